Source: an optimization exercise on an open RTL-to-GDS flow (aim: small area). Production flows keep margins and buffers that such runs may drop. The RTL was checked by simulation tests, not by an equivalence proof against the original design. Order is by start time. A run may have started before the one above it ended, and the first run may already hold edits. Some runs may be left out. An edit can pass the tests and still lose a function that they never use. In runs 3 to 10 the design's own scripts or RTL, not TritonCTS, make the clock network. No driver is modelled on the clock port, so clock power and skew are understated where the tree is cut down; a real chip needs a root buffer or a tree. Power is estimated from default activity; no workload was simulated.

`flow/config.mk`:
```
export PLATFORM = sky130hd
export DESIGN_NAME = volf_core
export DESIGN_NICKNAME = volf_core
export VERILOG_FILES = /design/flow/design.v
export SDC_FILE = /design/flow/constraint.sdc
export NUM_CORES = 4
export LEC_CHECK = 0
export CAP_MARGIN = 20
export CORE_MARGIN = 2
export CORE_UTILIZATION = 40
export SLEW_MARGIN = 20
```
`flow/constraint.sdc`:
```
create_clock -name core_clock -period 10.0 [get_ports {clk}]
set_input_delay 2.0000 -clock core_clock [delete_from_list [all_inputs] [get_ports {clk}]]
set_output_delay 2.0000 -clock core_clock [all_outputs]
set_load 0.01 [all_outputs]
```
`flow/design.v`:
```
module volf_demod #(
    parameter SAMPLE_BITS = 12,
    parameter THRESHOLD   = 200
) (
    input  wire [SAMPLE_BITS-1:0] prev_sample,
    input  wire                   prev_symbol,
    input  wire [SAMPLE_BITS-1:0] sample,
    output wire                   symbol
);
    localparam [SAMPLE_BITS:0] THR = THRESHOLD;
    wire [SAMPLE_BITS:0] s_ext = {1'b0, sample};
    wire [SAMPLE_BITS:0] p_ext = {1'b0, prev_sample};
    wire from_high = (s_ext + THR) > p_ext;
    wire from_low  = s_ext >= (p_ext + THR);
    assign symbol = prev_symbol ? from_high : from_low;
endmodule
module volf_rx #(
    parameter SAMPLE_BITS = 12,
    parameter THRESHOLD   = 200
) (
    input  wire                   clk,
    input  wire                   rst,
    input  wire                   rx_tick,
    input  wire [SAMPLE_BITS-1:0] sample_in,
    output wire                   rx_symbol,
    output wire                   rx_framing,
    output reg                    rx_sync,
    output reg                    rx_valid,
    output reg  [7:0]             rx_byte
);
    localparam [7:0] PREAMBLE = 8'hB2;
    localparam       SCAN     = 1'b0;
    localparam       FRAME    = 1'b1;
    reg [SAMPLE_BITS-1:0] prev_sample;
    reg                   prev_symbol;
    reg [7:0]             scan_acc;
    reg                   rx_mode;
    reg [7:0]             pay_acc;
    reg [2:0]             pay_count;
    wire sym;
    volf_demod #(
        .SAMPLE_BITS(SAMPLE_BITS),
        .THRESHOLD  (THRESHOLD)
    ) u_demod (
        .prev_sample(prev_sample),
        .prev_symbol(prev_symbol),
        .sample     (sample_in),
        .symbol     (sym)
    );
    wire [7:0] scan_next = {scan_acc[6:0], sym};
    wire [7:0] pay_next  = {pay_acc[6:0], sym};
    wire       rx_last   = (pay_count == 3'd7);
    always @(posedge clk) begin
        if (rst) begin
            prev_sample <= {SAMPLE_BITS{1'b0}};
            prev_symbol <= 1'b0;
            scan_acc    <= 8'h00;
            rx_mode     <= SCAN;
            pay_acc     <= 8'h00;
            pay_count   <= 3'd0;
            rx_byte     <= 8'h00;
            rx_sync     <= 1'b0;
            rx_valid    <= 1'b0;
        end else begin
            rx_sync  <= 1'b0;
            rx_valid <= 1'b0;
            if (rx_tick) begin
                prev_sample <= sample_in;
                prev_symbol <= sym;
                if (rx_mode == SCAN) begin
                    scan_acc <= scan_next;
                    if (scan_next == PREAMBLE) begin
                        rx_mode   <= FRAME;
                        pay_acc   <= 8'h00;
                        pay_count <= 3'd0;
                        rx_sync   <= 1'b1;
                    end
                end else if (!rx_last) begin
                    pay_acc   <= pay_next;
                    pay_count <= pay_count + 3'd1;
                end else begin
                    pay_acc   <= pay_next;
                    rx_byte   <= pay_next;
                    rx_valid  <= 1'b1;
                    pay_count <= 3'd0;
                    rx_mode   <= SCAN;
                end
            end
        end
    end
    assign rx_symbol  = prev_symbol;
    assign rx_framing = rx_mode;
endmodule
module volf_tx (
    input  wire       clk,
    input  wire       rst,
    input  wire       tx_tick,
    input  wire       tx_start,
    input  wire [7:0] tx_data,
    output reg        line_out,
    output wire       tx_busy
);
    localparam [7:0] PREAMBLE = 8'hB2;
    localparam [1:0] IDLE  = 2'b00;
    localparam [1:0] ARMED = 2'b01;
    localparam [1:0] SEND  = 2'b10;
    reg [1:0]  tx_state;
    reg [15:0] tx_frame;
    reg [4:0]  tx_index;
    wire       tx_last = (tx_index >= 5'd16);
    wire [3:0] bit_sel = 4'd15 - tx_index[3:0];
    always @(posedge clk) begin
        if (rst) begin
            tx_state <= IDLE;
            tx_frame <= 16'h0000;
            tx_index <= 5'd0;
            line_out <= 1'b0;
        end else begin
            case (tx_state)
                IDLE: begin
                    line_out <= 1'b0;
                    if (tx_start) begin
                        tx_frame <= {PREAMBLE, tx_data};
                        tx_index <= 5'd0;
                        tx_state <= ARMED;
                    end
                end
                ARMED: begin
                    if (tx_tick) begin
                        line_out <= tx_frame[15];
                        tx_index <= 5'd1;
                        tx_state <= SEND;
                    end
                end
                SEND: begin
                    if (tx_tick) begin
                        if (!tx_last) begin
                            line_out <= tx_frame[bit_sel];
                            tx_index <= tx_index + 5'd1;
                        end else begin
                            line_out <= 1'b0;
                            tx_state <= IDLE;
                            tx_index <= 5'd0;
                        end
                    end
                end
                default: begin
                    line_out <= 1'b0;
                    tx_state <= IDLE;
                    tx_index <= 5'd0;
                end
            endcase
        end
    end
    assign tx_busy = (tx_state != IDLE);
endmodule
module volf_core #(
    parameter SAMPLE_BITS = 12,
    parameter THRESHOLD   = 200
) (
    input  wire                   clk,
    input  wire                   rst,
    input  wire                   rx_tick,
    input  wire [SAMPLE_BITS-1:0] sample_in,
    input  wire                   tx_tick,
    input  wire                   tx_start,
    input  wire [7:0]             tx_data,
    output wire                   rx_symbol,
    output wire                   rx_framing,
    output wire                   rx_sync,
    output wire                   rx_valid,
    output wire [7:0]             rx_byte,
    output wire                   line_out,
    output wire                   tx_busy
);
    volf_rx #(
        .SAMPLE_BITS(SAMPLE_BITS),
        .THRESHOLD  (THRESHOLD)
    ) u_rx (
        .clk       (clk),
        .rst       (rst),
        .rx_tick   (rx_tick),
        .sample_in (sample_in),
        .rx_symbol (rx_symbol),
        .rx_framing(rx_framing),
        .rx_sync   (rx_sync),
        .rx_valid  (rx_valid),
        .rx_byte   (rx_byte)
    );
    volf_tx u_tx (
        .clk     (clk),
        .rst     (rst),
        .tx_tick (tx_tick),
        .tx_start(tx_start),
        .tx_data (tx_data),
        .line_out(line_out),
        .tx_busy (tx_busy)
    );
endmodule
```
`flow/run.sh`:
```
#!/bin/bash
# synth_recipe.tcl (not shown) runs the flow's synth.tcl, then flattens the netlist and writes it again
# the make line also repeats each setting of config.mk as NAME=value (left out here)
make -C /OpenROAD-flow-scripts/flow DESIGN_CONFIG=/design/flow/config.mk WORK_HOME=/design/flow/orfs CLKGATE_MAP_FILE= SYNTH_SCRIPT=/design/flow/synth_recipe.tcl finish
```
==> summary.txt, run 1 <==
----------------------------------------------------
[CTS]
  Quantity of gates resized following cts ... 0
  Clock input transition at the sequential cells of the worst setup and hold paths ... approximately 0.060 ns
  Number of hold buffers added after CTS ... 0
  Maximum buffer depth of the clock tree ... 2
  Buffers inserted during post-CTS setup optimization ... 0
  Sinks on the clock net ... slightly below 60
  Cell at the root of the clock tree ... clkbuf_8
  CTS Buf Count ... 9
  Clk latency of the worst-skew pair ... 0.32 ns
  TritonCTS clock tree ... built
  Number of H-tree branching levels ... 3

[STA]
  Final Hold Viols ... 0
  Setup repair after global routing missed its margin ... no
  Fin crit share ... between 50 and 60%
  Worst clock skew ... between 0.008 and 0.009 ns
  Endpoints failing setup ... 0
  Achievable clock frequency ... slightly below 0.2 GHz
  Pin slew with the least headroom to its limit ... about 0.94 ns
  Setup TNS ... 0 ns
  Headroom to the max-slew limit ... 37.1%
  Pins over their slew limit ... 0
  Time the final worst path needs with I/O delays and setup ... roughly 5.2 ns

[Global route]
  Total routing resource utilization after global routing ... about 16%
  Via count of the first global-routing pass ... between 2,000 and 2,500
  Wire length of the first global-routing pass ... 11.2 mm
  Leftover overflow at the end of global routing ... 0
  Number of antenna violations at the first check in global routing ... 0
  Pin count of the biggest net entering global routing ... 52

[Setup path]
  Element type at the critical path start ... input pin
  Critical-path top delay cell ... clkdlybuf4s50_1
  Ordered cell list for the critical path ... clkdlybuf4s50_1, ha_1, a21oi_1, nand2b_1, nand4_1, xnor2_1, ha_1, and3_4, a221oi_2, o21ai_0, o31a_1, or3_1, a32o_1
  Start-to-end type of the worst setup path ... in2reg
  Slowest Stage Delay on Critical Path ... between 0.6 and 0.7 ns
  Highest fanout seen on the critical path ... 9
  Most used cell along the critical path ... ha_1
  Data arrival time at the worst-slack endpoint ... about 5.4 ns
  Crit path capture type ... register
  Required arrival time at the worst endpoint ... roughly 10 ns

[Logic synthesis]
  Cell area after synthesis ... between 0.003 and 0.004 mm²
  Multiplexer fraction of the synthesized cell area ... about 6.3%
  Synth Warn # ... 2
  Area share of xor/xnor cells in the synthesized design ... just under 4%
  Fraction of the mapped netlist area in simple logic gates ... about 19%
  Syn Nets ... a little over 400
  Synthesis-stage register bit count ... between 50 and 60
  Leading register cell type out of synthesis ... dfxtp_1
  Count of flip-flops with a built-in enable after synthesis ... 0
  Synth top area share ... a little under two fifths
  Main combinational cell family by area after synthesis ... simple AND/OR/NAND/NOR gates
  Cell accounting for the most synthesized area ... dfxtp_1
  Area fraction in compound gates after synthesis ... around 16%
  Sequential element share of the synthesized area ... between 30% and 40%
  Post-synthesis share of cell area spent on full adders, half adders and majority gates ... 12.2%
  Fraction of synthesis flops using an asynchronous set or reset pin ... 0%
  Area contributors post-synth ... dfxtp_1, ha_1, nand2_1, a21oi_1, mux2i_1
  Synth cell types ... 44
  Avg Inst Size Synth ... between 8 and 9 µm²
  Number of standard cells after synthesis ... between 300 and 400

[Placement]
  Post-placement cell area ... ~0.0035 mm²
  Cell total after placement ... just under 500
  Weighted congestion reported at the end of routability-driven placement ... 0.797
  PortBufs ... 38
  Estimated wirelength of the detail-placed design ... between 4 and 5 mm

[Layout]
  Filler Cell Count ... 734
  Inserted Diodes ... 0
  Fraction of layout cells with a size suffix above 1 ... under 10%
  Total number of nets in the final design ... ~450
  Most frequent standard cell in the layout excluding fill and tap cells ... dfxtp_1
  Layout Area Growth over Synthesis ... 20.6%
  Commonest non-fill, non-tap cells in the layout ... dfxtp_1, nand2_1, a21oi_1, clkdlybuf4s50_1, ha_1
  Number of standard cells in the layout, taps in and fillers out ... ~500
  Post-route design area ... about 0.0037 mm²

[Power and ir drop]
  Internal power ... around 420 µW
  Logic pwr share ... 23.9%
  Clock power frac ... about a third
  Cell area power density ... roughly 160 mW/mm²
  Leakage dissipation ... ~0.0015 µW
  Worst ir drop on vdd ... between 80 and 90 µV
  Share of total power in sequential cells ... 42.5%
  Switching portion of total power ... about 30%
  Net Sw Power ... ~180 µW

[Route]
  Routed via count ... approximately 2,600
  Routed len/inst ... around 13 µm
  Final routed wirelength across all metal layers ... ~6.4 mm
  Via/cell ratio ... slightly above 5
  1st-pass router iterations ... 6
  Remaining routing DRC violations ... 0
  Post-DRT Antenna Nets ... 0
  Count of routing violations after the opening detailed-route iteration ... 73

[Die]
  Placement Rows ... 32
  Die Width ... approximately 92 µm
  Std-Cell Core Area ... 0.00761 mm²
  Height of the die ... 91.8 µm
  Area of the die ... 0.00843 mm²
  Initial Util ... between 40 and 50%
  Ports ... 39

[Worst hold path]
  Type of the tightest min-delay check ... reg2reg

[Outcome]
  Result of the run ... finished clean

[Job]
  Number of violations of the max-capacitance limit ... 0

----------------------------------------------------
==> Yosys cell counts (4+ instances only) <==
library cell / instances
a21o_1: 4
a21oi_1: 37
a32o_1: 7
clkbuf_1: 11
dfxtp_1: 58
ha_1: 30
inv_1: 21
mux2i_1: 15
nand2_1: 52
nand3_1: 15
nand4_1: 6
nor2_1: 29
nor2b_1: 4
nor3_1: 6
o21ai_0: 5
xnor2_1: 10
xor2_1: 4
==> stage by stage <==
step                      power (µW)  utilization, %  setup slack (ns)  hold slack [ns]
after detailed placement         407            46.5              4.47            0.448
after CTS                        612            48.9              4.82            0.458
final                            603            48.9              4.82            0.454
after global routing             641            48.9              4.63            0.477
after floorplan                  361               -              5.36            0.432
after global placement           405            46.5              4.54            0.443
==> layout make-up <==
cell class	instances	area, µm²	area share [%]
flip-flops and latches	58	1160	31.2
repair buffers	39	383	10.3
well taps	102	128	3.43
multi-input cells	263	1790	48.0
inverters	21	78.8	2.12
clock buffers	9	124	3.33
clock inverters	6	58.8	1.58
==> per-layer routing <==
layer / vias to the layer above / wire, µm / global-route usage (%)
met3: 2 / 171 / 4.60
met4: 0 / 36 / 4.23
met5: - / 0 / 0
met1: 1228 / 3270 / 21.7
met2: 27 / 2970 / 25.7
li1: 1323 / - / -
==> registers in the layout, indices dropped and copies added, names as in the netlist, 2 cells and up <==
name              count
u_tx.tx_state         2
u_rx.prev_sample     12
u_rx.pay_acc          7
u_tx.tx_frame         9
u_rx.pay_count        3
u_rx.scan_acc         7
u_rx.rx_byte          8
u_tx.tx_index         5
==> cells by family (layout without fill, tap and decap cells) <==
kind of cell             after synthesis  in the layout
AND/OR/NAND/NOR                      128            128
flip-flops                            58             58
XOR/XNOR                              14             14
multiplexers                          17             17
AO/OA/AOI/OAI                         74             74
adder cells (fa/ha/maj)               30             30
buffers and inverters                 34             75
==> power groups by stage <==
| stage | Sequential (µW) | Combinational, µW | Clock, µW |
|---|---|---|---|
| floorplan | 259 | 102 | 0 |
| global placement | 262 | 143 | 0 |
| detailed placement | 262 | 145 | 0 |
| CTS | 256 | 146 | 209 |
| global route | 259 | 163 | 219 |
| finish | 256 | 144 | 202 |
==> worst max-delay path: cells and delay by family <==
family / cells / cell delay (ns)
AND/OR/NAND/NOR: 4 / 0.96
adder cells (fa/ha/maj): 2 / 0.55
buffers and inverters: 1 / 0.62
AO/OA/AOI/OAI: 5 / 1.09
XOR/XNOR: 1 / 0.16
==> final timing paths <==
check | slack (ns) | start | cells after the start | to
worst max register to register | 6.78 | u_rx.prev_sample[3] | 12 | u_rx.pay_acc[6]
worst min-delay path | 0.45 | u_rx.pay_acc[6] | 2 | u_rx.rx_byte[7]
worst min register to register | 0.45 | u_rx.pay_acc[6] | 2 | u_rx.rx_byte[7]
worst max-delay path | 4.82 | sample_in[3] | 13 | u_rx.pay_acc[6]
==> inputs of run 2 (changes only) <==
==> flow/design.v (replaced) <==
module volf_demod #(
    parameter SAMPLE_BITS = 12,
    parameter THRESHOLD   = 200
) (
    input  wire [SAMPLE_BITS-1:0] prev_sample,
    input  wire                   prev_symbol,
    input  wire                   first,
    input  wire [SAMPLE_BITS-1:0] sample,
    output wire                   symbol
);
    wire [11:0] s  = sample;
    wire [11:0] pn = ~prev_sample;
    wire [3:0] c;
    assign c[0] = !prev_symbol;
    genvar i;
    generate for (i = 0; i < 3; i = i + 1) begin : g_lo
        assign c[i+1] = (s[i] & pn[i]) | (s[i] & c[i]) | (pn[i] & c[i]);
    end endgenerate
    wire [9:0] k = prev_symbol ? 10'd537 : 10'd487;
    wire [9:0] fs, fc;
    assign fc[0] = 1'b0;
    generate for (i = 0; i < 9; i = i + 1) begin : g_csa
        assign fs[i]   = s[i+3] ^ pn[i+3] ^ k[i];
        assign fc[i+1] = (s[i+3] & pn[i+3]) | (s[i+3] & k[i]) | (pn[i+3] & k[i]);
    end endgenerate
    assign fs[9] = k[9];
    wire [10:0] t;
    assign t[0] = c[3];
    generate for (i = 0; i < 10; i = i + 1) begin : g_cc
        assign t[i+1] = (fs[i] & fc[i]) | (fs[i] & t[i]) | (fc[i] & t[i]);
    end endgenerate
    wire cmp = t[10];
    wire ge0 = (sample >= THRESHOLD);
    assign symbol = first ? ge0 : cmp;
endmodule
module volf_rx #(
    parameter SAMPLE_BITS = 12,
    parameter THRESHOLD   = 200
) (
    input  wire                   clk,
    input  wire                   rst,
    input  wire                   rx_tick,
    input  wire [SAMPLE_BITS-1:0] sample_in,
    output wire                   rx_symbol,
    output wire                   rx_framing,
    output reg                    rx_sync,
    output reg                    rx_valid,
    output reg  [7:0]             rx_byte
);
    reg [SAMPLE_BITS-1:0] prev_sample;
    reg                   prev_symbol;
    reg                   rx_mode;
    reg [7:0]             ctl;
    wire sym;
    wire first = !rx_mode && ctl[3];
    volf_demod #(
        .SAMPLE_BITS(SAMPLE_BITS),
        .THRESHOLD  (THRESHOLD)
    ) u_demod (
        .prev_sample(prev_sample),
        .prev_symbol(prev_symbol),
        .first      (first),
        .sample     (sample_in),
        .symbol     (sym)
    );
    reg [2:0] kn;
    always @(*) begin
        case (ctl[2:0])
            3'd0: kn = sym ? 3'd1 : 3'd0;
            3'd1: kn = sym ? 3'd1 : 3'd2;
            3'd2: kn = sym ? 3'd3 : 3'd0;
            3'd3: kn = sym ? 3'd4 : 3'd2;
            3'd4: kn = sym ? 3'd1 : 3'd5;
            3'd5: kn = sym ? 3'd3 : 3'd6;
            3'd6: kn = sym ? 3'd7 : 3'd0;
            default: kn = sym ? 3'd1 : 3'd2;
        endcase
    end
    wire match = (ctl[2:0] == 3'd7) && !sym;
    always @(posedge clk) begin
        if (rx_tick)
            prev_sample <= sample_in;
    end
    always @(posedge clk) begin
        if (rst) begin
            prev_symbol <= 1'b0;
            rx_mode     <= 1'b0;
            ctl         <= 8'b0000_1000;
            rx_byte     <= 8'h00;
            rx_sync     <= 1'b0;
            rx_valid    <= 1'b0;
        end else begin
            rx_sync  <= 1'b0;
            rx_valid <= 1'b0;
            if (rx_tick) begin
                prev_symbol <= sym;
                if (!rx_mode) begin
                    if (match) begin
                        rx_mode <= 1'b1;
                        ctl     <= 8'b0000_0001;
                        rx_sync <= 1'b1;
                    end else begin
                        ctl     <= {5'b00000, kn};
                    end
                end else if (!ctl[7]) begin
                    ctl <= {ctl[6:0], sym};
                end else begin
                    rx_byte  <= {ctl[6:0], sym};
                    rx_valid <= 1'b1;
                    rx_mode  <= 1'b0;
                    ctl      <= 8'b0000_0010;
                end
            end
        end
    end
    assign rx_symbol  = prev_symbol;
    assign rx_framing = rx_mode;
endmodule
module volf_tx (
    input  wire       clk,
    input  wire       rst,
    input  wire       tx_tick,
    input  wire       tx_start,
    input  wire [7:0] tx_data,
    output wire       line_out,
    output wire       tx_busy
);
    localparam [7:0] PREAMBLE = 8'hB2;
    reg [4:0] cnt;
    reg [7:0] data;
    wire idle = cnt[4] && !cnt[0];
    always @(posedge clk) begin
        if (idle)
            data <= tx_data;
    end
    always @(posedge clk) begin
        if (rst)
            cnt <= 5'b10000;
        else if (idle) begin
            if (tx_start)
                cnt <= 5'b11111;
        end else if (tx_tick)
            cnt <= cnt + 5'd1;
    end
    wire [2:0] sel = ~cnt[2:0];
    assign line_out = !cnt[4] && (cnt[3] ? data[sel] : PREAMBLE[sel]);
    assign tx_busy  = !idle;
endmodule
module volf_core #(
    parameter SAMPLE_BITS = 12,
    parameter THRESHOLD   = 200
) (
    input  wire                   clk,
    input  wire                   rst,
    input  wire                   rx_tick,
    input  wire [SAMPLE_BITS-1:0] sample_in,
    input  wire                   tx_tick,
    input  wire                   tx_start,
    input  wire [7:0]             tx_data,
    output wire                   rx_symbol,
    output wire                   rx_framing,
    output wire                   rx_sync,
    output wire                   rx_valid,
    output wire [7:0]             rx_byte,
    output wire                   line_out,
    output wire                   tx_busy
);
    volf_rx #(
        .SAMPLE_BITS(SAMPLE_BITS),
        .THRESHOLD  (THRESHOLD)
    ) u_rx (
        .clk       (clk),
        .rst       (rst),
        .rx_tick   (rx_tick),
        .sample_in (sample_in),
        .rx_symbol (rx_symbol),
        .rx_framing(rx_framing),
        .rx_sync   (rx_sync),
        .rx_valid  (rx_valid),
        .rx_byte   (rx_byte)
    );
    volf_tx u_tx (
        .clk     (clk),
        .rst     (rst),
        .tx_tick (tx_tick),
        .tx_start(tx_start),
        .tx_data (tx_data),
        .line_out(line_out),
        .tx_busy (tx_busy)
    );
endmodule
--- a/flow/config.mk
+++ b/flow/config.mk
@@ -5,6 +5,7 @@
 export SDC_FILE = /design/flow/constraint.sdc
 export NUM_CORES = 4
 export LEC_CHECK = 0
+export ABC_AREA = 1
 export CAP_MARGIN = 20
 export CORE_MARGIN = 2
 export CORE_UTILIZATION = 40
==> run 2 against run 1 <==
Compared with the run above: register-to-register slack better by 0.87 ns; fmax up 31%; sequential power down 18%; routed wire length down 34%; highest routed layer unchanged; first-iteration DRC count down 49%; worst hold slack better by 0.014 ns; synthesized area down 31%; critical path type unchanged.
==> summary.txt, run 2 <==
----------------------------------------------------
[Setup path]
  Data arrival time at the worst-slack endpoint ... 4.13 ns (-1.26 ns)
  Start of the worst register-to-register path ... u_rx.prev_symbol
  Required arrival time at the worst endpoint ... 10.17 ns (-0.04 ns)
  Highest fanout seen on the critical path ... 6 (-3)
  Setup slack of the worst register-to-register path ... 7.65 ns (+0.87 ns)
  Element type at the critical path start ... input pin
  Kind of cell adding the most delay to the critical path ... simple AND/OR/NAND/NOR gates
  Most used cell along the critical path ... nand2_1
  Ordered cell list for the critical path ... clkdlybuf4s50_1, fa_1, nor2_1, nor2_1, nand2_1, nand2_1, nand2_1, nand2_1, nand2_1, nand2_1, nand2_1, nand2_1, nand2_1, nand2_2, nand2_4, nand2_2, nand2_1, nand2_1, nand2_1, nand2_1, a21oi_2
  Slowest Stage Delay on Critical Path ... 0.58 ns (-0.04 ns)
  Number of logic stages on the critical path including buffering ... 21 (+8)
  Buffers & Inverters on Critical Path ... 1 (unchanged)
  Start point of the critical path ... sample_in[4]
  Start-to-end type of the worst setup path ... in2reg
  Last element of the critical path ... u_rx.ctl[1]
  Crit path capture type ... register
  Register-to-Register Path Depth ... 21 (+9)
  Critical-path top delay cell ... fa_1
  RR Endpoint ... u_rx.ctl[1]

[Logic synthesis]
  Synth cell types ... 30 (-32%)
  Sequential element share of the synthesized area ... 51.4% (+14 points)
  Post-synth top cells ... nand2_1, inv_1, dfxtp_1, a21oi_1, edfxtp_1
  Synth Warn # ... 2 (unchanged)
  Syn Nets ... 278 (-32%)
  Synthesis-stage register bit count ... 45 (-22%)
  Synth top area share ... 28.0% (-9.6 points)
  Number of standard cells after synthesis ... 243 (-32%)
  Area contributors post-synth ... edfxtp_1, dfxtp_1, nand2_1, fa_1, inv_1
  Fraction of synthesis flops using an asynchronous set or reset pin ... 0% (unchanged)
  Leading register cell type out of synthesis ... dfxtp_1
  Count of flip-flops with a built-in enable after synthesis ... 20 (+20)
  Most frequently used cell type in the post-synthesis netlist ... nand2_1
  Cell accounting for the most synthesized area ... edfxtp_1
  Cell area after synthesis ... 0.00214 mm² (-31%)
  Avg Inst Size Synth ... 8.82 µm² (+1.5%)

[Layout]
  Fraction of layout cells with a size suffix above 1 ... 4.88% (-1.9 points)
  Most frequent standard cell in the layout excluding fill and tap cells ... nand2_1
  Flip-flop count of the largest register, all copies and words added ... 12 (unchanged)
  Total number of nets in the final design ... 321 (-28%)
  Inserted Diodes ... 0 (unchanged)
  Layout Area Growth over Synthesis ... 26.8%
  Register ranked first by flip-flop count ... u_rx.prev_sample
  Post-route design area ... 0.00272 mm² (-27%)
  Commonest non-fill, non-tap cells in the layout ... nand2_1, inv_1, clkdlybuf4s50_1
  Number of standard cells in the layout, taps in and fillers out ... 357 (-28%)

[Die]
  Placement Rows ... 26 (-19%)
  Area of the die ... 0.00596 mm² (-29%)
  Height of the die ... 77.2 µm (-16%)
  Std-Cell Core Area ... 0.00514 mm² (-32%)
  Initial Util ... 41.7% (+1.1 points)
  Ports ... 39 (unchanged)
  Die Width ... 77.2 µm (-16%)

[Global route]
  Number of antenna violations at the first check in global routing ... 0 (unchanged)
  Pin count of the biggest net entering global routing ... 24 (-54%)
  Wire length of the first global-routing pass ... 7.47 mm (-33%)
  Total routing resource utilization after global routing ... 15.5% (-0.75 points)
  Leftover overflow at the end of global routing ... 0 (unchanged)
  Via count of the first global-routing pass ... 1,669 (-33%)

[Route]
  1st-pass router iterations ... 4 (-2)
  Routed wl met3 ... 212 µm (+24%)
  Final routed wirelength across all metal layers ... 4.26 mm (-34%)
  Count of routing violations after the opening detailed-route iteration ... 37 (-49%)
  Remaining routing DRC violations ... 0 (unchanged)
  Post-DRT Antenna Nets ... 0 (unchanged)
  Uppermost signal routing layer after detailed routing ... met4
  Routed len/inst ... 11.9 µm (-7.9%)
  Via/cell ratio ... 4.77 (-7.9%)
  Met2 wire length ... 2.00 mm (-33%)
  Routed via count ... 1,703 (-34%)
  Met1 routed wirelength after detailed routing ... 2.01 mm (-39%)

[CTS]
  Number of hold buffers added after CTS ... 0 (unchanged)
  Buffers inserted during post-CTS setup optimization ... 0 (unchanged)
  TritonCTS clock tree ... built
  Maximum buffer depth of the clock tree ... 2 (unchanged)
  Clock input transition at the sequential cells of the worst setup and hold paths ... 0.08 ns (+0.02 ns)
  Clk latency of the worst-skew pair ... 0.29 ns (-0.03 ns)
  Sinks on the clock net ... 45 (-22%)
  Cell at the root of the clock tree ... clkbuf_8
  Number of H-tree branching levels ... 2 (-1)
  CTS Buf Count ... 5 (-4)
  Quantity of gates resized following cts ... 0 (unchanged)

[STA]
  Headroom to the max-slew limit ... 46.3% (+9.1 points)
  Worst clock skew ... 0.00505 ns (-0.00337 ns)
  Setup repair after global routing missed its margin ... no
  Final hold slack ... 0.468 ns (+0.0142 ns)
  Final Hold Viols ... 0 (unchanged)
  Endpoints failing setup ... 0 (unchanged)
  Setup TNS ... 0 ns (unchanged)
  Time the final worst path needs with I/O delays and setup ... 3.96 ns (-1.22 ns)
  Achievable clock frequency ... 0.253 GHz (+31%)
  Pins over their slew limit ... 0 (unchanged)
  Fin crit share ... 39.6% (-12 points)
  Pin slew with the least headroom to its limit ... 0.803 ns (-0.140 ns)

[Placement]
  Cell total after placement ... 349 (-28%)
  Estimated wirelength of the detail-placed design ... 3.20 mm (-32%)
  Weighted congestion reported at the end of routability-driven placement ... 0.820 (+2.8%)
  PortBufs ... 38 (unchanged)
  Post-placement cell area ... 0.00261 mm² (-26%)

[Power and ir drop]
  Worst ir drop on vdd ... 72.2 µV (-18%)
  Cell area power density ... 151 mW/mm² (-6.7%)
  Leakage dissipation ... 0.00114 µW (-22%)

[Job]
  Number of violations of the max-capacitance limit ... 0 (unchanged)

[Outcome]
  Result of the run ... finished clean

[Worst hold path]
  Type of the tightest min-delay check ... reg2reg

----------------------------------------------------
-- run 2: cell types whose count changed in the layout (fill, tap and decap cells not counted), sizes merged, moves of 6 or more --
| cell | before | now |
|---|---|---|
| mux2i | 15 | 0 |
| fa | 0 | 8 |
| dfxtp | 58 | 25 |
| o21ai | 5 | 18 |
| a21oi | 37 | 24 |
| ha | 30 | 2 |
| a32o | 7 | 0 |
| edfxtp | 0 | 20 |
| xnor2 | 10 | 0 |
| inv | 21 | 42 |
| nand4 | 6 | 0 |
| nor2 | 29 | 14 |
-- run 2: tightest hold or removal path: stages (launching register included) --
cell and delay [ns]:
dfxtp_1 0.32, nand2_1 0.06, a21oi_1 0.05
-- run 2: per-layer routing --
metal  GRT usage [%]  up-vias
met3            3.06        4
met1            20.3      771
li1                -      889
met5               0        -
met2            24.8       39
met4            6.61        0
-- run 2: final cells by class --
type / count / area [µm²]
multi-input combinational: 153 / 871
clock buffer: 6 / 93.8
inverter: 42 / 158
timing repair buffer: 39 / 388
tap: 70 / 87.6
sequential: 45 / 1100
clock inverter: 2 / 16.3
fill: 508 / 2420
-- run 2: cells by family after synthesis --
group | count (synthesis) | share of synthesized area [%]
xor gates and xnor gates | 2 | 0.818
AOI/OAI and AO/OA | 53 | 14.0
buffers and inverters | 45 | 7.94
adders and majority gates | 10 | 8.64
and+or+nand+nor | 88 | 17.2
DFF | 45 | 51.4
-- run 2: metrics by stage --
step | util (%) | setup WS (ns) | total power (µW)
global route | 52.8 | 5.82 | 435
CTS | 52.8 | 6.03 | 416
finish | 52.8 | 6.04 | 410
floorplan | - | 6.38 | 261
global placement | 50.7 | 5.78 | 286
detailed placement | 50.7 | 5.74 | 287
-- run 2: where the power goes --
| group | leakage, µW | internal [µW] | switching [µW] |
|---|---|---|---|
| clock network | 0.0000525 | 64.8 | 63.3 |
| logic | 0.000684 | 31.7 | 39.4 |
| registers | 0.000403 | 204 | 6.96 |
| total | 0.00114 | 301 | 110 |
-- run 2: worst min-delay path by stage --
stage | slack, ns | startpoint | end | cells after the start
4_1_cts | 0.47 | u_rx.ctl[3] | u_rx.ctl[4] | 2
6_report | 0.47 | u_rx.ctl[3] | u_rx.ctl[4] | 2
3_3_place_gp | 0.46 | u_rx.ctl[3] | u_rx.ctl[4] | 2
2_1_floorplan | 0.44 | u_rx.ctl[4] | u_rx.rx_byte[5] | 2
3_5_place_dp | 0.46 | u_rx.ctl[3] | u_rx.ctl[4] | 2
5_1_grt | 0.50 | u_rx.ctl[3] | u_rx.ctl[4] | 2
==> inputs of run 3 (changes only) <==
--- a/flow/design.v
+++ b/flow/design.v
@@ -10,27 +10,21 @@
 );
     wire [11:0] s  = sample;
     wire [11:0] pn = ~prev_sample;
-    wire [3:0] c;
+    wire [12:0] c;
+    wire [8:0]  y;
     assign c[0] = !prev_symbol;
     genvar i;
-    generate for (i = 0; i < 3; i = i + 1) begin : g_lo
+    generate for (i = 0; i < 12; i = i + 1) begin : g_sub
         assign c[i+1] = (s[i] & pn[i]) | (s[i] & c[i]) | (pn[i] & c[i]);
+        if (i >= 3) begin : g_sum
+            assign y[i-3] = s[i] ^ pn[i] ^ c[i];
+        end
     end endgenerate
-    wire [9:0] k = prev_symbol ? 10'd537 : 10'd487;
-    wire [9:0] fs, fc;
-    assign fc[0] = 1'b0;
-    generate for (i = 0; i < 9; i = i + 1) begin : g_csa
-        assign fs[i]   = s[i+3] ^ pn[i+3] ^ k[i];
-        assign fc[i+1] = (s[i+3] & pn[i+3]) | (s[i+3] & k[i]) | (pn[i+3] & k[i]);
-    end endgenerate
-    assign fs[9] = k[9];
-    wire [10:0] t;
-    assign t[0] = c[3];
-    generate for (i = 0; i < 10; i = i + 1) begin : g_cc
-        assign t[i+1] = (fs[i] & fc[i]) | (fs[i] & t[i]) | (fc[i] & t[i]);
-    end endgenerate
-    wire cmp = t[10];
-    wire ge0 = (sample >= THRESHOLD);
+    wire [9:0] Y = {c[12], y};
+    wire ge_lo = Y[9] & (Y[8] | Y[7] | Y[6] | Y[5] | (Y[4] & Y[3] & (Y[2] | Y[1] | Y[0])));
+    wire ge_hi = Y[9] | (Y[8] & Y[7] & Y[6] & Y[5] & (Y[4] | Y[3] | (Y[2] & Y[1] & Y[0])));
+    wire cmp   = prev_symbol ? ge_hi : ge_lo;
+    wire ge0   = (sample >= THRESHOLD);
     assign symbol = first ? ge0 : cmp;
 endmodule
 module volf_rx #(
==> flow/flow/run.sh (new file) <==
#!/bin/bash
# Standard ORFS layout (standard.sh) with three changes, made through ORFS's
# own hooks and variables:
#  - port buffers are buf_1 instead of the resizer's default pick;
#  - after the post-placement repair, every logic cell is swapped to its
#    smallest drive and repair_design is run again (downsize.tcl);
#  - the clock sinks are split into 4 groups by position, each driven by one
#    clock buffer straight from the clock port, instead of a TritonCTS tree
#    (clockbuf.tcl); a buffer whose estimated slew is too high is upsized.
# Each tool's full output goes to the ORFS logs under orfs/logs and make's
# output to flow.log in this folder.
set -euo pipefail
W=$PWD
cat >> config.mk <<EOC
export BUFFER_PORTS_ARGS = -buffer_cell sky130_fd_sc_hd__buf_1
export POST_RESIZE_TCL = $W/flow/downsize.tcl
export PRE_CTS_TCL = $W/flow/clockbuf.tcl
export CLOCK_ROOT_BUF = sky130_fd_sc_hd__clkbuf_4
export CLOCK_BIG_BUF = sky130_fd_sc_hd__clkbuf_8
export CLOCK_CLUSTERS = 4
export CLOCK_SLEW_LIMIT = 0.118
EOC
bash standard.sh > flow.log 2>&1
==> flow/flow/clockbuf.tcl (new file) <==
# Clock tree: the clock sinks are split into CLOCK_CLUSTERS groups by
# position (k-means); each group is driven by one CLOCK_ROOT_BUF placed at its
# centroid, and every buffer is driven straight from the clock port. All
# sinks are one buffer level from the port.
set block [ord::get_db_block]
set db [ord::get_db]
set clknet [$block findNet clk]
set k $::env(CLOCK_CLUSTERS)
set master [$db findMaster $::env(CLOCK_ROOT_BUF)]
set sinks {}
set pts {}
foreach it [$clknet getITerms] {
  lappend sinks $it
  set loc [[$it getInst] getLocation]
  lappend pts [list [expr {double([lindex $loc 0])}] [expr {double([lindex $loc 1])}]]
}
set n [llength $sinks]
# deterministic init: sinks sorted by x, evenly spaced picks
set order [lsort -real -indices -index 0 $pts]
set cent {}
for {set c 0} {$c < $k} {incr c} {
  lappend cent [lindex $pts [lindex $order [expr {int(($c + 0.5) * $n / $k)}]]]
}
for {set iter 0} {$iter < 50} {incr iter} {
  set asg {}
  foreach p $pts {
    set best 0; set bd 1e30
    for {set c 0} {$c < $k} {incr c} {
      set q [lindex $cent $c]
      set d [expr {abs([lindex $p 0]-[lindex $q 0]) + abs([lindex $p 1]-[lindex $q 1])}]
      if {$d < $bd} { set bd $d; set best $c }
    }
    lappend asg $best
  }
  set newc {}
  for {set c 0} {$c < $k} {incr c} {
    set sx 0.0; set sy 0.0; set m 0
    foreach p $pts a $asg { if {$a == $c} { set sx [expr {$sx + [lindex $p 0]}]; set sy [expr {$sy + [lindex $p 1]}]; incr m } }
    if {$m > 0} { lappend newc [list [expr {$sx / $m}] [expr {$sy / $m}]] } else { lappend newc [lindex $cent $c] }
  }
  set cent $newc
}
# final assignment: nearest centroid, at most ceil(n/k) sinks per buffer
set cap [expr {($n + $k - 1) / $k}]
set pairs {}
set i 0
foreach p $pts {
  for {set c 0} {$c < $k} {incr c} {
    set q [lindex $cent $c]
    lappend pairs [list [expr {abs([lindex $p 0]-[lindex $q 0]) + abs([lindex $p 1]-[lindex $q 1])}] $i $c]
  }
  incr i
}
set asg [lrepeat $n -1]
set fill [lrepeat $k 0]
foreach pr [lsort -real -index 0 $pairs] {
  lassign $pr d i c
  if {[lindex $asg $i] >= 0 || [lindex $fill $c] >= $cap} { continue }
  lset asg $i $c
  lset fill $c [expr {[lindex $fill $c] + 1}]
}
for {set c 0} {$c < $k} {incr c} {
  set sx 0.0; set sy 0.0; set m 0
  foreach p $pts a $asg { if {$a == $c} { set sx [expr {$sx + [lindex $p 0]}]; set sy [expr {$sy + [lindex $p 1]}]; incr m } }
  if {$m > 0} { lset cent $c [list [expr {$sx / $m}] [expr {$sy / $m}]] }
}
for {set c 0} {$c < $k} {incr c} {
  set buf [odb::dbInst_create $block $master clkbuf_root_$c]
  set net [odb::dbNet_create $block clknet_root_$c]
  $net setSigType CLOCK
  set m 0
  foreach it $sinks a $asg { if {$a == $c} { $it disconnect; $it connect $net; incr m } }
  set q [lindex $cent $c]
  $buf setLocation [expr {int([lindex $q 0])}] [expr {int([lindex $q 1])}]
  $buf setPlacementStatus PLACED
  [$buf findITerm A] connect $clknet
  [$buf findITerm X] connect $net
  puts "clockbuf: cluster $c has $m sinks on [$master getName]"
}
set_propagated_clock [all_clocks]
estimate_parasitics -placement
set big [$db findMaster $::env(CLOCK_BIG_BUF)]
for {set c 0} {$c < $k} {incr c} {
  set s [get_property [get_pins clkbuf_root_$c/X] slew_max]
  puts "clockbuf: cluster $c estimated slew $s"
  if {$s > $::env(CLOCK_SLEW_LIMIT)} {
    [$block findInst clkbuf_root_$c] swapMaster $big
    puts "clockbuf: cluster $c upsized to [$big getName]"
  }
}
# The buffers above are the whole clock tree: keep clock_tree_synthesis from
# building another one below them.
proc clock_tree_synthesis {args} { puts "clock_tree_synthesis: tree built by clockbuf.tcl" }
set_propagated_clock [all_clocks]
==> flow/flow/downsize.tcl (new file) <==
# Swap every logic cell to the smallest-area variant of the same function
# (same base name, different drive suffix), then let repair_design fix any
# slew/cap/fanout violations this creates.
set db [ord::get_db]
set block [ord::get_db_block]
set dont_use $::env(DONT_USE_CELLS)
set variants [dict create]
foreach lib [$db getLibs] {
  foreach m [$lib getMasters] {
    set n [$m getName]
    if {[lsearch -exact $dont_use $n] >= 0} { continue }
    if {[regexp {^(sky130_fd_sc_hd__[a-z0-9]+)_([0-9]+)$} $n -> base drv]} {
      dict lappend variants $base $m
    }
  }
}
set nswap 0
foreach inst [$block getInsts] {
  set m [$inst getMaster]
  set n [$m getName]
  if {![regexp {^(sky130_fd_sc_hd__[a-z0-9]+)_([0-9]+)$} $n -> base drv]} { continue }
  if {[regexp {tap|fill|decap|clkbuf|clkinv|dlygate|clkdly|conb} $base]} { continue }
  if {![dict exists $variants $base]} { continue }
  set best $m
  set barea [expr {[$m getWidth] * [$m getHeight]}]
  foreach c [dict get $variants $base] {
    set a [expr {[$c getWidth] * [$c getHeight]}]
    if {$a < $barea} { set best $c; set barea $a }
  }
  if {$best ne $m} {
    replace_cell [$inst getName] [$best getName]
    incr nswap
  }
}
puts "downsize: swapped $nswap cells"
repair_design_helper
==> flow/standard.sh (new file) <==
#!/bin/bash
# synth_recipe.tcl (not shown) runs the flow's synth.tcl, then flattens the netlist and writes it again
# the make line also repeats each setting of config.mk as NAME=value (left out here)
make -C /OpenROAD-flow-scripts/flow DESIGN_CONFIG=/design/flow/config.mk WORK_HOME=/design/flow/orfs CLKGATE_MAP_FILE= SYNTH_SCRIPT=/design/flow/synth_recipe.tcl "${@:-finish}"
--- a/flow/config.mk
+++ b/flow/config.mk
@@ -10,3 +10,10 @@
 export CORE_MARGIN = 2
 export CORE_UTILIZATION = 40
 export SLEW_MARGIN = 20
+export BUFFER_PORTS_ARGS = -buffer_cell sky130_fd_sc_hd__buf_1
+export POST_RESIZE_TCL = /design/flow/flow/downsize.tcl
+export PRE_CTS_TCL = /design/flow/flow/clockbuf.tcl
+export CLOCK_ROOT_BUF = sky130_fd_sc_hd__clkbuf_4
+export CLOCK_BIG_BUF = sky130_fd_sc_hd__clkbuf_8
+export CLOCK_CLUSTERS = 4
+export CLOCK_SLEW_LIMIT = 0.118
removed: flow/run.sh
==> run 3 against run 2 <==
Compared with the run above: global-route usage down 2.0 points; synthesized area grew 3.8%; final cell count is 2.2% lower; clock power fell by 38%; power fell by 15%; critical path depth is 7 higher; worst setup slack got worse by 2.8 ns; critical path type unchanged; highest routed layer unchanged.
==> summary.txt, run 3 <==
----------------------------------------------------
[Layout]
  Register ranked first by flip-flop count ... u_rx.prev_sample
  Number of standard cells in the layout, taps in and fillers out ... 349 (-2.2%)
  Commonest non-fill, non-tap cells in the layout ... nand2_1, buf_1, inv_1
  Total number of nets in the final design ... 314 (-2.2%)
  Flip-flop count of the largest register, all copies and words added ... 12 (unchanged)
  Fraction of layout cells with a size suffix above 1 ... 4.69% (-0.18 points)
  Most frequent standard cell in the layout excluding fill and tap cells ... nand2_1
  Fin util ... 43.7% (-9.1 points)
  Inserted Diodes ... 0 (unchanged)
  Layout Area Growth over Synthesis ... 6.92%

[CTS]
  Number of hold buffers added after CTS ... 0 (unchanged)
  Clk latency of the worst-skew pair ... 0.16 ns (-0.13 ns)
  Quantity of gates resized following cts ... 0 (unchanged)
  Buffers inserted during post-CTS setup optimization ... 0 (unchanged)
  Clock input transition at the sequential cells of the worst setup and hold paths ... 0.10 ns (+0.02 ns)

[Job]
  Number of violations of the max-capacitance limit ... 0 (unchanged)

[Route]
  Via/cell ratio ... 4.67 (-2.0%)
  Final routed wirelength across all metal layers ... 4.15 mm (-2.5%)
  1st-pass router iterations ... 4 (unchanged)
  Post-DRT Antenna Nets ... 0 (unchanged)
  Count of routing violations after the opening detailed-route iteration ... 47 (+27%)
  Routed len/inst ... 11.9 µm (-0.28%)
  Remaining routing DRC violations ... 0 (unchanged)
  Routed via count ... 1,631 (-4.2%)

[Power and ir drop]
  Share of total power in sequential cells ... 60.8% (+9.3 points)
  Clock power frac ... 22.7% (-8.5 points)
  Cell area power density ... 146 mW/mm² (-3.2%)
  Internal power ... 259 µW (-14%)
  Switching portion of total power ... 25.7% (-1.1 points)
  Worst ir drop on vdd ... 87.6 µV (+21%)
  Logic pwr share ... 16.5% (-0.8 points)
  Leakage dissipation ... 0.000962 µW (-16%)
  Overall power after layout ... 348 µW (-15%)
  Net Sw Power ... 89.3 µW (-19%)

[Setup path]
  Slowest Stage Delay on Critical Path ... 0.42 ns (-0.16 ns)
  Highest fanout seen on the critical path ... 5 (-1)
  Start-to-end type of the worst setup path ... in2reg
  Kind of cell adding the most delay to the critical path ... adder cells
  Critical-path top delay cell ... fa_1
  Most used cell along the critical path ... fa_1
  Data arrival time at the worst-slack endpoint ... 6.85 ns (+2.72 ns)
  Element type at the critical path start ... input pin
  Required arrival time at the worst endpoint ... 10.07 ns (-0.10 ns)
  Buffers & Inverters on Critical Path ... 7 (+6)
  Crit path capture type ... register

[Worst hold path]
  Type of the tightest min-delay check ... reg2reg

[Logic synthesis]
  Sequential element share of the synthesized area ... 49.5% (-1.9 points)
  Synth Warn # ... 2 (unchanged)
  Multiplexer fraction of the synthesized cell area ... 0% (unchanged)
  Main combinational cell family by area after synthesis ... simple AND/OR/NAND/NOR gates
  Avg Inst Size Synth ... 9.34 µm² (+6.0%)
  Post-synth top cells ... nand2_1, inv_1, dfxtp_1, edfxtp_1, a21oi_1
  Count of flip-flops with a built-in enable after synthesis ... 20 (unchanged)
  Syn Nets ... 273 (-1.8%)
  Fraction of synthesis flops using an asynchronous set or reset pin ... 0% (unchanged)
  Post-synthesis share of cell area spent on full adders, half adders and majority gates ... 9.57% (+0.92 points)
  Fraction of the mapped netlist area in simple logic gates ... 17.3% (+0.10 points)
  Cell area after synthesis ... 0.00222 mm² (+3.8%)
  Cell accounting for the most synthesized area ... edfxtp_1
  Area share of xor/xnor cells in the synthesized design ... 0.788% (-0.030 points)
  Most frequently used cell type in the post-synthesis netlist ... nand2_1
  Area fraction in compound gates after synthesis ... 13.7% (-0.23 points)
  Synthesis-stage register bit count ... 45 (unchanged)
  Area contributors post-synth ... edfxtp_1, dfxtp_1, fa_1, nand2_1, inv_1
  Leading register cell type out of synthesis ... dfxtp_1
  Number of standard cells after synthesis ... 238 (-2.1%)
  Synth top area share ... 27.0% (-1.0 points)
  Synth cell types ... 35 (+17%)

[Placement]
  Estimated wirelength of the detail-placed design ... 3.12 mm (-2.4%)
  Cell total after placement ... 345 (-1.1%)
  Weighted congestion reported at the end of routability-driven placement ... 0.781 (-4.7%)
  PortBufs ... 38 (unchanged)

[Outcome]
  Result of the run ... finished clean

[STA]
  Time the final worst path needs with I/O delays and setup ... 6.77 ns (+2.81 ns)
  Headroom to the max-slew limit ... 49.1% (+2.9 points)
  Final hold slack ... 0.463 ns (-0.00522 ns)
  Worst clock skew ... 0.0213 ns (+0.0163 ns)
  Achievable clock frequency ... 0.148 GHz (-42%)
  Fin crit share ... 67.7% (+28 points)
  Setup repair after global routing missed its margin ... no
  Endpoints failing setup ... 0 (unchanged)
  Setup TNS ... 0 ns (unchanged)
  Pins over their slew limit ... 0 (unchanged)
  Pin slew with the least headroom to its limit ... 0.760 ns (-0.0429 ns)
  Final Hold Viols ... 0 (unchanged)

[Die]
  Initial Util ... 40.9% (-0.80 points)
  Height of the die ... 78.6 µm (+1.8%)
  Placement Rows ... 27 (+3.8%)
  Ports ... 39 (unchanged)
  Std-Cell Core Area ... 0.00544 mm² (+5.8%)
  Area of the die ... 0.00617 mm² (+3.6%)
  Die Width ... 78.6 µm (+1.8%)

[Global route]
  Total routing resource utilization after global routing ... 13.5% (-2.0 points)
  Leftover overflow at the end of global routing ... 0 (unchanged)
  Wire length of the first global-routing pass ... 6.93 mm (-7.2%)
  Via count of the first global-routing pass ... 1,513 (-9.3%)
  Number of antenna violations at the first check in global routing ... 0 (unchanged)
  Pin count of the biggest net entering global routing ... 30 (+25%)

----------------------------------------------------
==> run 3: changes by cell type in the layout (fill, tap and decap cells not counted), sizes merged, moves of 3 or more <==
cell           delta
clkdlybuf4s50    -38
a21oi             -5
nand2             -3
buf              +38
o21ai             +4
==> run 3: logic make-up after synthesis <==
kind of cell | after synthesis
DFF | 45
xor gates and xnor gates | 2
adders and majority gates | 12
buffers and inverters | 47
AOI/OAI and AO/OA | 50
and+or+nand+nor | 82
==> run 3: metrics by stage <==
step | instance area, µm² | worst slack (ns)
3_5_place_dp | 2330 | 3.06
4_1_cts | 2380 | 3.21
5_1_grt | 2380 | 2.86
3_3_place_gp | 2420 | 3.22
6_report | 2380 | 3.23
2_1_floorplan | 2220 | 3.52
==> run 3: final cells by class <==
cell class | count | area [µm²]
Buffer | 4 | 48.8
Fill cell | 532 | 3060
Inverter | 43 | 161
Multi-Input combinational cell | 146 | 828
Sequential cell | 45 | 1100
Tap cell | 72 | 90.1
Timing Repair Buffer | 39 | 148
==> run 3: worst reg2reg max path: cells and delay by family, from the launching register on <==
kind / cells / cell delay, ns
AO/OA/AOI/OAI: 4 / 0.56
adder cells (fa/ha/maj): 11 / 3.35
buffers and inverters: 6 / 0.37
flip-flops: 1 / 0.42
AND/OR/NAND/NOR: 7 / 0.53
==> run 3: layer usage <==
| layer | global-route usage (%) | share of wire [%] | routed length [µm] |
|---|---|---|---|
| met2 | 22.4 | 44 | 1820 |
| met4 | 1.40 | 1.2 | 50 |
| met1 | 19.4 | 50 | 2070 |
| met3 | 1.72 | 5.2 | 215 |
| met5 | 0 | 0 | 0 |
==> run 3: path summary, 6_finish.rpt <==
| path | from | end | slack, ns | depth (start not counted) |
|---|---|---|---|---|
| min | u_rx.ctl[3] | u_rx.ctl[4] | 0.46 | 2 |
| max | sample_in[0] | u_rx.ctl[0] | 3.23 | 28 |
| max reg2reg | u_rx.prev_symbol | u_rx.ctl[0] | 4.71 | 28 |
| min reg2reg | u_rx.ctl[3] | u_rx.ctl[4] | 0.46 | 2 |
==> run 3: power by group through the flow <==
stage	Combinational (µW)	Clock (µW)	Sequential, µW
final	57.6	78.9	211
after floorplan	49.1	0	214
after CTS	58.4	83.6	212
after detailed placement	58.1	0	216
after global routing	68.3	89.9	213
after global placement	62.6	0	216
==> inputs of run 4 (changes only) <==
--- a/flow/design.v
+++ b/flow/design.v
@@ -2,30 +2,46 @@
     parameter SAMPLE_BITS = 12,
     parameter THRESHOLD   = 200
 ) (
-    input  wire [SAMPLE_BITS-1:0] prev_sample,
+    input  wire [SAMPLE_BITS-1:0] prev_sample_n,
     input  wire                   prev_symbol,
-    input  wire                   first,
     input  wire [SAMPLE_BITS-1:0] sample,
     output wire                   symbol
 );
     wire [11:0] s  = sample;
-    wire [11:0] pn = ~prev_sample;
+    wire [11:0] pn = prev_sample_n;
     wire [12:0] c;
     wire [8:0]  y;
     assign c[0] = !prev_symbol;
     genvar i;
     generate for (i = 0; i < 12; i = i + 1) begin : g_sub
-        assign c[i+1] = (s[i] & pn[i]) | (s[i] & c[i]) | (pn[i] & c[i]);
-        if (i >= 3) begin : g_sum
-            assign y[i-3] = s[i] ^ pn[i] ^ c[i];
+        if (i < 3) begin : g_lo
+            volf_maj u_maj (.a(s[i]), .b(pn[i]), .c(c[i]), .y(c[i+1]));
+        end else begin : g_hi
+            volf_fa u_fa (.a(s[i]), .b(pn[i]), .ci(c[i]), .s(y[i-3]), .co(c[i+1]));
         end
     end endgenerate
     wire [9:0] Y = {c[12], y};
     wire ge_lo = Y[9] & (Y[8] | Y[7] | Y[6] | Y[5] | (Y[4] & Y[3] & (Y[2] | Y[1] | Y[0])));
     wire ge_hi = Y[9] | (Y[8] & Y[7] & Y[6] & Y[5] & (Y[4] | Y[3] | (Y[2] & Y[1] & Y[0])));
-    wire cmp   = prev_symbol ? ge_hi : ge_lo;
-    wire ge0   = (sample >= THRESHOLD);
-    assign symbol = first ? ge0 : cmp;
+    assign symbol = prev_symbol ? ge_hi : ge_lo;
+endmodule
+module volf_fa (
+    input  wire a,
+    input  wire b,
+    input  wire ci,
+    output wire s,
+    output wire co
+);
+    assign s  = a ^ b ^ ci;
+    assign co = (a & b) | (a & ci) | (b & ci);
+endmodule
+module volf_maj (
+    input  wire a,
+    input  wire b,
+    input  wire c,
+    output wire y
+);
+    assign y = (a & b) | (a & c) | (b & c);
 endmodule
 module volf_rx #(
     parameter SAMPLE_BITS = 12,
@@ -41,19 +57,17 @@
     output reg                    rx_valid,
     output reg  [7:0]             rx_byte
 );
-    reg [SAMPLE_BITS-1:0] prev_sample;
+    reg [SAMPLE_BITS-1:0] prev_sample_n;
     reg                   prev_symbol;
     reg                   rx_mode;
     reg [7:0]             ctl;
     wire sym;
-    wire first = !rx_mode && ctl[3];
     volf_demod #(
         .SAMPLE_BITS(SAMPLE_BITS),
         .THRESHOLD  (THRESHOLD)
     ) u_demod (
-        .prev_sample(prev_sample),
+        .prev_sample_n(prev_sample_n),
         .prev_symbol(prev_symbol),
-        .first      (first),
         .sample     (sample_in),
         .symbol     (sym)
     );
@@ -72,14 +86,16 @@
     end
     wire match = (ctl[2:0] == 3'd7) && !sym;
     always @(posedge clk) begin
-        if (rx_tick)
-            prev_sample <= sample_in;
+        if (rst)
+            prev_sample_n <= {SAMPLE_BITS{1'b1}};
+        else if (rx_tick)
+            prev_sample_n <= ~sample_in;
     end
     always @(posedge clk) begin
         if (rst) begin
             prev_symbol <= 1'b0;
             rx_mode     <= 1'b0;
-            ctl         <= 8'b0000_1000;
+            ctl         <= 8'b0000_0000;
             rx_byte     <= 8'h00;
             rx_sync     <= 1'b0;
             rx_valid    <= 1'b0;
@@ -123,18 +139,18 @@
     reg [4:0] cnt;
     reg [7:0] data;
     wire idle = cnt[4] && !cnt[0];
+    always @(posedge clk) if (idle) data <= tx_data;
+    wire t0 = tx_tick & !idle;
+    wire t1 = t0 & cnt[0];
+    wire t2 = t1 & cnt[1];
+    wire t3 = t2 & cnt[2];
+    wire t4 = t3 & cnt[3];
     always @(posedge clk) begin
-        if (idle)
-            data <= tx_data;
-    end
-    always @(posedge clk) begin
-        if (rst)
-            cnt <= 5'b10000;
-        else if (idle) begin
-            if (tx_start)
-                cnt <= 5'b11111;
-        end else if (tx_tick)
-            cnt <= cnt + 5'd1;
+        cnt[0] <= !rst & (idle ? tx_start : cnt[0] ^ t0);
+        cnt[1] <= !rst & (idle ? tx_start : cnt[1] ^ t1);
+        cnt[2] <= !rst & (idle ? tx_start : cnt[2] ^ t2);
+        cnt[3] <= !rst & (idle ? tx_start : cnt[3] ^ t3);
+        cnt[4] <= rst | idle | (cnt[4] ^ t4);
     end
     wire [2:0] sel = ~cnt[2:0];
     assign line_out = !cnt[4] && (cnt[3] ? data[sel] : PREAMBLE[sel]);
==> run 4 against run 3 <==
Compared with the run above: die area shrank 6.7%; sequential share of layout area shrank 3.5 points; clock skew grew 0.0077 ns; critical path type unchanged; routed wire length shrank 7.4%; worst setup slack lost 0.20 ns; global-route usage grew 0.18 points; critical endpoint is now u_rx.ctl[1]; sequential power shrank 5%; register-to-register slack lost 0.17 ns; via count grew 1.2%; power shrank 5.3%; first-iteration DRC count grew 32%; flip-flop and latch count is the same; largest power group unchanged.
==> summary.txt, run 4 <==
----------------------------------------------------
[Route]
  Remaining routing DRC violations ... 0 (unchanged)
  Routed len/inst ... 11.0 µm (-7.7%)
  1st-pass router iterations ... 4 (unchanged)
  Count of routing violations after the opening detailed-route iteration ... 62 (+32%)
  Final routed wirelength across all metal layers ... 3.84 mm (-7.4%)
  Post-DRT Antenna Nets ... 0 (unchanged)
  Routed via count ... 1,650 (+1.2%)
  Via/cell ratio ... 4.71 (+0.88%)

[Logic synthesis]
  Leading register cell type out of synthesis ... dfxtp_1
  Post-synth top cells ... nand2_1, dfxtp_1, inv_1, a21oi_1
  Syn Nets ... 282 (+3.3%)
  Most frequently used cell type in the post-synthesis netlist ... nand2_1
  Count of flip-flops with a built-in enable after synthesis ... 8 (-60%)
  Synth Warn # ... 2 (unchanged)
  Number of standard cells after synthesis ... 245 (+2.9%)
  Cell area after synthesis ... 0.00207 mm² (-7.0%)
  Synthesis-stage register bit count ... 45 (unchanged)
  Area contributors post-synth ... dfxtp_1, edfxtp_1, fa_1, nand2_1, a21oi_1
  Synth top area share ... 35.8% (+8.8 points)
  Avg Inst Size Synth ... 8.44 µm² (-9.7%)
  Sequential element share of the synthesized area ... 47.5% (-2.1 points)
  Cell accounting for the most synthesized area ... dfxtp_1
  Synth cell types ... 31 (-11%)
  Fraction of synthesis flops using an asynchronous set or reset pin ... 0% (unchanged)

[Layout]
  Inserted Diodes ... 0 (unchanged)
  Total number of nets in the final design ... 319 (+1.6%)
  Register ranked first by flip-flop count ... u_rx.prev_sample_n
  Fraction of layout cells with a size suffix above 1 ... 3.93% (-0.76 points)
  Flip-flop count of the largest register, all copies and words added ... 12 (unchanged)
  Layout Area Growth over Synthesis ... 10.8%
  Number of standard cells in the layout, taps in and fillers out ... 350 (+0.29%)
  Most frequent standard cell in the layout excluding fill and tap cells ... nand2_1
  Fin util ... 45.4% (+1.7 points)
  Commonest non-fill, non-tap cells in the layout ... nand2_1, buf_1, dfxtp_1

[Worst hold path]
  Type of the tightest min-delay check ... reg2reg
  Hold Path Origin ... u_rx.ctl[3]

[Setup path]
  Start of the worst register-to-register path ... u_rx.prev_symbol
  Slowest Stage Delay on Critical Path ... 0.43 ns (about the same)
  Critical-path top delay cell ... fa_1
  Start point of the critical path ... sample_in[0]
  Crit path capture type ... register
  Required arrival time at the worst endpoint ... 9.99 ns (-0.08 ns)
  Data arrival time at the worst-slack endpoint ... 6.96 ns (+0.11 ns)
  Start-to-end type of the worst setup path ... in2reg
  Highest fanout seen on the critical path ... 6 (+1)
  Element type at the critical path start ... input pin

[STA]
  Final Hold Viols ... 0 (unchanged)
  Setup repair after global routing missed its margin ... no
  Slack of the critical path ... 3.03 ns (-0.200 ns)
  Achievable clock frequency ... 0.143 GHz (-2.9%)
  Pin slew with the least headroom to its limit ... 0.896 ns (+0.136 ns)
  Worst clock skew ... 0.0290 ns (+0.00769 ns)
  Headroom to the max-slew limit ... 40.0% (-9.1 points)
  Time the final worst path needs with I/O delays and setup ... 6.97 ns (+0.200 ns)
  Pins over their slew limit ... 0 (unchanged)
  Setup TNS ... 0 ns (unchanged)
  Fin crit share ... 69.7% (+2.0 points)
  Endpoints failing setup ... 0 (unchanged)

[Power and ir drop]
  Leakage dissipation ... 0.000968 µW (+0.57%)
  Worst ir drop on vdd ... 96.8 µV (+11%)
  Overall power after layout ... 329 µW (-5.3%)
  Cell area power density ... 144 mW/mm² (-1.7%)

[Die]
  Std-Cell Core Area ... 0.00504 mm² (-7.3%)
  Placement Rows ... 26 (-3.7%)
  Die Width ... 75.9 µm (-3.4%)
  Height of the die ... 75.9 µm (-3.4%)
  Ports ... 39 (unchanged)
  Initial Util ... 41.0% (+0.11 points)
  Area of the die ... 0.00576 mm² (-6.7%)

[CTS]
  Quantity of gates resized following cts ... 0 (unchanged)
  Clk latency of the worst-skew pair ... 0.16 ns (about the same)
  Clock input transition at the sequential cells of the worst setup and hold paths ... 0.08 ns (-0.02 ns)
  Number of hold buffers added after CTS ... 0 (unchanged)
  Buffers inserted during post-CTS setup optimization ... 0 (unchanged)

[Global route]
  Wire length of the first global-routing pass ... 6.38 mm (-7.9%)
  Total routing resource utilization after global routing ... 13.7% (+0.18 points)
  Leftover overflow at the end of global routing ... 0 (unchanged)
  Via count of the first global-routing pass ... 1,461 (-3.4%)
  Number of antenna violations at the first check in global routing ... 0 (unchanged)
  Pin count of the biggest net entering global routing ... 27 (-10%)

[Placement]
  Worst slack at placement ... 2.82 ns (-0.236 ns)
  Cell total after placement ... 346 (+0.29%)
  PortBufs ... 38 (unchanged)
  Weighted congestion reported at the end of routability-driven placement ... 0.863 (+10%)
  Estimated wirelength of the detail-placed design ... 2.81 mm (-10%)

[Outcome]
  Result of the run ... finished clean

[Job]
  Number of violations of the max-capacitance limit ... 0 (unchanged)

----------------------------------------------------
==> run 4: changes by cell type in the layout (fill, tap and decap cells not counted), sizes merged, moves of 2 or more <==
cell | before | now
dfxtp | 25 | 37
edfxtp | 20 | 8
inv | 41 | 32
nand3 | 13 | 20
a21oi | 19 | 25
nand2 | 52 | 48
o21ai | 22 | 26
a31oi | 3 | 1
ha | 1 | 3
nor2 | 14 | 16
xor2 | 2 | 0
==> run 4: cells by family after synthesis <==
| logic type | Yosys count | share of synthesized area [%] |
|---|---|---|
| flops | 45 | 47.5 |
| buf+inv | 40 | 7.32 |
| xor+xnor | 1 | 0.424 |
| compound gates | 56 | 14.3 |
| simple gates | 89 | 18.9 |
| fa+ha+maj | 14 | 11.6 |
==> run 4: worst paths after layout <==
check                                        to  slack [ns]  cells after the start
worst min-delay path            u_rx.rx_byte[4]        0.46                      2
worst min register to register  u_rx.rx_byte[4]        0.46                      2
worst max register to register      u_rx.ctl[1]        4.54                     30
worst max-delay path                u_rx.ctl[1]        3.03                     30
==> run 4: final cells by class <==
type,instances,area (µm²)
fill,545,2750
tap,70,87.6
timing repair buffer,38,143
multi-input combinational,160,907
buffer,4,48.8
inverter,33,124
sequential,45,981
==> run 4: stage by stage <==
step	cell area, µm²	hold WS, ns
floorplan	2070	0.436
global placement	2270	0.453
detailed placement	2240	0.457
CTS	2290	0.469
global route	2290	0.496
finish	2290	0.463
==> run 4: metal layers <==
metal | share of wire [%] | vias to the layer above | track usage (%) | wire, µm
li1 | - | 873 | - | -
met1 | 48 | 748 | 17.9 | 1860
met2 | 46 | 25 | 24.9 | 1770
met3 | 4.2 | 4 | 1.59 | 161
met4 | 1.3 | 0 | 1.36 | 49
met5 | 0 | - | 0 | 0
==> run 4: power by group <==
group | internal [µW] | total [µW] | switching, µW
clock | 32.3 | 77.5 | 45.2
sequential | 195 | 201 | 6.81
combinational | 19.8 | 50.6 | 30.8
==> run 4: critical path: cells and delay by family <==
| family | cells | cell delay [ns] |
|---|---|---|
| AND/OR/NAND/NOR | 11 | 0.85 |
| buffers and inverters | 6 | 0.43 |
| AO/OA/AOI/OAI | 2 | 0.11 |
| adder cells (fa/ha/maj) | 11 | 3.57 |
==> inputs of run 5 (changes only) <==
--- a/flow/design.v
+++ b/flow/design.v
@@ -57,68 +57,63 @@
     output reg                    rx_valid,
     output reg  [7:0]             rx_byte
 );
+    localparam [2:0] S0 = 3'd2, S1 = 3'd1, S2 = 3'd4, S3 = 3'd3,
+                     S4 = 3'd5, S5 = 3'd0, S6 = 3'd6, S7 = 3'd7;
     reg [SAMPLE_BITS-1:0] prev_sample_n;
     reg                   prev_symbol;
     reg                   rx_mode;
     reg [7:0]             ctl;
     wire sym;
-    volf_demod #(
-        .SAMPLE_BITS(SAMPLE_BITS),
-        .THRESHOLD  (THRESHOLD)
-    ) u_demod (
-        .prev_sample_n(prev_sample_n),
-        .prev_symbol(prev_symbol),
-        .sample     (sample_in),
-        .symbol     (sym)
-    );
+    volf_demod #(.SAMPLE_BITS(SAMPLE_BITS), .THRESHOLD(THRESHOLD)) u_demod (
+        .prev_sample_n(prev_sample_n), .prev_symbol(prev_symbol),
+        .sample(sample_in), .symbol(sym));
     reg [2:0] kn;
     always @(*) begin
         case (ctl[2:0])
-            3'd0: kn = sym ? 3'd1 : 3'd0;
-            3'd1: kn = sym ? 3'd1 : 3'd2;
-            3'd2: kn = sym ? 3'd3 : 3'd0;
-            3'd3: kn = sym ? 3'd4 : 3'd2;
-            3'd4: kn = sym ? 3'd1 : 3'd5;
-            3'd5: kn = sym ? 3'd3 : 3'd6;
-            3'd6: kn = sym ? 3'd7 : 3'd0;
-            default: kn = sym ? 3'd1 : 3'd2;
+            S0: kn = sym ? S1 : S0;
+            S1: kn = sym ? S1 : S2;
+            S2: kn = sym ? S3 : S0;
+            S3: kn = sym ? S4 : S2;
+            S4: kn = sym ? S1 : S5;
+            S5: kn = sym ? S3 : S6;
+            S6: kn = sym ? S7 : S0;
+            default: kn = sym ? S1 : S2;
         endcase
     end
-    wire match = (ctl[2:0] == 3'd7) && !sym;
+    wire match = (ctl[2:0] == S7) && !sym;
     always @(posedge clk) begin
         if (rst)
             prev_sample_n <= {SAMPLE_BITS{1'b1}};
         else if (rx_tick)
             prev_sample_n <= ~sample_in;
     end
+    wire last = ctl[7];
+    always @(posedge clk) begin
+        if (rx_tick)
+            ctl[7:3] <= (rx_mode && !last) ? ctl[6:2] : 5'b00000;
+    end
     always @(posedge clk) begin
         if (rst) begin
             prev_symbol <= 1'b0;
             rx_mode     <= 1'b0;
-            ctl         <= 8'b0000_0000;
+            ctl[2:0]    <= S0;
             rx_byte     <= 8'h00;
             rx_sync     <= 1'b0;
             rx_valid    <= 1'b0;
         end else begin
-            rx_sync  <= 1'b0;
-            rx_valid <= 1'b0;
+            rx_sync  <= rx_tick && !rx_mode && match;
+            rx_valid <= rx_tick && rx_mode && last;
             if (rx_tick) begin
                 prev_symbol <= sym;
                 if (!rx_mode) begin
-                    if (match) begin
-                        rx_mode <= 1'b1;
-                        ctl     <= 8'b0000_0001;
-                        rx_sync <= 1'b1;
-                    end else begin
-                        ctl     <= {5'b00000, kn};
-                    end
-                end else if (!ctl[7]) begin
-                    ctl <= {ctl[6:0], sym};
+                    rx_mode  <= match;
+                    ctl[2:0] <= match ? 3'b001 : kn;
+                end else if (!last) begin
+                    ctl[2:0] <= {ctl[1:0], sym};
                 end else begin
                     rx_byte  <= {ctl[6:0], sym};
-                    rx_valid <= 1'b1;
                     rx_mode  <= 1'b0;
-                    ctl      <= 8'b0000_0010;
+                    ctl[2:0] <= S2;
                 end
             end
         end
--- a/flow/flow/run.sh
+++ b/flow/flow/run.sh
@@ -18,6 +18,6 @@
 export CLOCK_ROOT_BUF = sky130_fd_sc_hd__clkbuf_4
 export CLOCK_BIG_BUF = sky130_fd_sc_hd__clkbuf_8
 export CLOCK_CLUSTERS = 4
-export CLOCK_SLEW_LIMIT = 0.118
+export CLOCK_SLEW_LIMIT = 0.122
 EOC
 bash standard.sh > flow.log 2>&1
--- a/flow/config.mk
+++ b/flow/config.mk
@@ -16,4 +16,4 @@
 export CLOCK_ROOT_BUF = sky130_fd_sc_hd__clkbuf_4
 export CLOCK_BIG_BUF = sky130_fd_sc_hd__clkbuf_8
 export CLOCK_CLUSTERS = 4
-export CLOCK_SLEW_LIMIT = 0.118
+export CLOCK_SLEW_LIMIT = 0.122
==> run 5 against run 4 <==
Compared with the run above: still clean; flip-flop and latch count unchanged; synthesized area down 1.8%; worst setup slack better by 0.13 ns; critical endpoint is now u_rx.ctl[2].
==> summary.txt, run 5 <==
----------------------------------------------------
[Logic synthesis]
  Leading register cell type out of synthesis ... dfxtp_1
  Most frequently used cell type in the post-synthesis netlist ... dfxtp_1
  Syn Nets ... 262 (-7.1%)
  Number of standard cells after synthesis ... 225 (-8.2%)
  Cell area after synthesis ... 0.00203 mm² (-1.8%)
  Synth cell types ... 29 (-6.5%)
  Synthesis-stage register bit count ... 45 (unchanged)
  Fraction of synthesis flops using an asynchronous set or reset pin ... 0% (unchanged)
  Synth top area share ... 31.6% (-4.3 points)
  Post-synth top cells ... dfxtp_1, inv_1, nand2_1, a21oi_1, o21ai_1
  Sequential element share of the synthesized area ... 50.8% (+3.3 points)
  Cell accounting for the most synthesized area ... dfxtp_1
  Avg Inst Size Synth ... 9.02 µm² (+6.9%)
  Area contributors post-synth ... dfxtp_1, edfxtp_1, fa_1, a21oi_1, inv_1
  Synth Warn # ... 2 (unchanged)
  Count of flip-flops with a built-in enable after synthesis ... 13 (+5)

[Setup path]
  Setup slack of the worst register-to-register path ... 4.74 ns (+0.20 ns)
  Most used cell along the critical path ... fa_1
  Slowest Stage Delay on Critical Path ... 0.43 ns (about the same)
  Critical-path top delay cell ... fa_1
  Required arrival time at the worst endpoint ... 10.11 ns (+0.12 ns)
  Start-to-end type of the worst setup path ... in2reg
  Crit path capture type ... register
  Data arrival time at the worst-slack endpoint ... 6.95 ns (about the same)
  Register-to-Register Path Depth ... 29 (-3.3%)
  Element type at the critical path start ... input pin
  Highest fanout seen on the critical path ... 6 (unchanged)

[Route]
  Remaining routing DRC violations ... 0 (unchanged)
  Routed via count ... 1,509 (-8.5%)
  Count of routing violations after the opening detailed-route iteration ... 63 (+1.6%)
  Post-DRT Antenna Nets ... 0 (unchanged)
  Routed len/inst ... 10.7 µm (-2.3%)
  1st-pass router iterations ... 4 (unchanged)
  Final routed wirelength across all metal layers ... 3.53 mm (-8.2%)
  Via/cell ratio ... 4.59 (-2.7%)

[Global route]
  Via count of the first global-routing pass ... 1,310 (-10%)
  Wire length of the first global-routing pass ... 5.75 mm (-9.8%)
  Leftover overflow at the end of global routing ... 0 (unchanged)
  Pin count of the biggest net entering global routing ... 29 (+7.4%)
  Total routing resource utilization after global routing ... 12.6% (-1.0 points)
  Number of antenna violations at the first check in global routing ... 0 (unchanged)

[Worst hold path]
  Number of cells traversed by the worst hold path ... 2 (unchanged)
  Type of the tightest min-delay check ... reg2reg

[Die]
  Die Width ... 75.2 µm (-0.86%)
  Placement Rows ... 25 (-3.8%)
  Std-Cell Core Area ... 0.00482 mm² (-4.5%)
  Ports ... 39 (unchanged)
  Height of the die ... 75.2 µm (-0.86%)
  Area of the die ... 0.00566 mm² (-1.7%)
  Initial Util ... 42.1% (+1.1 points)

[Layout]
  Flip-flop count of the largest register, all copies and words added ... 12 (unchanged)
  Total number of nets in the final design ... 301 (-5.6%)
  Filler Cell Count ... 523 (-4.0%)
  Inserted Diodes ... 0 (unchanged)
  Number of standard cells in the layout, taps in and fillers out ... 329 (-6.0%)
  Fraction of layout cells with a size suffix above 1 ... 3.82% (-0.11 points)
  Register ranked first by flip-flop count ... u_rx.prev_sample_n
  Layout Area Growth over Synthesis ... 10.8% (about the same)
  Most frequent standard cell in the layout excluding fill and tap cells ... buf_1
  Commonest non-fill, non-tap cells in the layout ... buf_1, nand2_1, dfxtp_1

[STA]
  Worst clock skew ... 0.0325 ns (+0.00349 ns)
  Setup repair after global routing missed its margin ... no
  Pin slew with the least headroom to its limit ... 0.925 ns (+0.0293 ns)
  Final Hold Viols ... 0 (unchanged)
  Fin crit share ... 68.4% (-1.3 points)
  Setup TNS ... 0 ns (unchanged)
  Headroom to the max-slew limit ... 38.1% (-2.0 points)
  Endpoints failing setup ... 0 (unchanged)
  Pins over their slew limit ... 0 (unchanged)
  Time the final worst path needs with I/O delays and setup ... 6.84 ns (-0.132 ns)
  Achievable clock frequency ... 0.146 GHz (+1.9%)

[Job]
  Number of violations of the max-capacitance limit ... 0 (unchanged)

[CTS]
  Clk latency of the worst-skew pair ... 0.17 ns (about the same)
  Number of hold buffers added after CTS ... 0 (unchanged)
  Buffers inserted during post-CTS setup optimization ... 0 (unchanged)
  Quantity of gates resized following cts ... 0 (unchanged)
  Clock input transition at the sequential cells of the worst setup and hold paths ... 0.11 ns (+0.03 ns)

[Placement]
  PortBufs ... 38 (unchanged)
  Cell total after placement ... 325 (-6.1%)
  Weighted congestion reported at the end of routability-driven placement ... 0.754 (-13%)
  Estimated wirelength of the detail-placed design ... 2.66 mm (-5.4%)

[Power and ir drop]
  Worst ir drop on vdd ... 87.2 µV (-9.9%)
  Leakage dissipation ... 0.000959 µW (-0.88%)
  Cell area power density ... 143 mW/mm² (-0.79%)

[Outcome]
  Result of the run ... finished clean

----------------------------------------------------
-- run 5: changes by cell type after synthesis, sizes merged, moves of 2 or more --
| cell | previous run | this run |
|---|---|---|
| clkbuf | 5 | 1 |
| inv | 32 | 37 |
| nor2 | 16 | 22 |
| dfxtp | 37 | 32 |
| nand2 | 48 | 33 |
| nand3 | 20 | 5 |
| buf | 2 | 4 |
| edfxtp | 8 | 13 |
| o21ai | 26 | 24 |
-- run 5: critical path, delay by kind of cell --
kind | cells | cell delay [ns]
and+or+nand+nor | 9 | 0.64
buffers and inverters | 6 | 0.43
AOI/OAI and AO/OA | 3 | 0.32
adders and majority gates | 11 | 3.54
-- run 5: kinds of logic after synthesis --
group,count (synthesis),synth area share (%)
adders and majority gates,14,11.8
and+or+nand+nor,67,14.2
AOI/OAI and AO/OA,56,14.9
xor gates and xnor gates,1,0.432
buffers and inverters,42,7.83
DFF,45,50.8
-- run 5: report_power, final --
group / total (µW) / leakage [µW] / internal, µW / switching, µW
Clock: 67.9 / 0.0000210 / 23.6 / 44.3
Combinational: 49.1 / 0.000542 / 19.4 / 29.8
Sequential: 204 / 0.000396 / 198 / 6.13
Total: 321 / 0.000959 / 241 / 80.2
-- run 5: layout make-up --
class	count	area, µm²	share of cell area, %
multi-input cells	138	816	36.3
inverters	37	139	6.18
flip-flops and latches	45	1030	45.9
well taps	67	83.8	3.73
repair buffers	38	143	6.34
plain buffers	4	36.3	1.61
-- run 5: through the flow --
step           setup WS (ns)  hold WS (ns)  power (µW)  cell area, µm²  utilization, %
2_1_floorplan           3.29         0.449         246            2030               -
3_3_place_gp            2.97         0.453         259            2240            46.4
3_5_place_dp            2.91         0.470         258            2210            45.9
4_1_cts                 3.12         0.490         326            2250            46.7
5_1_grt                 2.73         0.512         344            2250            46.7
6_report                3.16         0.484         321            2250            46.7
-- run 5: worst paths after layout --
kind	start	endpoint
setup / recovery	sample_in[0]	u_rx.ctl[2]
hold / removal	u_rx.prev_sample_n[0]	u_rx.prev_sample_n[0]
setup reg to reg	u_rx.prev_symbol	u_rx.ctl[2]
hold reg to reg	u_rx.prev_sample_n[0]	u_rx.prev_sample_n[0]
-- run 5: layer usage --
layer,global-route usage (%),share of wire [%]
met3,1.34,4.7
met5,0,0
met4,2.34,2.2
met1,18.0,47
met2,21.2,46
==> inputs of run 6 (changes only) <==
==> flow/flow/run.sh (replaced) <==
#!/bin/bash
# Standard ORFS layout (standard.sh) with four changes, made through ORFS's
# own hooks and variables:
#  - Yosys's synth runs with -noabc (no quick abc pass before full-adder
#    extraction; the final abc mapping is unchanged), so the subtractor's
#    full adders are found in their natural polarity;
#  - port buffers are buf_1 instead of the resizer's default pick;
#  - after the post-placement repair, every logic cell is swapped to its
#    smallest drive and repair_design is run again (downsize.tcl);
#  - the clock sinks are split into 4 groups by position (best of several
#    k-means starts), each driven by one
#    clock buffer straight from the clock port, instead of a TritonCTS tree
#    (clockbuf.tcl); a buffer whose estimated slew is too high is upsized.
# Each tool's full output goes to the ORFS logs under orfs/logs and make's
# output to flow.log in this folder.
set -euo pipefail
W=$PWD
cat >> config.mk <<EOC
export SYNTH_ARGS = -noabc
export BUFFER_PORTS_ARGS = -buffer_cell sky130_fd_sc_hd__buf_1
export POST_RESIZE_TCL = $W/flow/downsize.tcl
export PRE_CTS_TCL = $W/flow/clockbuf.tcl
export CLOCK_ROOT_BUF = sky130_fd_sc_hd__clkbuf_4
export CLOCK_BIG_BUF = sky130_fd_sc_hd__clkbuf_8
export CLOCK_CLUSTERS = 4
export CLOCK_SLEW_LIMIT = 0.118
EOC
bash standard.sh > flow.log 2>&1
==> flow/flow/clockbuf.tcl (replaced) <==
# Clock tree: the clock sinks are split into CLOCK_CLUSTERS groups by
# position (k-means); each group is driven by one CLOCK_ROOT_BUF placed at its
# centroid, and every buffer is driven straight from the clock port. All
# sinks are one buffer level from the port.
set block [ord::get_db_block]
set db [ord::get_db]
set clknet [$block findNet clk]
set k $::env(CLOCK_CLUSTERS)
set master [$db findMaster $::env(CLOCK_ROOT_BUF)]
set sinks {}
set pts {}
foreach it [$clknet getITerms] {
  lappend sinks $it
  set loc [[$it getInst] getLocation]
  lappend pts [list [expr {double([lindex $loc 0])}] [expr {double([lindex $loc 1])}]]
}
set n [llength $sinks]
# k-means from several starts; keep the split whose heaviest cluster (pins
# plus a wire estimate) is lightest.
proc kmeans {pts k init} {
  set cent $init
  set n [llength $pts]
  for {set iter 0} {$iter < 30} {incr iter} {
    set asg {}
    foreach p $pts {
      set best 0; set bd 1e30
      for {set c 0} {$c < $k} {incr c} {
        set q [lindex $cent $c]
        set d [expr {abs([lindex $p 0]-[lindex $q 0]) + abs([lindex $p 1]-[lindex $q 1])}]
        if {$d < $bd} { set bd $d; set best $c }
      }
      lappend asg $best
    }
    set newc {}
    for {set c 0} {$c < $k} {incr c} {
      set sx 0.0; set sy 0.0; set m 0
      foreach p $pts a $asg { if {$a == $c} { set sx [expr {$sx + [lindex $p 0]}]; set sy [expr {$sy + [lindex $p 1]}]; incr m } }
      if {$m > 0} { lappend newc [list [expr {$sx / $m}] [expr {$sy / $m}]] } else { lappend newc [lindex $cent $c] }
    }
    set cent $newc
  }
  return [list $cent $asg]
}
proc split_cost {pts k cent asg} {
  set worst 0.0
  for {set c 0} {$c < $k} {incr c} {
    set q [lindex $cent $c]
    set m 0; set wl 0.0
    foreach p $pts a $asg {
      if {$a == $c} {
        incr m
        set wl [expr {$wl + abs([lindex $p 0]-[lindex $q 0]) + abs([lindex $p 1]-[lindex $q 1])}]
      }
    }
    # fF: clock pin ~1.8 each, routed tree ~0.6 of the star length at ~0.15 fF/um
    set cost [expr {1.8 * $m + 0.15 * 0.6 * $wl / 1000.0}]
    if {$cost > $worst} { set worst $cost }
  }
  return $worst
}
expr {srand(12345)}
set best_cost 1e30
for {set start 0} {$start < 40} {incr start} {
  set init {}
  foreach i [lrange [lsort -real -index 1 [lmap p $pts {list $p [expr {rand()}]}]] 0 [expr {$k - 1}]] {
    lappend init [lindex $i 0]
  }
  lassign [kmeans $pts $k $init] cent asg
  set cost [split_cost $pts $k $cent $asg]
  if {$cost < $best_cost} { set best_cost $cost; set best_cent $cent; set best_asg $asg }
}
set cent $best_cent
set asg $best_asg

for {set c 0} {$c < $k} {incr c} {
  set buf [odb::dbInst_create $block $master clkbuf_root_$c]
  set net [odb::dbNet_create $block clknet_root_$c]
  $net setSigType CLOCK
  set m 0
  foreach it $sinks a $asg { if {$a == $c} { $it disconnect; $it connect $net; incr m } }
  set q [lindex $cent $c]
  $buf setLocation [expr {int([lindex $q 0])}] [expr {int([lindex $q 1])}]
  $buf setPlacementStatus PLACED
  [$buf findITerm A] connect $clknet
  [$buf findITerm X] connect $net
  puts "clockbuf: cluster $c has $m sinks on [$master getName]"
}
set_propagated_clock [all_clocks]
estimate_parasitics -placement
set big [$db findMaster $::env(CLOCK_BIG_BUF)]
for {set c 0} {$c < $k} {incr c} {
  set s [get_property [get_pins clkbuf_root_$c/X] slew_max]
  puts "clockbuf: cluster $c estimated slew $s"
  if {$s > $::env(CLOCK_SLEW_LIMIT)} {
    [$block findInst clkbuf_root_$c] swapMaster $big
    puts "clockbuf: cluster $c upsized to [$big getName]"
  }
}
# The buffers above are the whole clock tree: keep clock_tree_synthesis from
# building another one below them.
proc clock_tree_synthesis {args} { puts "clock_tree_synthesis: tree built by clockbuf.tcl" }
set_propagated_clock [all_clocks]
--- a/flow/config.mk
+++ b/flow/config.mk
@@ -10,10 +10,11 @@
 export CORE_MARGIN = 2
 export CORE_UTILIZATION = 40
 export SLEW_MARGIN = 20
+export SYNTH_ARGS = -noabc
 export BUFFER_PORTS_ARGS = -buffer_cell sky130_fd_sc_hd__buf_1
 export POST_RESIZE_TCL = /design/flow/flow/downsize.tcl
 export PRE_CTS_TCL = /design/flow/flow/clockbuf.tcl
 export CLOCK_ROOT_BUF = sky130_fd_sc_hd__clkbuf_4
 export CLOCK_BIG_BUF = sky130_fd_sc_hd__clkbuf_8
 export CLOCK_CLUSTERS = 4
-export CLOCK_SLEW_LIMIT = 0.122
+export CLOCK_SLEW_LIMIT = 0.118
==> run 6 against run 5 <==
Compared with the run above: critical path depth shrank 7; via count is 1.5% lower; synthesized area is 2.6% lower; sequential share of layout area up 0.88 points; combinational power down 1%; register-to-register slack worse by 0.97 ns; first-iteration DRC count up 29%; clock skew is 0.0031 ns lower.
==> summary.txt, run 6 <==
----------------------------------------------------
[Layout]
  Commonest non-fill, non-tap cells in the layout ... nand2_1, buf_1, dfxtp_1
  Filler Cell Count ... 496 (-5.2%)
  Total number of nets in the final design ... 288 (-4.3%)
  Fraction of layout cells with a size suffix above 1 ... 3.23% (-0.59 points)
  Inserted Diodes ... 0 (unchanged)
  Register ranked first by flip-flop count ... u_rx.prev_sample_n
  Most frequent standard cell in the layout excluding fill and tap cells ... nand2_1
  Flip-flop count of the largest register, all copies and words added ... 12 (unchanged)
  Layout Area Growth over Synthesis ... 11.6%
  Number of standard cells in the layout, taps in and fillers out ... 315 (-4.3%)

[Route]
  Post-DRT Antenna Nets ... 0 (unchanged)
  1st-pass router iterations ... 4 (unchanged)
  Routed len/inst ... 11.4 µm (+6.6%)
  Routed via count ... 1,487 (-1.5%)
  Via/cell ratio ... 4.72 (+2.9%)
  Remaining routing DRC violations ... 0 (unchanged)
  Final routed wirelength across all metal layers ... 3.60 mm (+2.0%)
  Count of routing violations after the opening detailed-route iteration ... 81 (+29%)

[Setup path]
  Highest fanout seen on the critical path ... 6 (unchanged)
  Start of the worst register-to-register path ... u_rx.prev_symbol
  Required arrival time at the worst endpoint ... 10.09 ns (-0.02 ns)
  Slowest Stage Delay on Critical Path ... 0.48 ns (+0.05 ns)
  Data arrival time at the worst-slack endpoint ... 7.77 ns (+0.82 ns)
  Element type at the critical path start ... input pin
  Start point of the critical path ... sample_in[0]
  Ordered cell list for the critical path ... buf_1, maj3_1, maj3_1, o21ai_0, nand2_1, fa_1, fa_1, fa_1, fa_1, fa_1, fa_1, fa_1, fa_1, fa_1, inv_1, nand2_1, nor2_1, nand2_1, nand2_1, nand2_1, nor3_1, a31o_1
  Most used cell along the critical path ... fa_1
  Critical-path top delay cell ... fa_1
  Crit path capture type ... register
  Start-to-end type of the worst setup path ... in2reg

[CTS]
  Number of hold buffers added after CTS ... 0 (unchanged)
  Clock input transition at the sequential cells of the worst setup and hold paths ... 0.08 ns (-0.03 ns)
  Clk latency of the worst-skew pair ... 0.17 ns (about the same)
  Buffers inserted during post-CTS setup optimization ... 0 (unchanged)
  Quantity of gates resized following cts ... 0 (unchanged)

[Global route]
  Wire length of the first global-routing pass ... 5.98 mm (+4.0%)
  Number of antenna violations at the first check in global routing ... 0 (unchanged)
  Total routing resource utilization after global routing ... 13.2% (+0.58 points)
  Pin count of the biggest net entering global routing ... 28 (-3.4%)
  Via count of the first global-routing pass ... 1,367 (+4.4%)
  Leftover overflow at the end of global routing ... 0 (unchanged)

[Die]
  Ports ... 39 (unchanged)
  Std-Cell Core Area ... 0.00475 mm² (-1.3%)
  Initial Util ... 41.6% (-0.55 points)
  Die Width ... 74.3 µm (-1.2%)
  Area of the die ... 0.00552 mm² (-2.5%)
  Placement Rows ... 25 (unchanged)
  Height of the die ... 74.3 µm (-1.2%)

[STA]
  Setup repair after global routing missed its margin ... no
  Worst clock skew ... 0.0294 ns (-0.00309 ns)
  Time the final worst path needs with I/O delays and setup ... 7.68 ns (+0.836 ns)
  Pin slew with the least headroom to its limit ... 0.992 ns (+0.0670 ns)
  Pins over their slew limit ... 0 (unchanged)
  Final Hold Viols ... 0 (unchanged)
  Achievable clock frequency ... 0.130 GHz (-11%)
  Headroom to the max-slew limit ... 33.8% (-4.2 points)
  Setup TNS ... 0 ns (unchanged)
  Endpoints failing setup ... 0 (unchanged)
  Fin crit share ... 76.8% (+8.4 points)

[Power and ir drop]
  Worst ir drop on vdd ... 57.6 µV (-34%)
  Cell area power density ... 147 mW/mm² (+3.0%)
  Leakage dissipation ... 0.000850 µW (-11%)
  Overall power after layout ... 324 µW (+1.0%)

[Logic synthesis]
  Synth top area share ... 32.4% (+0.84 points)
  Avg Inst Size Synth ... 9.37 µm² (+3.9%)
  Area contributors post-synth ... dfxtp_1, edfxtp_1, fa_1, nand2_1, a21oi_1
  Number of standard cells after synthesis ... 211 (-6.2%)
  Cell area after synthesis ... 0.00198 mm² (-2.6%)
  Fraction of synthesis flops using an asynchronous set or reset pin ... 0% (unchanged)
  Synth cell types ... 28 (-3.4%)
  Leading register cell type out of synthesis ... dfxtp_1
  Syn Nets ... 249 (-5.0%)
  Synthesis-stage register bit count ... 45 (unchanged)
  Count of flip-flops with a built-in enable after synthesis ... 13 (unchanged)
  Post-synth top cells ... nand2_1, dfxtp_1, a21oi_1, inv_1, o21ai_0
  Synth Warn # ... 2 (unchanged)
  Most frequently used cell type in the post-synthesis netlist ... nand2_1
  Cell accounting for the most synthesized area ... dfxtp_1
  Sequential element share of the synthesized area ... 52.2% (+1.4 points)

[Worst hold path]
  Type of the tightest min-delay check ... reg2reg
  Hold Path Origin ... u_rx.rx_byte[1]

[Placement]
  Cell total after placement ... 311 (-4.3%)
  Weighted congestion reported at the end of routability-driven placement ... 0.769 (+2.0%)
  PortBufs ... 38 (unchanged)
  Estimated wirelength of the detail-placed design ... 2.66 mm (+0.11%)

[Job]
  Number of violations of the max-capacitance limit ... 0 (unchanged)

[Outcome]
  Result of the run ... finished clean

----------------------------------------------------
run 6: cell count changes in the layout (fill, tap and decap cells not counted), moves of 2 or more:
cell	previous run	this run
o21ai_0	3	18
o21ai_1	21	6
inv_1	31	17
nand2_1	33	39
nor2_1	22	16
nand3_1	5	8
inv_2	6	4
nand4_1	2	0
run 6: per-stage QoR:
stage               hold WS (ns)  instance area, µm²  utilization [%]  setup slack, ns
floorplan                  0.452                1980                -             2.62
global placement           0.452                2180             45.8             2.39
detailed placement         0.458                2160             45.5             2.12
CTS                        0.469                2210             46.4             2.30
global route               0.502                2210             46.4             1.97
finish                     0.465                2210             46.4             2.32
run 6: logic make-up (layout without fill, tap and decap cells):
family                     after synthesis  in the layout  share of synthesized area [%]
xor gates and xnor gates                 1              1                          0.443
adders and majority gates               15             15                           12.8
AOI/OAI and AO/OA                       56             56                           15.3
and+or+nand+nor                         67             67                           14.0
buffers and inverters                   27             64                           5.38
DFF                                     45             45                           52.2
run 6: area by class of cell:
type	count	area (µm²)	area share, %
tap	67	83.8	3.80
sequential	45	1030	46.7
buffer	4	42.5	1.93
inverter	22	82.6	3.74
multi-input combinational	139	823	37.3
timing repair buffer	38	143	6.47
run 6: routing by layer:
metal / track usage (%) / up-vias / routed length, µm
li1: - / 780 / -
met1: 19.2 / 686 / 1790
met2: 22.0 / 19 / 1680
met3: 1.63 / 2 / 112
met4: 1.59 / 0 / 10
met5: 0 / - / 0
run 6: worst paths after layout:
check / end / slack, ns / cells past startpoint
max: u_rx.rx_mode / 2.32 / 22
min: u_rx.rx_byte[1] / 0.47 / 2
max reg2reg: u_rx.rx_mode / 3.77 / 22
min reg2reg: u_rx.rx_byte[1] / 0.47 / 2
run 6: critical path: cells and delay by family:
family | cells | cell delay [ns]
adder cells (fa/ha/maj) | 11 | 4.54
AND/OR/NAND/NOR | 7 | 0.78
AO/OA/AOI/OAI | 2 | 0.29
buffers and inverters | 2 | 0.14
run 6: where the power goes:
part           internal (µW)  switching (µW)
registers                198            6.30
clock network           27.9            43.5
logic                   19.3            29.2
==> inputs of run 7 (changes only) <==
--- a/flow/design.v
+++ b/flow/design.v
@@ -57,8 +57,8 @@
     output reg                    rx_valid,
     output reg  [7:0]             rx_byte
 );
-    localparam [2:0] S0 = 3'd2, S1 = 3'd1, S2 = 3'd4, S3 = 3'd3,
-                     S4 = 3'd5, S5 = 3'd0, S6 = 3'd6, S7 = 3'd7;
+    localparam [2:0] S0 = 3'd3, S1 = 3'd4, S2 = 3'd1, S3 = 3'd6,
+                     S4 = 3'd0, S5 = 3'd5, S6 = 3'd7, S7 = 3'd2;
     reg [SAMPLE_BITS-1:0] prev_sample_n;
     reg                   prev_symbol;
     reg                   rx_mode;
@@ -88,9 +88,9 @@
             prev_sample_n <= ~sample_in;
     end
     wire last = ctl[7];
+    wire shift_up = rx_tick & rx_mode;
     always @(posedge clk) begin
-        if (rx_tick)
-            ctl[7:3] <= (rx_mode && !last) ? ctl[6:2] : 5'b00000;
+        ctl[7:3] <= ({5{shift_up}} & ctl[6:2]) | ({5{!rx_tick}} & ctl[7:3]);
     end
     always @(posedge clk) begin
         if (rst) begin
==> run 7 against run 6 <==
Compared with the run above: still clean; global-route usage up 0.59 points; routed wire length up 4.0%; flip-flop and latch count unchanged; fmax up 9.5%; final cell count up 2.9%.
==> summary.txt, run 7 <==
----------------------------------------------------
[Route]
  Post-DRT Antenna Nets ... 0 (unchanged)
  Via/cell ratio ... 4.81 (+1.9%)
  Count of routing violations after the opening detailed-route iteration ... 45 (-44%)
  Remaining routing DRC violations ... 0 (unchanged)
  Routed via count ... 1,558 (+4.8%)
  Final routed wirelength across all metal layers ... 3.74 mm (+4.0%)
  1st-pass router iterations ... 4 (unchanged)
  Routed len/inst ... 11.5 µm (+1.1%)

[Layout]
  Inserted Diodes ... 0 (unchanged)
  Storage element area ... 981 µm² (-4.9%)
  Fin util ... 45.9% (-0.49 points)
  Flip-flop count of the largest register, all copies and words added ... 12 (unchanged)
  Commonest non-fill, non-tap cells in the layout ... nand2_1, buf_1, dfxtp_1
  Most frequent standard cell in the layout excluding fill and tap cells ... nand2_1
  Total number of nets in the final design ... 297 (+3.1%)
  Number of standard cells in the layout, taps in and fillers out ... 324 (+2.9%)
  Area used by multi-input combinational logic ... 848 µm² (+3.0%)
  Layout Area Growth over Synthesis ... 8.93%
  Fraction of layout cells with a size suffix above 1 ... 2.72% (-0.50 points)
  Filler Cell Count ... 509 (+2.6%)
  Post-route design area ... 0.00220 mm² (-0.40%)
  Register ranked first by flip-flop count ... u_rx.prev_sample_n

[CTS]
  Number of hold buffers added after CTS ... 0 (unchanged)
  Buffers inserted during post-CTS setup optimization ... 0 (unchanged)
  Clock input transition at the sequential cells of the worst setup and hold paths ... 0.12 ns (+0.04 ns)
  Quantity of gates resized following cts ... 0 (unchanged)
  Clk latency of the worst-skew pair ... 0.17 ns (about the same)

[Logic synthesis]
  Cell area after synthesis ... 0.00202 mm² (+2.0%)
  Synth cell types ... 33 (+18%)
  Count of flip-flops with a built-in enable after synthesis ... 8 (-5)
  Syn Nets ... 258 (+3.6%)
  Cell accounting for the most synthesized area ... dfxtp_1
  Main combinational cell family by area after synthesis ... simple AND/OR/NAND/NOR gates
  Area share of xor/xnor cells in the synthesized design ... 0.434% (-0.0088 points)
  Area contributors post-synth ... dfxtp_1, edfxtp_1, fa_1, nand2_1, a21oi_1
  Avg Inst Size Synth ... 9.17 µm² (-2.1%)
  Fraction of the mapped netlist area in simple logic gates ... 17.0% (+3.0 points)
  Sequential element share of the synthesized area ... 48.6% (-3.5 points)
  Synthesis-stage register bit count ... 45 (unchanged)
  Post-synthesis share of cell area spent on full adders, half adders and majority gates ... 11.4% (-1.4 points)
  Synth top area share ... 36.7% (+4.3 points)
  Fraction of synthesis flops using an asynchronous set or reset pin ... 0% (unchanged)
  Synth Warn # ... 2 (unchanged)
  Multiplexer fraction of the synthesized cell area ... 0% (unchanged)
  Leading register cell type out of synthesis ... dfxtp_1
  Number of standard cells after synthesis ... 220 (+4.3%)
  Post-synth top cells ... dfxtp_1, nand2_1, a21oi_1, inv_1, o21ai_0
  Area fraction in compound gates after synthesis ... 16.3% (+1.1 points)

[Setup path]
  Element type at the critical path start ... input pin
  RR Endpoint ... u_rx.ctl[0]
  Register-to-Register Path Depth ... 19 (-14%)
  Data arrival time at the worst-slack endpoint ... 7.05 ns (-0.72 ns)
  Highest fanout seen on the critical path ... 4 (-2)
  Crit path capture type ... register
  Setup slack of the worst register-to-register path ... 4.53 ns (+0.76 ns)
  Required arrival time at the worst endpoint ... 10.03 ns (-0.06 ns)
  Start-to-end type of the worst setup path ... in2reg
  Start of the worst register-to-register path ... u_rx.prev_symbol

[STA]
  Pin slew with the least headroom to its limit ... 0.752 ns (-0.241 ns)
  Endpoints failing setup ... 0 (unchanged)
  Headroom to the max-slew limit ... 49.8% (+16 points)
  Worst clock skew ... 0.0353 ns (+0.00592 ns)
  Final Hold Viols ... 0 (unchanged)
  Achievable clock frequency ... 0.143 GHz (+9.5%)
  Fin crit share ... 70.1% (-6.7 points)
  Setup TNS ... 0 ns (unchanged)
  Time the final worst path needs with I/O delays and setup ... 7.01 ns (-0.667 ns)
  Pins over their slew limit ... 0 (unchanged)
  Setup repair after global routing missed its margin ... no

[Outcome]
  Result of the run ... finished clean

[Power and ir drop]
  Leakage dissipation ... 0.000868 µW (+2.2%)
  Cell area power density ... 147 mW/mm² (+0.18%)
  Clock power frac ... 22.8% (+0.8 points)
  Switching portion of total power ... 25.3% (+0.92 points)
  Internal power ... 241 µW (-1.4%)
  Logic pwr share ... 15.0% (about the same)
  Net Sw Power ... 81.8 µW (+3.5%)
  Share of total power in sequential cells ... 62.2% (-0.8 points)
  Worst ir drop on vdd ... 75.9 µV (+32%)

[Die]
  Area of the die ... 0.00563 mm² (+1.9%)
  Height of the die ... 75.0 µm (+0.96%)
  Std-Cell Core Area ... 0.00479 mm² (+0.66%)
  Ports ... 39 (unchanged)
  Initial Util ... 42.1% (+0.56 points)
  Placement Rows ... 25 (unchanged)
  Die Width ... 75.0 µm (+0.96%)

[Placement]
  Cell total after placement ... 320 (+2.9%)
  Weighted congestion reported at the end of routability-driven placement ... 0.782 (+1.7%)
  PortBufs ... 38 (unchanged)
  Estimated wirelength of the detail-placed design ... 2.83 mm (+6.3%)
  Post-placement cell area ... 0.00215 mm² (-0.46%)

[Worst hold path]
  Number of cells traversed by the worst hold path ... 2 (unchanged)
  Worst Hold End ... u_rx.rx_byte[6]
  Type of the tightest min-delay check ... reg2reg
  Hold Path Origin ... u_rx.rx_byte[6]

[Global route]
  Leftover overflow at the end of global routing ... 0 (unchanged)
  Total routing resource utilization after global routing ... 13.8% (+0.59 points)
  Number of antenna violations at the first check in global routing ... 0 (unchanged)
  Via count of the first global-routing pass ... 1,428 (+4.5%)
  Wire length of the first global-routing pass ... 6.22 mm (+4.0%)
  Pin count of the biggest net entering global routing ... 31 (+11%)

[Job]
  Number of violations of the max-capacitance limit ... 0 (unchanged)

----------------------------------------------------
-- run 7: cell types whose count changed after synthesis, sizes merged, moves of 2 or more --
cell and change:
nand3 +7, dfxtp +5, edfxtp -5, inv +4, nor2 -3, a21oi -2
a22o +2, maj3 -2, o22ai +2
-- run 7: logic make-up (layout without fill, tap and decap cells) --
kind of cell | after synthesis | count (layout)
and+or+nand+nor | 72 | 72
xor gates and xnor gates | 1 | 1
adders and majority gates | 13 | 13
DFF | 45 | 45
buffers and inverters | 31 | 68
AOI/OAI and AO/OA | 58 | 58
-- run 7: how the worst max path moves through the flow --
stage,from,endpoint,cells past startpoint
global route,sample_in[0],u_rx.ctl[0],22
floorplan,sample_in[0],u_rx.ctl[0],18
detailed placement,sample_in[0],u_rx.rx_sync,23
global placement,sample_in[0],u_rx.ctl[0],19
finish,sample_in[0],u_rx.ctl[0],21
CTS,sample_in[0],u_rx.ctl[0],21
-- run 7: area by class of cell --
type / count / share of cell area [%]
Inverter: 25 / 4.27
Buffer: 4 / 1.94
Tap cell: 67 / 3.82
Multi-Input combinational cell: 144 / 38.6
Timing Repair Buffer: 39 / 6.72
Sequential cell: 45 / 44.6
-- run 7: metrics by stage --
step	setup slack [ns]	total power, µW	hold WS [ns]
after floorplan	3.12	242	0.442
after global placement	2.90	255	0.449
after detailed placement	2.76	255	0.455
after CTS	2.93	327	0.475
after global routing	2.61	343	0.493
final	2.99	323	0.468
-- run 7: power by group through the flow --
stage,Sequential [µW],Combinational [µW],Clock [µW]
after detailed placement,205,49.6,0
final,201,48.5,73.7
after global routing,202,58.7,82.0
after CTS,201,49.7,76.2
after floorplan,204,38.0,0
after global placement,205,50.2,0
-- run 7: per-layer routing --
layer	vias to the layer above	routed length, µm	part of all wire (%)	GRT usage, %
li1	813	-	-	-
met1	710	1750	47	18.7
met2	31	1730	46	24.7
met3	4	207	5.5	1.34
met4	0	53	1.4	1.59
met5	-	0	0	0
-- run 7: worst max-delay path, cell delays in order --
cell and delay (ns):
buf_1 0.09, nand2_1 0.06, nand2_1 0.04, o221ai_1 0.07, a31oi_1 0.13, fa_1 0.43
fa_1 0.43, fa_1 0.44, fa_1 0.42, fa_1 0.42, fa_1 0.42, fa_1 0.42
fa_1 0.44, fa_1 0.54, nand3_1 0.07, nor2_1 0.09, nand3_1 0.11, nand2_1 0.16
inv_2 0.05, o21ai_0 0.14, o21ai_1 0.07
==> inputs of run 8 (changes only) <==
--- a/flow/design.v
+++ b/flow/design.v
@@ -54,11 +54,11 @@
     output wire                   rx_symbol,
     output wire                   rx_framing,
     output reg                    rx_sync,
-    output reg                    rx_valid,
+    output wire                   rx_valid,
     output reg  [7:0]             rx_byte
 );
-    localparam [2:0] S0 = 3'd3, S1 = 3'd4, S2 = 3'd1, S3 = 3'd6,
-                     S4 = 3'd0, S5 = 3'd5, S6 = 3'd7, S7 = 3'd2;
+    localparam [2:0] S0 = 3'd3, S1 = 3'd5, S2 = 3'd0, S3 = 3'd6,
+                     S4 = 3'd4, S5 = 3'd1, S6 = 3'd2, S7 = 3'd7;
     reg [SAMPLE_BITS-1:0] prev_sample_n;
     reg                   prev_symbol;
     reg                   rx_mode;
@@ -90,8 +90,12 @@
     wire last = ctl[7];
     wire shift_up = rx_tick & rx_mode;
     always @(posedge clk) begin
-        ctl[7:3] <= ({5{shift_up}} & ctl[6:2]) | ({5{!rx_tick}} & ctl[7:3]);
+        ctl[7:4] <= ({4{shift_up}} & ctl[6:3]) | ({4{!rx_tick}} & ctl[7:4]);
     end
+    always @(posedge clk) begin
+        ctl[3] <= !rst && rx_mode && (rx_tick ? (last || ctl[2]) : ctl[3]);
+    end
+    assign rx_valid = !rx_mode && ctl[3];
     always @(posedge clk) begin
         if (rst) begin
             prev_symbol <= 1'b0;
@@ -99,10 +103,8 @@
             ctl[2:0]    <= S0;
             rx_byte     <= 8'h00;
             rx_sync     <= 1'b0;
-            rx_valid    <= 1'b0;
         end else begin
             rx_sync  <= rx_tick && !rx_mode && match;
-            rx_valid <= rx_tick && rx_mode && last;
             if (rx_tick) begin
                 prev_symbol <= sym;
                 if (!rx_mode) begin
@@ -133,22 +135,22 @@
     localparam [7:0] PREAMBLE = 8'hB2;
     reg [4:0] cnt;
     reg [7:0] data;
-    wire idle = cnt[4] && !cnt[0];
+    wire idle = cnt[4] && cnt[0];
     always @(posedge clk) if (idle) data <= tx_data;
-    wire t0 = tx_tick & !idle;
-    wire t1 = t0 & cnt[0];
-    wire t2 = t1 & cnt[1];
-    wire t3 = t2 & cnt[2];
-    wire t4 = t3 & cnt[3];
+    wire b0 = tx_tick & !idle;
+    wire b1 = b0 & !cnt[0];
+    wire b2 = b1 & !cnt[1];
+    wire b3 = b2 & !cnt[2];
+    wire b4 = b3 & !cnt[3];
     always @(posedge clk) begin
-        cnt[0] <= !rst & (idle ? tx_start : cnt[0] ^ t0);
-        cnt[1] <= !rst & (idle ? tx_start : cnt[1] ^ t1);
-        cnt[2] <= !rst & (idle ? tx_start : cnt[2] ^ t2);
-        cnt[3] <= !rst & (idle ? tx_start : cnt[3] ^ t3);
-        cnt[4] <= rst | idle | (cnt[4] ^ t4);
+        cnt[0] <= rst | (idle ? !tx_start : cnt[0] ^ b0);
+        cnt[1] <= rst | (idle ? !tx_start : cnt[1] ^ b1);
+        cnt[2] <= rst | (idle ? !tx_start : cnt[2] ^ b2);
+        cnt[3] <= rst | (idle ? !tx_start : cnt[3] ^ b3);
+        cnt[4] <= rst | idle | (cnt[4] ^ b4);
     end
-    wire [2:0] sel = ~cnt[2:0];
-    assign line_out = !cnt[4] && (cnt[3] ? data[sel] : PREAMBLE[sel]);
+    wire [2:0] sel = cnt[2:0];
+    assign line_out = !cnt[4] && (cnt[3] ? PREAMBLE[sel] : data[sel]);
     assign tx_busy  = !idle;
 endmodule
 module volf_core #(
==> run 8 against run 7 <==
Compared with the run above: core utilization is 0.46 points lower; cell area is 1.7% lower; final cell count is 1.9% lower; register-to-register slack worse by 0.02 ns; synthesized area is 1.6% lower; clock power is 9.6% lower; fmax is 0.37% lower; flip-flop and latch count is 1 lower; worst hold slack better by 0.030 ns; worst setup slack worse by 0.026 ns; largest cell class unchanged; largest power group unchanged.
==> summary.txt, run 8 <==
----------------------------------------------------
[Power and ir drop]
  Net Sw Power ... 79.6 µW (-2.7%)
  Overall power after layout ... 313 µW (-3.2%)
  Internal power ... 233 µW (-3.3%)
  Switching portion of total power ... 25.4% (+0.12 points)
  Cell area power density ... 145 mW/mm² (-1.5%)
  Clock power frac ... 21.3% (-1.5 points)
  Share of total power in sequential cells ... 62.8% (+0.6 points)
  Leakage dissipation ... 0.000888 µW (+2.3%)
  Worst ir drop on vdd ... 76.0 µV (about the same)
  Logic pwr share ... 16.0% (+1.0 points)

[Setup path]
  Setup slack of the worst register-to-register path ... 4.51 ns (-0.02 ns)
  Data arrival time at the worst-slack endpoint ... 7.08 ns (+0.03 ns)
  Start of the worst register-to-register path ... u_rx.prev_symbol
  Required arrival time at the worst endpoint ... 10.04 ns (about the same)
  Register-to-Register Path Depth ... 21 (+2)
  Start-to-end type of the worst setup path ... in2reg
  RR Endpoint ... u_rx.ctl[0]
  Element type at the critical path start ... input pin
  Crit path capture type ... register
  Start point of the critical path ... sample_in[0]
  Last element of the critical path ... u_rx.ctl[0]
  Highest fanout seen on the critical path ... 6 (+2)

[Layout]
  Fraction of layout cells with a size suffix above 1 ... 3.19% (+0.46 points)
  Commonest non-fill, non-tap cells in the layout ... buf_1, dfxtp_1, o21ai_0
  Layout Area Growth over Synthesis ... 8.82%
  Most frequent standard cell in the layout excluding fill and tap cells ... buf_1
  Register ranked first by flip-flop count ... u_rx.prev_sample_n
  Post-route design area ... 0.00216 mm² (-1.7%)
  Number of standard cells in the layout, taps in and fillers out ... 318 (-1.9%)
  Flip-flop count of the largest register, all copies and words added ... 12 (unchanged)
  Inserted Diodes ... 0 (unchanged)
  Total number of nets in the final design ... 291 (-2.0%)

[Global route]
  Number of antenna violations at the first check in global routing ... 0 (unchanged)
  Via count of the first global-routing pass ... 1,410 (-1.3%)
  Wire length of the first global-routing pass ... 6.02 mm (-3.2%)
  Pin count of the biggest net entering global routing ... 29 (-6.5%)
  Total routing resource utilization after global routing ... 13.1% (-0.64 points)
  Leftover overflow at the end of global routing ... 0 (unchanged)

[STA]
  Fin crit share ... 70.4% (+0.26 points)
  Worst clock skew ... 0.0325 ns (-0.00282 ns)
  Headroom to the max-slew limit ... 55.6% (+5.8 points)
  Endpoints failing setup ... 0 (unchanged)
  Setup repair after global routing missed its margin ... no
  Pins over their slew limit ... 0 (unchanged)
  Final Hold Viols ... 0 (unchanged)
  Setup TNS ... 0 ns (unchanged)
  Pin slew with the least headroom to its limit ... 0.665 ns (-0.0863 ns)
  Time the final worst path needs with I/O delays and setup ... 7.04 ns (+0.0259 ns)
  Final hold slack ... 0.498 ns (+0.0298 ns)
  Achievable clock frequency ... 0.142 GHz (-0.37%)

[Logic synthesis]
  Leading register cell type out of synthesis ... dfxtp_1
  Synth Warn # ... 2 (unchanged)
  Synthesis-stage register bit count ... 44 (-2.2%)
  Synth cell types ... 31 (-6.1%)
  Area contributors post-synth ... dfxtp_1, edfxtp_1, fa_1, o21ai_0, a21oi_1
  Avg Inst Size Synth ... 9.24 µm² (+0.74%)
  Fraction of synthesis flops using an asynchronous set or reset pin ... 0% (unchanged)
  Sequential element share of the synthesized area ... 48.4% (-0.24 points)
  Number of standard cells after synthesis ... 215 (-2.3%)
  Post-synth top cells ... dfxtp_1, o21ai_0, a21oi_1, inv_1, nand2_1
  Most frequently used cell type in the post-synthesis netlist ... dfxtp_1
  Count of flip-flops with a built-in enable after synthesis ... 8 (unchanged)
  Synth top area share ... 36.3% (-0.43 points)
  Syn Nets ... 253 (-1.9%)
  Cell area after synthesis ... 0.00199 mm² (-1.6%)
  Cell accounting for the most synthesized area ... dfxtp_1

[CTS]
  Quantity of gates resized following cts ... 0 (unchanged)
  Clk latency of the worst-skew pair ... 0.17 ns (about the same)
  Number of hold buffers added after CTS ... 0 (unchanged)
  Buffers inserted during post-CTS setup optimization ... 0 (unchanged)
  Clock input transition at the sequential cells of the worst setup and hold paths ... 0.12 ns (about the same)

[Route]
  Count of routing violations after the opening detailed-route iteration ... 56 (+24%)
  Remaining routing DRC violations ... 0 (unchanged)
  1st-pass router iterations ... 6 (+2)
  Via/cell ratio ... 4.81 (about the same)
  Final routed wirelength across all metal layers ... 3.65 mm (-2.5%)
  Routed len/inst ... 11.5 µm (-0.70%)
  Post-DRT Antenna Nets ... 0 (unchanged)
  Routed via count ... 1,528 (-1.9%)

[Die]
  Placement Rows ... 25 (unchanged)
  Initial Util ... 41.8% (-0.38 points)
  Area of the die ... 0.00554 mm² (-1.5%)
  Std-Cell Core Area ... 0.00475 mm² (-0.65%)
  Ports ... 39 (unchanged)
  Die Width ... 74.5 µm (-0.74%)
  Height of the die ... 74.5 µm (-0.74%)

[Placement]
  Cell total after placement ... 314 (-1.9%)
  Post-placement cell area ... 0.00212 mm² (-1.3%)
  Estimated wirelength of the detail-placed design ... 2.69 mm (-4.8%)
  Weighted congestion reported at the end of routability-driven placement ... 0.801 (+2.3%)
  PortBufs ... 38 (unchanged)

[Outcome]
  Result of the run ... finished clean

[Job]
  Number of violations of the max-capacitance limit ... 0 (unchanged)

[Worst hold path]
  Type of the tightest min-delay check ... reg2reg

----------------------------------------------------
[run 8: worst min path at each step]
stage / slack (ns) / depth (start not counted) / start / end
after floorplan: 0.44 / 2 / u_rx.ctl[6] / u_rx.rx_byte[7]
after global placement: 0.48 / 2 / u_rx.prev_sample_n[2] / u_rx.prev_sample_n[2]
after detailed placement: 0.49 / 2 / u_rx.prev_sample_n[9] / u_rx.prev_sample_n[9]
after CTS: 0.51 / 2 / u_rx.ctl[6] / u_rx.rx_byte[7]
after global routing: 0.53 / 2 / u_rx.ctl[4] / u_rx.ctl[4]
final: 0.50 / 2 / u_rx.ctl[6] / u_rx.rx_byte[7]
[run 8: power groups by stage]
stage / sequential [µW] / combinational (µW) / clock [µW]
after floorplan: 199 / 38.2 / 0
after global placement: 201 / 51.1 / 0
after detailed placement: 201 / 50.6 / 0
after CTS: 197 / 51.0 / 70.7
after global routing: 198 / 60.0 / 74.9
final: 196 / 50.0 / 66.6
[run 8: kinds of logic (layout without fill, tap and decap cells)]
family	Yosys count	count (layout)	share of synthesized area (%)
AOI/OAI and AO/OA	68	68	19.2
and+or+nand+nor	56	56	12.8
adders and majority gates	13	13	11.6
buffers and inverters	33	69	7.62
DFF	44	44	48.4
xor gates and xnor gates	1	1	0.441
[run 8: layout make-up]
type / instances / area [µm²]
tap: 67 / 83.8
buffer: 4 / 36.3
sequential: 44 / 961
multi-input combinational: 138 / 836
inverter: 27 / 101
timing repair buffer: 38 / 143
fill: 500 / 2590
[run 8: stage by stage]
stage / util (%) / setup slack, ns
after CTS: 45.4 / 2.92
after detailed placement: 44.7 / 2.76
final: 45.4 / 2.96
after global routing: 45.4 / 2.53
after floorplan: - / 3.14
after global placement: 45.5 / 2.92
[run 8: routing by layer]
| layer | track usage, % | part of all wire [%] |
|---|---|---|
| met1 | 17.4 | 50 |
| met3 | 1.49 | 4.2 |
| met5 | 0 | 0 |
| met4 | 3.17 | 2.4 |
| met2 | 23.0 | 44 |
[run 8: critical path, stage by stage]
cell	delay (ns)
buf_1	0.09
nand2_1	0.06
nand2_1	0.04
o221ai_1	0.06
a31oi_1	0.12
fa_1	0.43
fa_1	0.43
fa_1	0.43
fa_1	0.43
fa_1	0.42
fa_1	0.42
fa_1	0.43
fa_1	0.43
fa_1	0.54
nand3_1	0.07
nor2_1	0.10
nand3_1	0.10
nand2_1	0.18
nand2_1	0.07
nand3_1	0.07
nand2_1	0.05
nand2_1	0.05
nand2_1	0.05
==> inputs of run 9 (changes only) <==
--- a/flow/flow/run.sh
+++ b/flow/flow/run.sh
@@ -1,9 +1,12 @@
 #!/bin/bash
-# Standard ORFS layout (standard.sh) with four changes, made through ORFS's
+# Standard ORFS layout (standard.sh) with these changes, made through ORFS's
 # own hooks and variables:
 #  - Yosys's synth runs with -noabc (no quick abc pass before full-adder
-#    extraction; the final abc mapping is unchanged), so the subtractor's
-#    full adders are found in their natural polarity;
+#    extraction), so the subtractor's full adders are found in their natural
+#    polarity;
+#  - the final abc mapping uses abc_map_area.script: ORFS's area script with
+#    area-oriented mapping (map -a). The synthesis is otherwise the standard flow's
+#    (synth_recipe.tcl), so the registers and their names are unchanged;
 #  - port buffers are buf_1 instead of the resizer's default pick;
 #  - after the post-placement repair, every logic cell is swapped to its
 #    smallest drive and repair_design is run again (downsize.tcl);
@@ -25,4 +28,12 @@
 export CLOCK_CLUSTERS = 4
 export CLOCK_SLEW_LIMIT = 0.118
 EOC
-bash standard.sh > flow.log 2>&1
+cat > synth_wrap.tcl <<EOT
+proc abc {args} {
+  set i [lsearch \$args -script]
+  if {\$i >= 0} { lset args [expr {\$i + 1}] $W/flow/abc_map_area.script }
+  yosys abc {*}\$args
+}
+source $W/synth_recipe.tcl
+EOT
+bash standard.sh SYNTH_SCRIPT=$W/synth_wrap.tcl finish > flow.log 2>&1
==> flow/flow/abc_map_area.script (new file) <==
strash
dch
map -a -B 0.9
topo
stime -c
buffer -c
upsize -c
dnsize -c
==> run 9 against run 8 <==
Compared with the run above: register-to-register slack worse by 1.0 ns; worst setup slack worse by 0.96 ns; clock skew up 0.0025 ns; combinational power down 9.0%; highest routed layer unchanged; power about the same; final cell count down 11%; sequential share of layout area up 1.4 points; fmax down 12%; critical endpoint unchanged; clock power up 5.6%.
==> summary.txt, run 9 <==
----------------------------------------------------
[Placement]
  Estimated wirelength of the detail-placed design ... 2.66 mm (-1.1%)
  Post-placement cell area ... 0.00205 mm² (-3.4%)
  PortBufs ... 38 (unchanged)
  Worst slack at placement ... 1.81 ns (-0.944 ns)
  Weighted congestion reported at the end of routability-driven placement ... 0.852 (+6.3%)
  Cell total after placement ... 280 (-11%)

[Layout]
  Total number of nets in the final design ... 270 (-7.2%)
  Most frequent standard cell in the layout excluding fill and tap cells ... buf_1
  Filler Cell Count ... 468 (-6.4%)
  Inserted Diodes ... 0 (unchanged)
  Flip-flop count of the largest register, all copies and words added ... 12 (unchanged)
  Post-route design area ... 0.00209 mm² (-3.1%)
  Number of standard cells in the layout, taps in and fillers out ... 284 (-11%)
  Fraction of layout cells with a size suffix above 1 ... 2.17% (-1.0 points)
  Commonest non-fill, non-tap cells in the layout ... buf_1, dfxtp_1, o21ai_0
  Layout Area Growth over Synthesis ... 10.5%
  Register ranked first by flip-flop count ... u_rx.prev_sample_n

[Die]
  Std-Cell Core Area ... 0.00466 mm² (-2.0%)
  Initial Util ... 40.7% (-1.1 points)
  Ports ... 39 (unchanged)
  Die Width ... 72.8 µm (-2.2%)
  Height of the die ... 72.8 µm (-2.2%)
  Placement Rows ... 25 (unchanged)
  Area of the die ... 0.00531 mm² (-4.3%)

[Logic synthesis]
  Area contributors post-synth ... dfxtp_1, edfxtp_1, fa_1, o21ai_0, a21oi_1
  Syn Nets ... 233 (-7.9%)
  Post-synth top cells ... dfxtp_1, o21ai_0, a21oi_1, inv_1, nand2_1
  Synth cell types ... 30 (-3.2%)
  Sequential element share of the synthesized area ... 50.7% (+2.3 points)
  Fraction of synthesis flops using an asynchronous set or reset pin ... 0% (unchanged)
  Synth top area share ... 38.0% (+1.7 points)
  Cell accounting for the most synthesized area ... dfxtp_1
  Most frequently used cell type in the post-synthesis netlist ... dfxtp_1
  Cell area after synthesis ... 0.00190 mm² (-4.5%)
  Avg Inst Size Synth ... 9.72 µm² (+5.3%)
  Number of standard cells after synthesis ... 195 (-9.3%)
  Synth Warn # ... 2 (unchanged)
  Leading register cell type out of synthesis ... dfxtp_1
  Count of flip-flops with a built-in enable after synthesis ... 8 (unchanged)
  Synthesis-stage register bit count ... 44 (unchanged)

[Route]
  Routed len/inst ... 12.6 µm (+9.7%)
  1st-pass router iterations ... 4 (-2)
  Via/cell ratio ... 5.14 (+7.0%)
  Final routed wirelength across all metal layers ... 3.57 mm (-2.0%)
  Remaining routing DRC violations ... 0 (unchanged)
  Routed via count ... 1,460 (-4.5%)
  Post-DRT Antenna Nets ... 0 (unchanged)
  Count of routing violations after the opening detailed-route iteration ... 58 (+3.6%)

[Setup path]
  Data arrival time at the worst-slack endpoint ... 8.08 ns (+1.00 ns)
  Highest fanout seen on the critical path ... 5 (-1)
  Register-to-Register Path Depth ... 22 (+4.8%)
  Start-to-end type of the worst setup path ... in2reg
  Crit path capture type ... register
  Required arrival time at the worst endpoint ... 10.08 ns (+0.04 ns)
  Element type at the critical path start ... input pin

[STA]
  Final Hold Viols ... 0 (unchanged)
  Slack of the critical path ... 2.00 ns (-0.964 ns)
  Time the final worst path needs with I/O delays and setup ... 8.00 ns (+0.964 ns)
  Worst clock skew ... 0.0350 ns (+0.00253 ns)
  Pin slew with the least headroom to its limit ... 0.801 ns (+0.136 ns)
  Achievable clock frequency ... 0.125 GHz (-12%)
  Pins over their slew limit ... 0 (unchanged)
  Setup TNS ... 0 ns (unchanged)
  Fin crit share ... 80.0% (+9.6 points)
  Setup repair after global routing missed its margin ... no
  Endpoints failing setup ... 0 (unchanged)
  Final hold slack ... 0.469 ns (-0.0296 ns)
  Headroom to the max-slew limit ... 46.5% (-9.1 points)

[CTS]
  Quantity of gates resized following cts ... 0 (unchanged)
  Clk latency of the worst-skew pair ... 0.17 ns (about the same)
  Buffers inserted during post-CTS setup optimization ... 0 (unchanged)
  Number of hold buffers added after CTS ... 0 (unchanged)
  Clock input transition at the sequential cells of the worst setup and hold paths ... 0.07 ns (-0.05 ns)

[Power and ir drop]
  Worst ir drop on vdd ... 106 µV (+40%)
  Cell area power density ... 149 mW/mm² (+3.2%)
  Leakage dissipation ... 0.000791 µW (-11%)

[Global route]
  Total routing resource utilization after global routing ... 14.6% (+1.5 points)
  Wire length of the first global-routing pass ... 6.43 mm (+6.8%)
  Via count of the first global-routing pass ... 1,456 (+3.3%)
  Leftover overflow at the end of global routing ... 0 (unchanged)
  Number of antenna violations at the first check in global routing ... 0 (unchanged)
  Pin count of the biggest net entering global routing ... 32 (+10%)

[Worst hold path]
  Type of the tightest min-delay check ... reg2reg
  Number of cells traversed by the worst hold path ... 2 (unchanged)

[Job]
  Number of violations of the max-capacitance limit ... 0 (unchanged)

[Outcome]
  Result of the run ... finished clean

----------------------------------------------------
==> run 9: changes by cell type after synthesis, moves of 3 or more <==
| cell | change |
|---|---|
| inv_1 | -3 |
| maj3_2 | +3 |
| nand2_2 | -3 |
| nand2_1 | -9 |
| nand3_1 | -5 |
| nor2_1 | -3 |
| nor2_2 | -3 |
==> run 9: cell families after synthesis <==
group / Yosys count / synth area share, %
buffers and inverters: 28 / 6.01
AOI/OAI and AO/OA: 69 / 19.7
DFF: 44 / 50.7
and+or+nand+nor: 37 / 9.24
adders and majority gates: 16 / 13.9
xor gates and xnor gates: 1 / 0.462
==> run 9: power breakdown <==
| group | internal [µW] | switching (µW) |
|---|---|---|
| sequential | 191 | 6.72 |
| combinational | 18.3 | 27.2 |
| clock | 27.9 | 42.4 |
| total | 237 | 76.3 |
==> run 9: worst max-delay path, stage by stage <==
cell and delay, ns:
buf_1 0.08, maj3_1 0.35, maj3_1 0.34, maj3_1 0.36
fa_1 0.43, fa_1 0.43, fa_1 0.43, fa_1 0.43
fa_1 0.44, fa_1 0.43, fa_1 0.43, fa_1 0.43
fa_1 0.48, nor4_1 0.29, nand3_1 0.11, nand2_1 0.08
nand2_1 0.09, inv_1 0.15, nor2_1 0.05, o21ai_0 0.15
nand2_1 0.06, nand2_1 0.06
==> run 9: per-layer routing <==
layer / track usage (%) / vias up / routed length, µm
li1: - / 749 / -
met5: 0 / - / 0
met4: 1.85 / 0 / 51
met1: 20.8 / 672 / 1740
met2: 25.2 / 35 / 1610
met3: 1.10 / 4 / 168
==> run 9: path summary, 6_finish.rpt <==
check	to	slack, ns	startpoint
max	u_rx.ctl[0]	2.00	sample_in[0]
min	u_rx.ctl[3]	0.47	u_rx.ctl[3]
max reg2reg	u_rx.ctl[0]	3.46	u_rx.prev_symbol
min reg2reg	u_rx.ctl[3]	0.47	u_rx.ctl[3]
==> run 9: layout make-up <==
type | instances | area, µm² | area share, %
Sequential cell | 44 | 961 | 45.9
Tap cell | 54 | 67.6 | 3.23
Multi-Input combinational cell | 123 | 802 | 38.3
Buffer | 4 | 42.5 | 2.03
Inverter | 21 | 78.8 | 3.76
Timing Repair Buffer | 38 | 143 | 6.81
==> run 9: metrics by stage <==
step           total power (µW)  util [%]
3_5_place_dp                247      44.0
3_3_place_gp                247      44.4
2_1_floorplan               233         -
4_1_cts                     316      44.9
6_report                    313      44.9
5_1_grt                     331      44.9
==> inputs of run 10 (changes only) <==
--- a/flow/design.v
+++ b/flow/design.v
@@ -144,9 +144,9 @@
     wire b4 = b3 & !cnt[3];
     always @(posedge clk) begin
         cnt[0] <= rst | (idle ? !tx_start : cnt[0] ^ b0);
-        cnt[1] <= rst | (idle ? !tx_start : cnt[1] ^ b1);
-        cnt[2] <= rst | (idle ? !tx_start : cnt[2] ^ b2);
-        cnt[3] <= rst | (idle ? !tx_start : cnt[3] ^ b3);
+        cnt[1] <= !idle & (cnt[1] ^ b1);
+        cnt[2] <= !idle & (cnt[2] ^ b2);
+        cnt[3] <= !idle & (cnt[3] ^ b3);
         cnt[4] <= rst | idle | (cnt[4] ^ b4);
     end
     wire [2:0] sel = cnt[2:0];
==> run 10 against run 9 <==
Compared with the run above: still clean; power fell by 0.86%; final cell count down 1.1%; combinational power fell by 2%; first-iteration DRC count increased by 17%; global-route usage is 1.3 points lower; largest power group unchanged.
==> summary.txt, run 10 <==
----------------------------------------------------
[Logic synthesis]
  Avg Inst Size Synth ... 9.73 µm² (+0.12%)
  Synth Warn # ... 2 (unchanged)
  Sequential element share of the synthesized area ... 50.9% (+0.20 points)
  Area contributors post-synth ... dfxtp_1, edfxtp_1, fa_1, o21ai_0, a21oi_1
  Synthesis-stage register bit count ... 44 (unchanged)
  Cell accounting for the most synthesized area ... dfxtp_1
  Synth top area share ... 38.2% (+0.15 points)
  Leading register cell type out of synthesis ... dfxtp_1
  Synth cell types ... 32 (+6.7%)
  Fraction of synthesis flops using an asynchronous set or reset pin ... 0% (unchanged)
  Cell area after synthesis ... 0.00189 mm² (-0.40%)
  Count of flip-flops with a built-in enable after synthesis ... 8 (unchanged)
  Post-synth top cells ... dfxtp_1, o21ai_0, a21oi_1, inv_1, nor2_1
  Most frequently used cell type in the post-synthesis netlist ... dfxtp_1
  Number of standard cells after synthesis ... 194 (-0.51%)
  Syn Nets ... 232 (-0.43%)

[CTS]
  Buffers inserted during post-CTS setup optimization ... 0 (unchanged)
  Clock input transition at the sequential cells of the worst setup and hold paths ... 0.12 ns (+0.05 ns)
  Quantity of gates resized following cts ... 0 (unchanged)
  Clk latency of the worst-skew pair ... 0.17 ns (about the same)
  Number of hold buffers added after CTS ... 0 (unchanged)

[Setup path]
  Slowest Stage Delay on Critical Path ... 0.48 ns (about the same)
  Start-to-end type of the worst setup path ... in2reg
  Ordered cell list for the critical path ... buf_1, maj3_1, maj3_1, maj3_1, fa_1, fa_1, fa_1, fa_1, fa_1, fa_1, fa_1, fa_1, fa_1, nor4_1, nand3_1, nand2_1, nand2_1, inv_1, nor2_1, o21ai_1, nand2_1, nand2_1
  Highest fanout seen on the critical path ... 5 (unchanged)
  Element type at the critical path start ... input pin
  Critical-path top delay cell ... fa_1
  Buffers & Inverters on Critical Path ... 2 (unchanged)
  Most used cell along the critical path ... fa_1
  Required arrival time at the worst endpoint ... 10.08 ns (about the same)
  Kind of cell adding the most delay to the critical path ... adder cells
  Data arrival time at the worst-slack endpoint ... 8.07 ns (about the same)
  Crit path capture type ... register

[STA]
  Fin crit share ... 79.9% (-0.14 points)
  Setup TNS ... 0 ns (unchanged)
  Setup repair after global routing missed its margin ... no
  Pin slew with the least headroom to its limit ... 0.791 ns (-0.00996 ns)
  Achievable clock frequency ... 0.125 GHz (+0.18%)
  Endpoints failing setup ... 0 (unchanged)
  Time the final worst path needs with I/O delays and setup ... 7.99 ns (-0.0141 ns)
  Worst clock skew ... 0.0380 ns (+0.00295 ns)
  Final Hold Viols ... 0 (unchanged)
  Headroom to the max-slew limit ... 47.2% (+0.67 points)
  Pins over their slew limit ... 0 (unchanged)

[Power and ir drop]
  Cell area power density ... 149 mW/mm² (-0.50%)
  Leakage dissipation ... 0.000755 µW (-4.6%)
  Worst ir drop on vdd ... 87.7 µV (-18%)

[Global route]
  Met2 global-route usage ... 19.8% (-5.4 points)
  Met3 usage ... 1.24% (+0.14 points)
  Number of antenna violations at the first check in global routing ... 0 (unchanged)
  Busiest metal layer after global routing ... met1
  Total routing resource utilization after global routing ... 13.3% (-1.3 points)
  Met1 demand-to-capacity share in global routing ... 21.1% (+0.35 points)
  Leftover overflow at the end of global routing ... 0 (unchanged)
  Pin count of the biggest net entering global routing ... 32 (unchanged)
  Via count of the first global-routing pass ... 1,249 (-14%)
  Wire length of the first global-routing pass ... 5.85 mm (-9.0%)

[Route]
  Routed via count ... 1,428 (-2.2%)
  Remaining routing DRC violations ... 0 (unchanged)
  Count of routing violations after the opening detailed-route iteration ... 68 (+17%)
  1st-pass router iterations ... 4 (unchanged)
  Routed len/inst ... 12.5 µm (-0.37%)
  Post-DRT Antenna Nets ... 0 (unchanged)
  Final routed wirelength across all metal layers ... 3.52 mm (-1.4%)
  Via/cell ratio ... 5.08 (-1.1%)

[Die]
  Placement Rows ... 24 (-4.0%)
  Initial Util ... 42.5% (+1.8 points)
  Height of the die ... 72.7 µm (-0.19%)
  Std-Cell Core Area ... 0.00444 mm² (-4.6%)
  Die Width ... 72.7 µm (-0.19%)
  Ports ... 39 (unchanged)
  Area of the die ... 0.00529 mm² (-0.37%)

[Placement]
  Weighted congestion reported at the end of routability-driven placement ... 0.830 (-2.5%)
  Cell total after placement ... 277 (-1.1%)
  Post-placement cell area ... 0.00204 mm² (-0.37%)
  PortBufs ... 38 (unchanged)
  Estimated wirelength of the detail-placed design ... 2.60 mm (-2.3%)

[Layout]
  Commonest non-fill, non-tap cells in the layout ... buf_1, dfxtp_1, o21ai_0
  Layout Area Growth over Synthesis ... 10.5% (about the same)
  Flip-flop count of the largest register, all copies and words added ... 12 (unchanged)
  Most frequent standard cell in the layout excluding fill and tap cells ... buf_1
  Post-route design area ... 0.00209 mm² (-0.36%)
  Register ranked first by flip-flop count ... u_rx.prev_sample_n
  Inserted Diodes ... 0 (unchanged)
  Total number of nets in the final design ... 269 (-0.37%)
  Number of standard cells in the layout, taps in and fillers out ... 281 (-1.1%)
  Fraction of layout cells with a size suffix above 1 ... 2.18% (+0.0095 points)

[Worst hold path]
  Type of the tightest min-delay check ... reg2reg

[Job]
  Number of violations of the max-capacitance limit ... 0 (unchanged)

[Outcome]
  Result of the run ... finished clean

----------------------------------------------------
==> run 10: cell types whose count changed after synthesis <==
cell,delta
a31oi_1,+1
o21ai_0,-4
nand2_2,-1
nor2_1,+5
a221o_1,+1
o21ai_1,+1
a211oi_1,+1
o21a_1,-1
nand3_1,-3
nand4_1,-1
==> run 10: cell families (layout without fill, tap and decap cells) <==
group	Yosys count	count (layout)	share of synthesized area, %
AOI/OAI and AO/OA	68	68	19.8
adders and majority gates	16	16	14.0
xor gates and xnor gates	1	1	0.464
DFF	44	44	50.9
buffers and inverters	28	63	6.03
and+or+nand+nor	37	37	8.81
==> run 10: routing by layer <==
| layer | wire length [µm] | vias to the layer above | share of wire (%) |
|---|---|---|---|
| met4 | 67 | 0 | 1.9 |
| met3 | 165 | 6 | 4.7 |
| met2 | 1520 | 31 | 43 |
| li1 | - | 741 | - |
| met1 | 1770 | 650 | 50 |
| met5 | 0 | - | 0 |
==> run 10: worst paths after layout <==
check	from	end	depth (start not counted)	slack, ns
max	sample_in[0]	u_rx.ctl[0]	22	2.01
min	u_rx.ctl[3]	u_rx.ctl[3]	2	0.47
max reg2reg	u_rx.prev_symbol	u_rx.ctl[0]	22	3.50
min reg2reg	u_rx.ctl[3]	u_rx.ctl[3]	2	0.47
==> run 10: cell type report <==
| cell class | count | area [µm²] |
|---|---|---|
| plain buffers | 4 | 42.5 |
| fillers | 445 | 2360 |
| inverters | 21 | 78.8 |
| multi-input cells | 122 | 797 |
| flip-flops and latches | 44 | 961 |
| well taps | 52 | 65.1 |
| repair buffers | 38 | 143 |
==> run 10: worst reg2reg max path, cell delays in order (launching register included) <==
cell	delay, ns
dfxtp_1	0.40
inv_1	0.09
maj3_1	0.33
maj3_1	0.33
maj3_1	0.36
fa_1	0.42
fa_1	0.42
fa_1	0.43
fa_1	0.42
fa_1	0.42
fa_1	0.42
fa_1	0.42
fa_1	0.43
fa_1	0.48
nor4_1	0.32
nand3_1	0.13
nand2_1	0.08
nand2_1	0.09
inv_1	0.15
nor2_1	0.06
o21ai_1	0.13
nand2_1	0.06
nand2_1	0.06
==> run 10: where the power goes <==
group,leakage (µW),internal [µW],switching (µW),total (µW)
sequential,0.000376,190,6.05,196
clock,0.0000236,27.9,42.1,70.0
combinational,0.000355,17.9,26.6,44.4
total,0.000755,236,74.7,310
==> run 10: per-stage QoR <==
stage          utilization (%)  power, µW  worst slack, ns  hold slack (ns)
2_1_floorplan                -        231             2.36            0.442
3_3_place_gp              46.4        246             2.12            0.452
3_5_place_dp              46.0        245             1.82            0.458
4_1_cts                   47.0        315             1.99            0.475
5_1_grt                   47.0        329             1.74            0.490
6_report                  47.0        310             2.01            0.475

-- static timing again, ports no longer ideal --
The flow's constraints put no driver on any port. The routed layouts listed below were extracted and timed again, unchanged, in two steps.
Step 1, drivers: a clkbuf_16 drives clk and a buf_2 each remaining input, both assumed.
Step 2 also shifts input and output timing later by t, the mid clock arrival at the registers, as if the neighbouring blocks saw the same clock.
Three values: ideal, step 1, step 2; two values: the first two.
| run | t, ns | setup WS [ns] | worst hold slack (ns) | latest minus earliest clock arrival (ns) | slew at the worst register clock pin (ns) |
|---|---|---|---|---|---|
| run 1 | 0.347 | 4.824 / 4.833 / 4.487 | 0.454 / 0.454 / 0.454 | 0.009 / 0.009 | 0.07 / 0.07 |
| run 2 | 0.318 | 6.040 / 6.015 / 5.729 | 0.468 / 0.468 / 0.468 | 0.005 / 0.006 | 0.09 / 0.09 |
| run 3 | 0.202 | 3.226 / 3.258 / 3.056 | 0.463 / 0.463 / 0.463 | 0.021 / 0.022 | 0.10 / 0.10 |
| run 4 | 0.200 | 3.026 / 3.054 / 2.854 | 0.463 / 0.463 / 0.463 | 0.029 / 0.029 | 0.10 / 0.10 |
| run 5 | 0.203 | 3.158 / 3.184 / 2.982 | 0.484 / 0.484 / 0.484 | 0.032 / 0.033 | 0.11 / 0.11 |
| run 6 | 0.205 | 2.322 / 2.353 / 2.149 | 0.465 / 0.465 / 0.465 | 0.031 / 0.031 | 0.11 / 0.11 |
| run 7 | 0.204 | 2.989 / 3.001 / 2.797 | 0.468 / 0.468 / 0.468 | 0.037 / 0.037 | 0.12 / 0.12 |
| run 8 | 0.207 | 2.963 / 2.990 / 2.783 | 0.498 / 0.498 / 0.498 | 0.033 / 0.033 | 0.12 / 0.12 |
| run 9 | 0.198 | 1.998 / 2.027 / 1.829 | 0.469 / 0.469 / 0.469 | 0.036 / 0.036 | 0.11 / 0.11 |
| run 10 | 0.203 | 2.013 / 2.039 / 1.836 | 0.475 / 0.475 / 0.475 | 0.038 / 0.038 | 0.12 / 0.12 |
After both steps setup and hold are still met in every run listed. The setup slack of run 1, which loses most, moves by +0.009 ns with the drivers and by -0.337 ns with both steps.
